What follows belongs to an exercise in optimizing a design on an open flow for small area and a short achievable clock period; a production flow would make more cautious choices.
Function was checked by simulation only, so behaviour that the tests miss may differ from the original.
Order is by start time. A run may have started before the one above it ended, and the first run may already hold edits.
Some runs may be left out. An edit can pass the tests and still lose a function that they never use.

## flow/design.v

```verilog
module vga_anim #(
    parameter FP_CYC          = 4,
    parameter SYNC_CYC        = 8,
    parameter BP_CYC          = 4,
    parameter LINE_CYC        = 84,
    parameter VIS_LINES       = 48,
    parameter TOTAL_LINES     = 54,
    parameter VS_ON_LINE      = 50,
    parameter VS_OFF_LINE     = 52,
    parameter GW              = 16,
    parameter GH              = 16,
    parameter DWELL_CYC       = 4,
    parameter OFFSET_STEP     = 4,
    parameter OFFSET_BOUND    = 16,
    parameter GRID_INIT_COLOR = 8'h00,
    parameter HSYNC_ACTIVE_LOW = 1,
    parameter VSYNC_ACTIVE_LOW = 1
) (
    input  wire        clk,
    input  wire        rst,           
    input  wire [15:0] script_len,    
    output wire [15:0] script_addr,   
    input  wire [47:0] script_data,   
    output wire        hsync_pin,
    output wire        vsync_pin,
    output wire [5:0]  color,
    output wire [2:0]  fault_code
);
    localparam A_CYC      = FP_CYC;
    localparam B_CYC      = FP_CYC + SYNC_CYC;
    localparam C_CYC      = FP_CYC + SYNC_CYC + BP_CYC;
    localparam E_CYC      = C_CYC + GW * DWELL_CYC;
    localparam LPR        = VIS_LINES / GH;
    localparam GRID_CELLS = GW * GH;
    localparam HCW = $clog2(LINE_CYC);                   
    localparam LNW = $clog2(TOTAL_LINES);                
    localparam GAW = $clog2(GRID_CELLS + GW * LPR + GW);  
    localparam ST_IDLE  = 2'd0;
    localparam ST_PAINT = 2'd1;
    localparam ST_FAULT = 2'd2;
    localparam F_NONE         = 3'd0;
    localparam F_RECT_X_ORDER = 3'd1;
    localparam F_RECT_Y_ORDER = 3'd2;
    localparam F_RECT_X_RANGE = 3'd3;
    localparam F_RECT_Y_RANGE = 3'd4;
    localparam F_TICK_OVERRUN = 3'd5;
    reg [HCW-1:0] hc;
    reg [LNW-1:0] line;
    reg [GAW-1:0] row_base;
    reg        vs;
    reg [7:0]  pix;
    reg [5:0]  col_k;      
    reg [5:0]  dwell;      
    wire line_end  = (hc == LINE_CYC - 1);
    wire visible   = (line < VIS_LINES);
    wire in_window = (hc >= C_CYC) && (hc < E_CYC);
    wire [LNW-1:0] next_line = (line == TOTAL_LINES - 1) ? {LNW{1'b0}} : line + 1'b1;
    wire       first_sample = (hc == C_CYC - 1);
    wire       next_sample  = in_window && (dwell == DWELL_CYC - 1) && (col_k < GW - 1);
    wire       do_sample    = visible && (first_sample || next_sample);
    wire [5:0] sample_k     = first_sample ? 6'd0 : col_k + 6'd1;
    wire [GAW-1:0] read_addr = row_base + sample_k;
    wire [7:0] grid_rdata;
    always @(posedge clk) begin
        if (rst) begin
            hc       <= {HCW{1'b0}};
            line     <= {LNW{1'b0}};
            row_base <= {GAW{1'b0}};
            vs       <= 1'b0;
            pix      <= 8'd0;
            col_k    <= 6'd0;
            dwell    <= 6'd0;
        end else begin
            hc <= line_end ? {HCW{1'b0}} : hc + 1'b1;
            if (line_end) begin
                line     <= next_line;
                row_base <= (next_line / LPR) * GW;
            end
            if (hc == C_CYC - 1) begin
                if (line == VS_ON_LINE)  vs <= 1'b1;
                if (line == VS_OFF_LINE) vs <= 1'b0;
            end
            if (first_sample) begin
                col_k <= 6'd0;
                dwell <= 6'd0;
            end else if (in_window) begin
                if (dwell == DWELL_CYC - 1) begin
                    dwell <= 6'd0;
                    col_k <= col_k + 6'd1;
                end else begin
                    dwell <= dwell + 6'd1;
                end
            end
            if (do_sample)
                pix <= grid_rdata;
        end
    end
    wire hs_log  = !rst && (hc >= A_CYC) && (hc < B_CYC);
    wire vs_log  = !rst && vs;
    assign hsync_pin = hs_log ^ (HSYNC_ACTIVE_LOW != 0);
    assign vsync_pin = vs_log ^ (VSYNC_ACTIVE_LOW != 0);
    assign color     = (!rst && visible && in_window) ? pix[5:0] : 6'd0;
    reg [LNW-1:0] ftc;
    wire tick = line_end && (ftc == TOTAL_LINES - 1);
    always @(posedge clk) begin
        if (rst)
            ftc <= {LNW{1'b0}};
        else if (line_end)
            ftc <= (ftc == TOTAL_LINES - 1) ? {LNW{1'b0}} : ftc + 1'b1;
    end
    reg [1:0]  ai_st;
    reg [15:0] idx;
    reg [7:0]  wr;
    reg [7:0]  off;
    reg [7:0]  px, py, rx1, rx2, ry2, rcol;
    reg [2:0]  fcode;
    wire [16:0] n_ext = {1'b0, idx} + 17'd1;
    wire        n_end = (n_ext >= {1'b0, script_len});
    wire [15:0] n_idx = n_ext[15:0];
    wire [15:0] j_idx = n_end ? 16'd0 : n_idx;
    assign script_addr = rst ? 16'd0 : (ai_st == ST_PAINT) ? j_idx : idx;
    wire [7:0] s_x1   = script_data[7:0];
    wire [7:0] s_y1   = script_data[15:8];
    wire [7:0] s_x2   = script_data[23:16];
    wire [7:0] s_y2   = script_data[31:24];
    wire [7:0] s_col  = script_data[39:32];
    wire [7:0] s_wait = script_data[47:40];
    wire [8:0] ld_x1 = {1'b0, s_x1} + {1'b0, off};
    wire [8:0] ld_x2 = {1'b0, s_x2} + {1'b0, off};
    wire [2:0] ld_fault = (s_x1 > s_x2)  ? F_RECT_X_ORDER :
                          (s_y1 > s_y2)  ? F_RECT_Y_ORDER :
                          (ld_x2 >= GW)  ? F_RECT_X_RANGE :
                          (s_y2 >= GH)   ? F_RECT_Y_RANGE : F_NONE;
    wire [8:0] off_sum  = {1'b0, off} + OFFSET_STEP;
    wire [7:0] off_next = (off_sum >= OFFSET_BOUND) ? 8'd0 : off_sum[7:0];
    wire        grid_we = (ai_st == ST_PAINT) && !tick && !rst;
    wire [GAW-1:0] grid_wa = py * GW + px;
    always @(posedge clk) begin
        if (rst) begin
            ai_st <= ST_IDLE;
            idx   <= 16'd0;
            wr    <= s_wait;           
            off   <= 8'd0;
            px    <= 8'd0;
            py    <= 8'd0;
            rx1   <= 8'd0;
            rx2   <= 8'd0;
            ry2   <= 8'd0;
            rcol  <= 8'd0;
            fcode <= F_NONE;
        end else begin
            case (ai_st)
                ST_IDLE: begin
                    if (tick) begin
                        if (wr != 8'd0) begin
                            wr <= wr - 8'd1;
                        end else if (ld_fault != F_NONE) begin
                            ai_st <= ST_FAULT;
                            fcode <= ld_fault;
                        end else begin
                            rx1   <= ld_x1[7:0];
                            rx2   <= ld_x2[7:0];
                            ry2   <= s_y2;
                            rcol  <= s_col;
                            px    <= ld_x1[7:0];
                            py    <= s_y1;
                            ai_st <= ST_PAINT;
                        end
                    end
                end
                ST_PAINT: begin
                    if (tick) begin
                        ai_st <= ST_FAULT;
                        fcode <= F_TICK_OVERRUN;
                    end else if (px < rx2) begin
                        px <= px + 8'd1;
                    end else if (py < ry2) begin
                        px <= rx1;
                        py <= py + 8'd1;
                    end else if (!n_end && s_wait == 8'd0) begin
                        idx <= n_idx;
                        if (ld_fault != F_NONE) begin
                            ai_st <= ST_FAULT;
                            fcode <= ld_fault;
                        end else begin
                            rx1  <= ld_x1[7:0];
                            rx2  <= ld_x2[7:0];
                            ry2  <= s_y2;
                            rcol <= s_col;
                            px   <= ld_x1[7:0];
                            py   <= s_y1;
                        end
                    end else begin
                        idx   <= j_idx;
                        wr    <= s_wait;
                        off   <= off_next;
                        ai_st <= ST_IDLE;
                    end
                end
                default: ;  
            endcase
        end
    end
    assign fault_code = fcode;
    wire [8*GRID_CELLS-1:0] grid_flat;
    genvar g;
    generate
        for (g = 0; g < GRID_CELLS; g = g + 1) begin : g_cell
            reg [7:0] q;
            always @(posedge clk) begin
                if (rst)
                    q <= GRID_INIT_COLOR;
                else if (grid_we && grid_wa == g)
                    q <= rcol;
            end
            assign grid_flat[8*g +: 8] = q;
        end
    endgenerate
    assign grid_rdata = grid_flat[8*read_addr +: 8];
endmodule
```

## flow/run.sh

```bash
#!/bin/bash
# synth_recipe.tcl (not shown) runs the flow's synth.tcl, then flattens the netlist and writes it again
# the make line also repeats each setting of config.mk as NAME=value (left out here)
make -C /OpenROAD-flow-scripts/flow DESIGN_CONFIG=/design/flow/config.mk WORK_HOME=/design/flow/orfs CLKGATE_MAP_FILE= SYNTH_SCRIPT=/design/flow/synth_recipe.tcl finish
```

## flow/config.mk

```make
export PLATFORM = sky130hd
export DESIGN_NAME = vga_anim
export DESIGN_NICKNAME = vga_anim
export VERILOG_FILES = /design/flow/design.v
export SDC_FILE = /design/flow/constraint.sdc
export NUM_CORES = 4
export LEC_CHECK = 0
export CAP_MARGIN = 20
export CORE_MARGIN = 2
export CORE_UTILIZATION = 40
export SLEW_MARGIN = 20
```

## flow/constraint.sdc

```tcl
create_clock -name core_clock -period 10.0 [get_ports {clk}]
set_input_delay 2.0000 -clock core_clock [delete_from_list [all_inputs] [get_ports {clk}]]
set_output_delay 2.0000 -clock core_clock [all_outputs]
set_load 0.01 [all_outputs]
```

==> results of run 1 <==
cells by family after synthesis:
| group | count (synthesis) | share of synthesized area |
|---|---|---|
| mux | 259 | 0.0593 |
| flops | 1660 | 0.433 |
| fa+ha+maj | 87 | 0.0143 |
| compound gates | 4032 | 0.284 |
| xor+xnor | 70 | 0.00807 |
| simple gates | 2759 | 0.145 |
| buf+inv | 1065 | 0.0559 |
worst paths after layout:
path / to / slack, ps / depth (start not counted)
max: script_addr[12] / 2030 / 17
min reg2reg: ry2[4]$_SDFFE_PP0P_ / 450 / 2
min: ry2[4]$_SDFFE_PP0P_ / 450 / 2
max reg2reg: pix[0]$_SDFFE_PP0P_ / 4180 / 13
metal layers:
metal | vias to the layer above | GRT usage | wire (um)
li1 | 33800 | - | -
met1 | 36000 | 0.373 | 118000
met2 | 3542 | 0.433 | 127000
met3 | 719 | 0.0562 | 26700
met4 | 6 | 0.133 | 13400
met5 | - | 0 | 61
state kept, by name (all words and copies together), names as in the netlist, 7 cells and up:
name      cells
g_cell.q   1536
idx          16
px            8
py            8
rx1           8
rx2           8
ry2           8
wr            8
hc            7
through the flow:
| step | utilization | std cells | worst slack [ps] |
|---|---|---|---|
| 5_1_grt | 0.444 | 12000 | 1580 |
| 4_1_cts | 0.443 | 12000 | 1970 |
| 2_1_floorplan | - | 9932 | 3560 |
| 3_3_place_gp | 0.412 | 11700 | 2200 |
| 3_5_place_dp | 0.412 | 11700 | 2280 |
| 6_report | 0.444 | 12000 | 2030 |
cell type report:
class | count | area, um2 | share of cell area
multi-input combinational | 7207 | 39600 | 0.468
sequential | 1660 | 33300 | 0.394
clock buffer | 280 | 5440 | 0.0643
tap | 2511 | 3140 | 0.0372
timing repair buffer | 236 | 2270 | 0.0269
clock inverter | 49 | 464 | 0.00549
inverter | 72 | 278 | 0.00328
antenna | 11 | 27.5 | 0.000325
Yosys cell counts, types with 25 or more instances:
cell type	count
clkbuf_1	784
inv_1	67
mux4_2	155
ha_1	84
buf_2	131
nand2_1	1947
a21oi_1	1781
xnor2_1	37
o2bb2ai_1	46
a211oi_1	57
mux2i_1	86
o21ai_0	1684
xor2_1	32
a31oi_1	52
o22ai_1	104
nor2_1	425
o221ai_1	64
nor3_1	106
nand3_1	109
buf_4	25
and3_1	32
buf_1	47
a22oi_1	28
nor4_1	26
dfxtp_1	1652
tightest hold or removal path: stages (launching register included):
cell	delay [ps]
dfxtp_1	300
inv_1	60
nor3_1	50
==> run_results.csv, run 1 <==
group,metric,value,unit
die,fp-row-count,160,
global_routing,grt_max_degree,216,
run,cap_violations,0,
clock_network,root_buffer,"clkbuf_16",
setup_path,crit_start,"idx[0]$_SDFFE_PP0P_",
clock_network,cts_sinks,1660,
logic_synthesis,synth_top_area_cell,"dfxtp_1",
clock_network,insertion_delay,840,ps
setup_path,cp_top_family,"simple AND/OR/NAND/NOR gates",
hold_path,hold_class,"flip-flop to flip-flop",
clock_network,ctsResizeCount,0,
setup_path,arrival,5970,ps
logic_synthesis,synth_ff_type,"dfxtp_1",
logic_synthesis,syn_inst,9932,
sta,hold_viol_final,0,
die,dieArea,196000,um2
drt,drc,0,
setup_path,path_max_fanout,17,
die,start_util,0.403,
drt,drt_wl_total,286,mm
final_layout,final_nets,9511,
global_routing,grt.overflow.total,0,
setup_path,crit_path_cell_trace,"ha_1, and3_1, nand3_1, nor3_1, nand3_1, xor2_1, inv_1, ha_1, nand2_1, o21ba_2, o31ai_1, nand4b_1, nor3_1, buf_4, a21oi_1, a31oi_1, clkdlybuf4s50_1",
place,io_buffers,90,
drt,wl_per_cell,23.8,um
place,hpwlAfterDp,167,mm
setup_path,slowest_delay,580,ps
clock_network,clk_path_buf_depth,3,
logic_synthesis,synthArstFlopShare,0,
drt,viasPerCell,6.16,
sta,timing.fmax,0.125,GHz
sta,worst_pin_slew,1230,ps
global_routing,grt_use_total,0.280,
setup_path,crit_required,8000,ps
setup_path,critPathCaptureType,"output pin",
setup_path,cpMaxStageDelayCell,"clkdlybuf4s50_1",
die,core_area,191000,um2
clock_network,cts_inserted_buffers,182,
logic_synthesis,ys_seq_area_frac,0.433,
setup_path,start_kind,"flip-flop",
logic_synthesis,synth_nets,10100,
logic_synthesis,synth_cell_types,97,
place,place_area,78600,um2
die,die_w,442,um
hold_path,hold_start,"ry2[4]$_SDFFE_PP0P_",
logic_synthesis,yosys_register_bits,1660,
die,io_pins,93,
final_layout,fill_cells,18900,
setup_path,rr_startpoint,"hc[4]$_SDFF_PP0_",
clock_network,htree_num_levels,4,
clock_network,holdBufCountCts,0,
final_layout,layout.cells.most_common,"nand2_1",
setup_path,crit_buf_inv,3,
global_routing,grt_pass1_vias,69800,
sta,relSlewSlack,0.181,
global_routing,grt_pass1_wl,432,mm
drt,dr.pass1.iters,8,
final_layout,postLayoutCellArea,84600,um2
sta,setup_viol,0,
place,place_congestion,0.902,
global_routing,antenna_found_initial,12,
sta,slew_viol_final,0,
drt,vias,74100,
sta,fin_tns_setup,0,ps
clock_network,clkSlewWorstSetupHoldPaths,60,ps
setup_path,path_class,"flip-flop to output pin",
logic_synthesis,avgSynthCellArea,7.74,um2
clock_network,tritoncts,"built",
sta,rsz0062_at_grt,"false",
logic_synthesis,yosysWarningCount,1,
sta,post-route-min-period,7970,ps
final_layout,layout-drive-gt1-share,0.0729,
logic_synthesis,synth_area,76900,um2
sta,fin_crit_sh,0.797,
drt,postRouteAntennaNets,0,
logic_synthesis,synth_top_area_frac,0.430,
clock_network,cts_setup_buffers,0,
sta,finClkSkew,27.9,ps
die,dieHeight,442,um
outcome,status,"complete, no violations",
final_layout,syn2layout_area_growth,10.0,%
logic_synthesis,synth-edff-count,8,
drt,drt-initial-drc-count,8962,
logic_synthesis,synth_area_leaders,"dfxtp_1 (43%), a21oi_1 (12%), o21ai_0 (11%), nand2_1 (9.5%), mux4_2 (4.5%)",
final_layout,final_cell_mix,"nand2_1 (1,917), a21oi_1 (1,780), o21ai_0 (1,683), dfxtp_1 (1,645), nor2_1 (419)",
sta,hold_slack,451,ps
Power of run 1 is not shown: the default activity estimate is doubtful for this run.
==> run 2, diff against run 1 <==
==> flow/design.v (replaced) <==
module vga_anim (
    input  wire        clk,
    input  wire        rst,           
    input  wire [15:0] script_len,    
    output wire [15:0] script_addr,   
    input  wire [47:0] script_data,   
    output wire        hsync_pin,
    output wire        vsync_pin,
    output wire [5:0]  color,
    output wire [2:0]  fault_code
);
    reg [6:0] h;
    reg [4:0] ly;
    reg [1:0] sl;
    reg       hsn;         
    reg       vsn;         
    reg       tick;        
    reg [5:0] col;         
    wire h_end     = (h == 7'd83);
    wire line_end  = (h == 7'd68);
    wire visible   = !ly[4];
    wire do_sample = visible && !h[6] && (h[1:0] == 2'd0);
    wire last_line = (ly == 5'd17) && (sl == 2'd2);
    wire [5:0] grid_rdata;
    always @(posedge clk) begin
        if (rst) begin
            h    <= 7'd69;
            ly   <= 5'd0;
            sl   <= 2'd0;
            hsn  <= 1'b1;
            vsn  <= 1'b1;
            tick <= 1'b0;
            col  <= 6'd0;
        end else begin
            h <= h_end ? 7'd0 : h + 7'd1;
            if (line_end) begin
                if (sl == 2'd2) begin
                    sl <= 2'd0;
                    ly <= (ly == 5'd17) ? 5'd0 : ly + 5'd1;
                end else begin
                    sl <= sl + 2'd1;
                end
            end
            if (h == 7'd72) hsn <= 1'b0;
            if (h == 7'd80) hsn <= 1'b1;
            if (h == 7'd0) begin
                if (ly == 5'd16 && sl == 2'd2) vsn <= 1'b0;    
                if (ly == 5'd17 && sl == 2'd1) vsn <= 1'b1;    
            end
            tick <= (h == 7'd67) && last_line;
            if (do_sample)
                col <= grid_rdata;
            else if (h == 7'd64)
                col <= 6'd0;
        end
    end
    assign hsync_pin = rst | hsn;
    assign vsync_pin = rst | vsn;
    assign color     = rst ? 6'd0 : col;
    localparam F_NONE         = 3'd0;
    localparam F_RECT_X_ORDER = 3'd1;
    localparam F_RECT_Y_ORDER = 3'd2;
    localparam F_RECT_X_RANGE = 3'd3;
    localparam F_RECT_Y_RANGE = 3'd4;
    localparam F_TICK_OVERRUN = 3'd5;
    reg        paint;      
    reg        fault;      
    reg [15:0] idx;        
    reg [15:0] sa;         
    reg [7:0]  wr;
    reg [1:0]  off;        
    reg [3:0]  px, py, rx1, rx2, ry2;
    reg [5:0]  rcol;
    reg [2:0]  fcode;
    wire [16:0] sa_inc = {1'b0, sa} + 17'd1;
    wire [15:0] sa_nxt = (sa_inc >= {1'b0, script_len}) ? 16'd0 : sa_inc[15:0];
    wire        n_end  = (sa == 16'd0);
    assign script_addr = rst ? 16'd0 : sa;
    wire [7:0] s_x1   = script_data[7:0];
    wire [7:0] s_y1   = script_data[15:8];
    wire [7:0] s_x2   = script_data[23:16];
    wire [7:0] s_y2   = script_data[31:24];
    wire [5:0] s_col  = script_data[37:32];
    wire [7:0] s_wait = script_data[47:40];
    wire [2:0] x2_hi = {1'b0, s_x2[3:2]} + {1'b0, off};
    wire       x_out = (s_x2[7:4] != 4'd0) || x2_hi[2];
    wire [2:0] ld_fault = (s_x1 > s_x2)           ? F_RECT_X_ORDER :
                          (s_y1 > s_y2)           ? F_RECT_Y_ORDER :
                          x_out                   ? F_RECT_X_RANGE :
                          (s_y2[7:4] != 4'd0)     ? F_RECT_Y_RANGE : F_NONE;
    wire       ld_ok = (ld_fault == F_NONE);
    wire [3:0] ld_x1 = {s_x1[3:2] + off, s_x1[1:0]};
    wire [3:0] ld_x2 = {s_x2[3:2] + off, s_x2[1:0]};
    wire row_last  = (px == rx2);
    wire rect_last = row_last && (py == ry2);
    wire chain     = !n_end && (s_wait == 8'd0);
    wire idle      = !paint && !fault;
    wire draw      = idle && tick && (wr == 8'd0);
    wire cont      = paint && !tick && rect_last && chain;
    wire do_load   = draw || cont;
    always @(posedge clk) begin
        if (rst) begin
            paint <= 1'b0;
            fault <= 1'b0;
            idx   <= 16'd0;
            sa    <= 16'd0;
            wr    <= s_wait;           
            off   <= 2'd0;
            fcode <= F_NONE;
        end else begin
            if (idle && tick && wr != 8'd0)
                wr <= wr - 8'd1;
            if (do_load) begin
                if (ld_ok) begin
                    paint <= 1'b1;
                    sa    <= sa_nxt;
                end else begin
                    paint <= 1'b0;
                    fault <= 1'b1;
                    fcode <= ld_fault;
                end
            end
            if (paint) begin
                if (tick) begin
                    paint <= 1'b0;
                    fault <= 1'b1;
                    fcode <= F_TICK_OVERRUN;
                    sa    <= idx;
                end else if (rect_last) begin
                    idx <= sa;
                    if (!chain) begin
                        wr    <= s_wait;
                        off   <= off + 2'd1;
                        paint <= 1'b0;
                    end
                end
            end
        end
    end
    always @(posedge clk) begin
        if (do_load) begin
            rx1  <= ld_x1;
            rx2  <= ld_x2;
            ry2  <= s_y2[3:0];
            rcol <= s_col;
            px   <= ld_x1;
            py   <= s_y1[3:0];
        end else if (paint && !tick) begin
            if (!row_last) begin
                px <= px + 4'd1;
            end else begin
                px <= rx1;
                py <= py + 4'd1;
            end
        end
    end
    assign fault_code = fcode;
    wire        we = paint && !tick;
    wire [15:0] rsel, csel;
    wire [5:0]  wdata = rst ? 6'd0 : rcol;
    genvar i, j;
    generate
        for (i = 0; i < 16; i = i + 1) begin : g_sel
            assign rsel[i] = rst || (we && py == i);
            assign csel[i] = rst || (px == i);
        end
    endgenerate
    wire [6*256-1:0] grid_flat;
    generate
        for (i = 0; i < 16; i = i + 1) begin : g_row
            for (j = 0; j < 16; j = j + 1) begin : g_cell
                reg [5:0] q;
                always @(posedge clk)
                    if (rsel[i] && csel[j])
                        q <= wdata;
                assign grid_flat[6*(16*i+j) +: 6] = q;
            end
        end
    endgenerate
    wire [15:0] rd_row, rd_col;
    wire [6*16-1:0] colv;
    generate
        for (i = 0; i < 16; i = i + 1) begin : g_rsel
            assign rd_row[i] = (ly[3:0] == i);
            assign rd_col[i] = (h[5:2] == i);
        end
        for (j = 0; j < 16; j = j + 1) begin : g_col
            reg [5:0] acc;
            integer r;
            always @* begin
                acc = 6'd0;
                for (r = 0; r < 16; r = r + 1)
                    acc = acc | ({6{rd_row[r]}} & grid_flat[6*(16*r+j) +: 6]);
            end
            assign colv[6*j +: 6] = acc & {6{rd_col[j]}};
        end
    endgenerate
    reg [5:0] rd_acc;
    integer c;
    always @* begin
        rd_acc = 6'd0;
        for (c = 0; c < 16; c = c + 1)
            rd_acc = rd_acc | colv[6*c +: 6];
    end
    assign grid_rdata = rd_acc;
endmodule
==> run_results.csv, run 2 <==
group,metric,value,unit
outcome,status,"complete, no violations",
setup_path,rr_startpoint,"ly[3]$_SDFFE_PP0P_",
die,dieHeight,403,um
clock_network,holdBufCountCts,0,
logic_synthesis,syn_inst,4102,
global_routing,grt_pass1_vias,38400,
drt,postRouteAntennaNets,0,
final_layout,layout.cells.most_common,"edfxtp_1",
hold_path,hold_class,"flip-flop to flip-flop",
clock_network,cts_sinks,1632,
die,die_w,403,um
final_layout,postLayoutCellArea,72600,um2
drt,drt-initial-drc-count,6654,
final_layout,final_cell_mix,"edfxtp_1 (1,562), nor2_1 (372), a22oi_1 (293), nand2_1 (183), clkbuf_16 (167)",
drt,vias,40200,
clock_network,root_buffer,"clkbuf_16",
logic_synthesis,avgSynthCellArea,15.6,um2
sta,post-route-min-period,6040,ps
logic_synthesis,synthAdderAreaFrac,0.0103,
clock_network,cts_inserted_buffers,166,
logic_synthesis,synthMuxAreaShare,0.0215,
drt,viasPerCell,6.29,
final_layout,regMostFlops,"g_row.g_cell.q",
drt,drc,0,
sta,finClkSkew,37.6,ps
final_layout,final_nets,4315,
logic_synthesis,yosys_register_bits,1632,
die,start_util,0.403,
logic_synthesis,synth_area,63800,um2
final_layout,layout-drive-gt1-share,0.103,
final_layout,antenna_cells,0,
global_routing,grt_use_total,0.258,
drt,dr.pass1.iters,7,
sta,timing.fmax,0.166,GHz
logic_synthesis,synth_cell_types,78,
setup_path,arrival,4040,ps
die,core_area,158000,um2
clock_network,ctsResizeCount,0,
die,fp-row-count,146,
sta,hold_viol_final,0,
logic_synthesis,synthArstFlopShare,0,
setup_path,r2r_cells,11,
run,cap_violations,0,
logic_synthesis,synth-edff-count,1562,
logic_synthesis,synth-simple-area-share,0.0635,
logic_synthesis,synth_top_area_frac,0.735,
drt,wl_per_cell,33.3,um
sta,relSlewSlack,0.208,
logic_synthesis,synth_ff_type,"edfxtp_1",
hold_path,hold_start,"fault$_SDFF_PP0_",
global_routing,grt.overflow.total,0,
logic_synthesis,synth_comb_area_leader,"compound AO/OA/AOI/OAI gates",
logic_synthesis,synth_xor_xnor_area_share,0.00547,
logic_synthesis,synth_nets,4220,
final_layout,top_regs,"g_row.g_cell.q x1536, idx x16, sa x16",
setup_path,crit_required,8000,ps
sta,setup_viol,0,
place,place_area,67600,um2
logic_synthesis,synth_top_area_cell,"edfxtp_1",
place,hpwlAfterDp,126,mm
hold_path,whs_path_depth,1,
setup_path,reg2reg_to,"col[0]$_SDFFE_PP0P_",
final_layout,syn2layout_area_growth,13.7,%
logic_synthesis,yosysMostFrequentCell,"edfxtp_1",
logic_synthesis,synth_compound_area_frac,0.121,
clock_network,cts_setup_buffers,0,
setup_path,start_kind,"input pin",
sta,worst_pin_slew,1190,ps
sta,rsz0062_at_grt,"false",
global_routing,antenna_found_initial,8,
final_layout,final_util,0.458,
setup_path,critPathCaptureType,"output pin",
clock_network,htree_num_levels,4,
setup_path,path_max_fanout,51,
logic_synthesis,synth_area_leaders,"edfxtp_1 (73%), a22oi_1 (3.4%), dfxtp_1 (2.2%), nor2_1 (2.2%), a22o_1 (1.5%)",
clock_network,insertion_delay,810,ps
sta,fin_crit_sh,0.604,
logic_synthesis,ys_seq_area_frac,0.757,
global_routing,grt_pass1_wl,297,mm
die,io_pins,93,
setup_path,regToRegSetupSlack,4670,ps
clock_network,clkSlewWorstSetupHoldPaths,60,ps
logic_synthesis,yosysWarningCount,1,
clock_network,tritoncts,"built",
global_routing,grt_max_degree,238,
place,io_buffers,90,
die,dieArea,163000,um2
final_layout,largest_reg_flops,1536,
clock_network,clk_path_buf_depth,3,
setup_path,path_class,"input pin to output pin",
drt,drt_wl_total,213,mm
logic_synthesis,ys_top_cells_by_count,"edfxtp_1 (1,562), nor2_1 (373), a22oi_1 (293)",
hold_path,whs_endpoint,"fault$_SDFF_PP0_",
place,place_congestion,0.903,
sta,slew_viol_final,0,
==> run 2: per-layer routing <==
metal,share of wire,vias to the layer above,track usage
met4,0.043,8,0.104
met5,0.00032,-,0
met1,0.38,20400,0.353
met3,0.12,460,0.0650
li1,-,16600,-
met2,0.45,2721,0.396
==> run 2: worst max-delay path by stage <==
stage | startpoint | to | slack (ps) | depth (start not counted)
detailed placement | rst | color[5] | 3980 | 4
global route | rst | script_addr[13] | 3830 | 4
global placement | rst | script_addr[8] | 4030 | 4
floorplan | rst | g_row[0].g_cell[0].q[0]$_DFFE_PP_ | -280 | 4
CTS | rst | color[5] | 3970 | 4
finish | rst | script_addr[7] | 3960 | 4
==> run 2: stage by stage <==
stage	hold WS, ps	setup WS (ps)	TNS [ps]	instances
floorplan	454	-280	-376180	4102
global placement	465	4030	0	6100
detailed placement	474	3980	0	6100
CTS	488	3970	0	6395
global route	518	3830	0	6396
finish	484	3960	0	6396
==> run 2: layout make-up <==
cell class | instances | area, um2
clock buffer | 207 | 4340
clock inverter | 88 | 641
fill | 13500 | 85800
inverter | 56 | 210
multi-input combinational | 2130 | 14600
sequential | 1632 | 48300
tap | 2072 | 2590
timing repair buffer | 211 | 1850
==> run 2: cell families after synthesis <==
logic type | count (synthesis)
DFF | 1632
muxes | 127
adders and majority gates | 52
buffers and inverters | 340
AOI/OAI and AO/OA | 1045
and+or+nand+nor | 867
xor gates and xnor gates | 39
==> run 2: worst max-delay path, stage by stage <==
cell	delay (ps)
buf_4	490
buf_4	850
nor2b_1	130
clkdlybuf4s50_1	520
Power of run 2 is not shown: the default activity estimate is doubtful for this run.
==> run 3, diff against run 2 <==
--- a/flow/config.mk
+++ b/flow/config.mk
@@ -8,4 +8,5 @@
 export CAP_MARGIN = 20
 export CORE_MARGIN = 2
 export CORE_UTILIZATION = 40
+export SETUP_SLACK_MARGIN = 5
 export SLEW_MARGIN = 20
==> run_results.csv, run 3 <==
group,metric,value,unit
die,io_pins,93,
final_layout,final_cell_mix,"edfxtp_1 (1,562), nor2_1 (372), a22oi_1 (293), nand2_1 (183), clkbuf_16 (170)",
clock_network,tritoncts,"built",
die,start_util,0.403,
setup_path,crit_start,"ly[0]$_SDFFE_PP0P_",
die,dieArea,163000,um2
sta,relSlewSlack,0.196,
logic_synthesis,yosysMostFrequentCell,"edfxtp_1",
clock_network,root_buffer,"clkbuf_16",
logic_synthesis,ys_seq_area_frac,0.757,
setup_path,rr_startpoint,"ly[0]$_SDFFE_PP0P_",
sta,rsz0062_at_grt,"true",
logic_synthesis,synth_top_area_frac,0.735,
logic_synthesis,synth_ff_type,"edfxtp_1",
logic_synthesis,synth_top_area_cell,"edfxtp_1",
setup_path,path_class,"flip-flop to flip-flop",
drt,drt-initial-drc-count,6701,
sta,hold_viol_final,0,
global_routing,antenna_found_initial,6,
setup_path,start_kind,"flip-flop",
setup_path,crit_required,10650,ps
setup_path,slowest_delay,690,ps
sta,worst_pin_slew,1190,ps
drt,wl_per_cell,33.4,um
setup_path,cpMaxStageDelayCell,"nor4_2",
clock_network,cts_inserted_buffers,164,
drt,drt_wl_total,214,mm
drt,dr.pass1.iters,7,
clock_network,htree_num_levels,4,
logic_synthesis,avgSynthCellArea,15.6,um2
place,place_congestion,0.926,
clock_network,clkSlewWorstSetupHoldPaths,60,ps
logic_synthesis,synth-edff-count,1562,
sta,fin_tns_setup,0,ps
setup_path,arrival,5700,ps
logic_synthesis,synth_nets,4220,
global_routing,grt_max_degree,185,
hold_path,hold_class,"flip-flop to flip-flop",
setup_path,crit_path_cell_trace,"inv_1, ha_4, buf_4, and3_4, buf_4, a22o_1, a221oi_1, nand4_1, a221oi_1, o21ai_0, nor4_2, o32ai_1",
sta,finalWorstSetupSlack,4950,ps
clock_network,clk_path_buf_depth,3,
global_routing,grt_pass1_vias,38500,
run,cap_violations,0,
place,hpwlAfterDp,124,mm
outcome,status,"complete, no violations",
drt,drc,0,
logic_synthesis,synth_area,63800,um2
final_layout,top_regs,"g_row.g_cell.q x1536, idx x16, sa x16",
setup_path,critPathCaptureType,"flip-flop",
hold_path,hold_start,"fault$_SDFF_PP0_",
logic_synthesis,syn_inst,4102,
logic_synthesis,yosys_register_bits,1632,
final_layout,final_nets,4313,
drt,viasPerCell,6.32,
logic_synthesis,yosysWarningCount,1,
drt,postRouteAntennaNets,0,
sta,finClkSkew,24.0,ps
logic_synthesis,synthArstFlopShare,0,
final_layout,largest_reg_flops,1536,
sta,setup_viol,0,
drt,vias,40500,
die,dieHeight,403,um
die,fp-row-count,146,
sta,timing.fmax,0.198,GHz
sta,slew_viol_final,0,
die,core_area,158000,um2
final_layout,syn2layout_area_growth,14.4,%
final_layout,layout.cells.most_common,"edfxtp_1",
clock_network,cts_sinks,1632,
setup_path,path_max_fanout,37,
global_routing,grt.overflow.total,0,
logic_synthesis,ys_top_cells_by_count,"edfxtp_1 (1,562), nor2_1 (373), a22oi_1 (293)",
place,post-place-cells,6097,
final_layout,layout-drive-gt1-share,0.107,
final_layout,fill_cells,13600,
logic_synthesis,synth_cell_types,78,
die,die_w,403,um
clock_network,insertion_delay,820,ps
place,pre_cts_slack,4240,ps
final_layout,fin_cells,6412,
global_routing,grt_use_total,0.259,
sta,fin_crit_sh,0.505,
sta,post-route-min-period,5050,ps
global_routing,grt_pass1_wl,299,mm
final_layout,regMostFlops,"g_row.g_cell.q",
logic_synthesis,synth_area_leaders,"edfxtp_1 (73%), a22oi_1 (3.4%), dfxtp_1 (2.2%), nor2_1 (2.2%), a22o_1 (1.5%)",
place,io_buffers,90,
==> run 3: kinds of logic (layout without fill, tap and decap cells) <==
group / count (synthesis) / after routing / share of synthesized area
AOI/OAI and AO/OA: 1045 / 1045 / 0.121
xor gates and xnor gates: 39 / 39 / 0.00547
adders and majority gates: 52 / 52 / 0.0103
buffers and inverters: 340 / 573 / 0.0214
DFF: 1632 / 1632 / 0.757
muxes: 127 / 127 / 0.0215
other: 0 / 5 / 0
and+or+nand+nor: 867 / 867 / 0.0635
==> run 3: stage by stage <==
step	area (um2)	hold WS (ps)	utilization
6_report	73000	484	0.461
5_1_grt	73000	514	0.461
4_1_cts	72900	484	0.461
3_5_place_dp	67600	473	0.427
3_3_place_gp	67600	465	0.427
2_1_floorplan	63900	454	-
==> run 3: path summary, 6_finish.rpt <==
kind,endpoint,slack (ps),depth (start not counted)
worst min register to register,fault$_SDFF_PP0_,480,1
worst max-delay path,col[5]$_SDFFE_PP0P_,4950,12
worst max register to register,col[5]$_SDFFE_PP0P_,4950,12
worst min-delay path,fault$_SDFF_PP0_,480,1
==> run 3: layer usage <==
layer | GRT usage | share of wire | up-vias
li1 | - | - | 16600
met5 | 0 | 0.000051 | -
met1 | 0.355 | 0.39 | 20700
met2 | 0.396 | 0.45 | 2756
met4 | 0.105 | 0.043 | 2
met3 | 0.0639 | 0.12 | 454
==> run 3: worst max-delay path: cells and delay by family, from the launching register on <==
kind / cells / cell delay [ps]
buf+inv: 3 / 1010
fa+ha+maj: 1 / 360
compound gates: 5 / 1610
flops: 1 / 460
simple gates: 3 / 1390
==> run 3: timing repair <==
action	CTS	global route
endpoints found under the setup margin	13	5
gates cloned	3	0
setup buffers	1	0
hold buffers	0	0
pin swaps	0	0
resized for setup	23	8
==> run 3: final cells by class <==
type | count | area, um2 | area share
clock buffer | 210 | 4410 | 0.0605
inverter | 56 | 214 | 0.00293
tap | 2072 | 2590 | 0.0355
multi-input combinational | 2130 | 14700 | 0.201
antenna | 5 | 12.5 | 0.000171
timing repair buffer | 210 | 1990 | 0.0273
clock inverter | 96 | 747 | 0.0102
timing repair inverter | 1 | 5.00 | 0.0000686
sequential | 1632 | 48300 | 0.662
Power of run 3 is not shown: the default activity estimate is doubtful for this run.
==> run 4, diff against run 3 <==
==> flow/flow/run.sh (new file) <==
#!/bin/bash
# Standard ORFS layout, with timing repair aiming below the clock period:
# repair_timing works on every path whose slack is under SETUP_SLACK_MARGIN.
set -euo pipefail
bash standard.sh SETUP_SLACK_MARGIN=5.5 finish > standard.log 2>&1
==> flow/standard.sh (new file) <==
#!/bin/bash
# synth_recipe.tcl (not shown) runs the flow's synth.tcl, then flattens the netlist and writes it again
# the make line also repeats each setting of config.mk as NAME=value (left out here)
make -C /OpenROAD-flow-scripts/flow DESIGN_CONFIG=/design/flow/config.mk WORK_HOME=/design/flow/orfs CLKGATE_MAP_FILE= SYNTH_SCRIPT=/design/flow/synth_recipe.tcl "${@:-finish}"
--- a/flow/config.mk
+++ b/flow/config.mk
@@ -8,5 +8,4 @@
 export CAP_MARGIN = 20
 export CORE_MARGIN = 2
 export CORE_UTILIZATION = 40
-export SETUP_SLACK_MARGIN = 5
 export SLEW_MARGIN = 20
removed: flow/run.sh
==> run_results.csv, run 4 <==
group,metric,value,unit
outcome,status,"complete, no violations",
die,core_area,158000,um2
global_routing,grt_pass1_wl,302,mm
final_layout,final_cell_mix,"edfxtp_1 (1,562), nor2_1 (368), a22oi_1 (293), nand2_1 (182), clkbuf_16 (170)",
setup_path,arrival,2670,ps
final_layout,top_regs,"g_row.g_cell.q x1536, idx x16, sa x16",
setup_path,r2r_cells,11,
clock_network,cts_sinks,1632,
logic_synthesis,avgSynthCellArea,15.6,um2
setup_path,path_class,"input pin to output pin",
sta,rsz0062_at_grt,"true",
clock_network,root_buffer,"clkbuf_16",
setup_path,critPathCaptureType,"output pin",
place,io_buffers,90,
logic_synthesis,synth_top_area_cell,"edfxtp_1",
drt,drt-initial-drc-count,6950,
drt,postRouteAntennaNets,0,
sta,worst_pin_slew,1190,ps
sta,fin_crit_sh,0.467,
setup_path,crit_start,"rst",
drt,drc,0,
clock_network,holdBufCountCts,0,
place,place_congestion,0.926,
final_layout,fill_cells,13600,
global_routing,grt.overflow.total,0,
run,cap_violations,0,
logic_synthesis,synth_cell_types,78,
die,dieArea,163000,um2
setup_path,endpoint,"hsync_pin",
global_routing,antenna_found_initial,11,
sta,finalWorstSetupSlack,5330,ps
drt,vias,41000,
die,dieHeight,403,um
die,io_pins,93,
sta,hold_viol_final,0,
clock_network,insertion_delay,820,ps
setup_path,rr_startpoint,"ly[1]$_SDFFE_PP0P_",
drt,wl_per_cell,33.8,um
logic_synthesis,synth-edff-count,1562,
global_routing,grt_max_degree,185,
logic_synthesis,yosysWarningCount,1,
final_layout,largest_reg_flops,1536,
die,start_util,0.403,
die,fp-row-count,146,
final_layout,layout-drive-gt1-share,0.122,
sta,timing.fmax,0.214,GHz
sta,post-route-min-period,4670,ps
logic_synthesis,yosys_register_bits,1632,
sta,finClkSkew,23.0,ps
logic_synthesis,synth_top_area_frac,0.735,
drt,viasPerCell,6.37,
global_routing,grt_pass1_vias,38900,
clock_network,clkSlewWorstSetupHoldPaths,60,ps
logic_synthesis,synthArstFlopShare,0,
final_layout,layout.cells.most_common,"edfxtp_1",
sta,slew_viol_final,0,
sta,hold_slack,487,ps
drt,dr.pass1.iters,7,
sta,relSlewSlack,0.198,
final_layout,final_util,0.464,
clock_network,clk_path_buf_depth,3,
place,pre_cts_slack,4240,ps
clock_network,htree_num_levels,4,
setup_path,start_kind,"input pin",
logic_synthesis,syn_inst,4102,
logic_synthesis,synth_ff_type,"edfxtp_1",
drt,drt_wl_total,218,mm
final_layout,regMostFlops,"g_row.g_cell.q",
die,die_w,403,um
logic_synthesis,ys_seq_area_frac,0.757,
setup_path,path_max_fanout,7,
final_layout,final_nets,4330,
logic_synthesis,synth_area,63800,um2
setup_path,crit_required,8000,ps
global_routing,grt_use_total,0.262,
sta,fin_tns_setup,0,ps
sta,setup_viol,0,
final_layout,syn2layout_area_growth,15.0,%
hold_path,hold_class,"flip-flop to flip-flop",
setup_path,regToRegSetupSlack,5450,ps
setup_path,reg2reg_to,"col[1]$_SDFFE_PP0P_",
place,hpwlAfterDp,124,mm
hold_path,whs_path_depth,1,
logic_synthesis,synth_nets,4220,
clock_network,tritoncts,"built",
logic_synthesis,ys_top_cells_by_count,"edfxtp_1 (1,562), nor2_1 (373), a22oi_1 (293)",
logic_synthesis,yosysMostFrequentCell,"edfxtp_1",
clock_network,cts_inserted_buffers,164,
logic_synthesis,synth_area_leaders,"edfxtp_1 (73%), a22oi_1 (3.4%), dfxtp_1 (2.2%), nor2_1 (2.2%), a22o_1 (1.5%)",
[run 4: what timing repair did]
item                       in CTS  in global routing
resized for setup             157                 33
setup endpoints to repair      39                 42
cloned                          7                  1
setup buffers                   7                  6
pin swaps                       3                  6
hold endpoints to repair        0                  0
[run 4: logic make-up (layout without fill, tap and decap cells)]
kind of cell | Yosys count | after routing | synth area share
flops | 1632 | 1632 | 0.757
buf+inv | 340 | 588 | 0.0214
xor+xnor | 39 | 39 | 0.00547
fa+ha+maj | 52 | 52 | 0.0103
simple gates | 867 | 869 | 0.0635
compound gates | 1045 | 1045 | 0.121
mux | 127 | 127 | 0.0215
other cells | 0 | 6 | 0
[run 4: how the worst min path moves through the flow]
stage | endpoint | startpoint
after floorplan | fault$_SDFF_PP0_ | fault$_SDFF_PP0_
after global placement | fault$_SDFF_PP0_ | fault$_SDFF_PP0_
after detailed placement | fcode[0]$_SDFF_PP0_ | fcode[0]$_SDFF_PP0_
after CTS | fcode[0]$_SDFF_PP0_ | fcode[0]$_SDFF_PP0_
after global routing | idx[3]$_SDFFE_PP0P_ | idx[3]$_SDFFE_PP0P_
final | fault$_SDFF_PP0_ | fault$_SDFF_PP0_
[run 4: layer usage]
metal	wire length, um	vias to the layer above	part of all wire	track usage
met3	27700	507	0.13	0.0654
li1	-	16700	-	-
met4	10200	4	0.047	0.115
met2	97300	3011	0.45	0.398
met1	82300	20800	0.38	0.359
met5	21	-	0.000096	0
[run 4: layout make-up]
cell class,instances,area (um2),area share
Multi-Input combinational cell,2132,14900,0.203
Tap cell,2072,2590,0.0353
Timing Repair inverter,1,5.00,0.0000682
Timing Repair Buffer,225,2230,0.0304
Antenna cell,6,15.0,0.000205
Clock buffer,210,4410,0.0601
Clock inverter,96,747,0.0102
Sequential cell,1632,48300,0.658
Inverter,56,214,0.00291
[run 4: through the flow]
stage,instance area [um2],instances
2_1_floorplan,63900,4102
3_3_place_gp,67600,6097
3_5_place_dp,67600,6097
4_1_cts,73200,6417
5_1_grt,73400,6424
6_report,73400,6430
[run 4: critical path: stages]
cell and delay [ps]:
buf_16 110, buf_16 150, or2_4 270, buf_6 130
Power of run 4 is not shown: the default activity estimate is doubtful for this run.
==> run 5, diff against run 4 <==
==> flow/flow/run.sh (replaced) <==
#!/bin/bash
# Standard ORFS layout (standard.sh, unchanged synthesis) with:
#  - timing repair aiming below the clock period (repair_timing works on every
#    path whose slack is under SETUP_SLACK_MARGIN),
#  - plain buf_1 port buffers (repair resizes them where timing needs it),
#  - larger clock-tree sink clusters (fewer leaf clock buffers).
set -euo pipefail
bash standard.sh \
  SETUP_SLACK_MARGIN=5.5 \
  "BUFFER_PORTS_ARGS=-buffer_cell sky130_fd_sc_hd__buf_1" \
  CTS_CLUSTER_SIZE=25 CTS_CLUSTER_DIAMETER=90 \
  finish > standard.log 2>&1
--- a/flow/config.mk
+++ b/flow/config.mk
@@ -7,5 +7,5 @@
 export LEC_CHECK = 0
 export CAP_MARGIN = 20
 export CORE_MARGIN = 2
-export CORE_UTILIZATION = 40
+export CORE_UTILIZATION = 45
 export SLEW_MARGIN = 20
==> run_results.csv, run 5 <==
group,metric,value,unit
sta,finClkSkew,34.2,ps
logic_synthesis,synth_area,63800,um2
logic_synthesis,synth_ff_type,"edfxtp_1",
setup_path,cpMaxStageDelayCell,"or2_4",
logic_synthesis,synth_nets,4220,
die,core_area,141000,um2
drt,drt_wl_total,215,mm
logic_synthesis,synthArstFlopShare,0,
final_layout,largest_reg_flops,1536,
logic_synthesis,synth-edff-count,1562,
sta,relSlewSlack,0.228,
final_layout,syn2layout_area_growth,9.08,%
logic_synthesis,yosys_register_bits,1632,
global_routing,grt_max_degree,202,
global_routing,grtUsageMet1,0.404,
logic_synthesis,ys_seq_area_frac,0.757,
clock_network,clk_path_buf_depth,3,
die,fp-row-count,138,
die,start_util,0.452,
logic_synthesis,synth_cell_types,78,
global_routing,grt_pass1_vias,38000,
global_routing,use_met2,0.440,
drt,vias,40400,
clock_network,clkSlewWorstSetupHoldPaths,100,ps
setup_path,crit_path_cell_trace,"clkbuf_16, buf_16, or2_4, buf_6",
hold_path,whs_endpoint,"fault$_SDFF_PP0_",
clock_network,cts_sinks,1632,
final_layout,layout.cells.most_common,"edfxtp_1",
clock_network,tritoncts,"built",
clock_network,holdBufCountCts,0,
global_routing,grt.overflow.total,0,
final_layout,multiInputGateArea,14900,um2
setup_path,crit_required,8000,ps
setup_path,slowest_delay,230,ps
logic_synthesis,yosysWarningCount,1,
clock_network,root_buffer,"clkbuf_16",
setup_path,regToRegSetupSlack,5360,ps
global_routing,grt_pass1_wl,298,mm
run,cap_violations,0,
sta,rsz0062_at_grt,"true",
place,hpwlAfterDp,127,mm
sta,post-route-min-period,4660,ps
clock_network,cts_inserted_buffers,76,
sta,setup_viol,0,
final_layout,layout-drive-gt1-share,0.0924,
final_layout,fill_cells,12100,
global_routing,grt_use_total,0.291,
global_routing,met3_usage,0.0709,
drt,wl_per_cell,35.6,um
setup_path,reg2reg_to,"col[3]$_SDFFE_PP0P_",
logic_synthesis,synth_top_area_cell,"edfxtp_1",
drt,postRouteAntennaNets,0,
hold_path,hold_start,"fault$_SDFF_PP0_",
drt,viasPerCell,6.67,
drt,drc,0,
final_layout,regArea,48300,um2
place,io_buffers,90,
logic_synthesis,avgSynthCellArea,15.6,um2
setup_path,arrival,2660,ps
setup_path,path_class,"input pin to output pin",
drt,drt-initial-drc-count,7157,
sta,slew_viol_final,0,
drt,dr.pass1.iters,6,
sta,fin_crit_sh,0.466,
setup_path,critPathCaptureType,"output pin",
hold_path,hold_class,"flip-flop to flip-flop",
setup_path,start_kind,"input pin",
die,die_w,381,um
global_routing,antenna_found_initial,6,
sta,timing.fmax,0.215,GHz
die,io_pins,93,
die,dieHeight,381,um
setup_path,path_max_fanout,6,
sta,hold_viol_final,0,
logic_synthesis,syn_inst,4102,
setup_path,rr_startpoint,"ly[2]$_SDFFE_PP0P_",
global_routing,grt.busiest_layer,"met2",
outcome,status,"complete, no violations",
logic_synthesis,synth_area_leaders,"edfxtp_1 (73%), a22oi_1 (3.4%), dfxtp_1 (2.2%), nor2_1 (2.2%), a22o_1 (1.5%)",
setup_path,r2r_cells,11,
logic_synthesis,yosysMostFrequentCell,"edfxtp_1",
die,dieArea,145000,um2
final_layout,final_cell_mix,"edfxtp_1 (1,562), nor2_1 (371), a22oi_1 (293), nand2_1 (181), o21ai_0 (132)",
final_layout,regMostFlops,"g_row.g_cell.q",
clock_network,htree_num_levels,3,
place,place_congestion,0.911,
final_layout,top_regs,"g_row.g_cell.q x1536, idx x16, sa x16",
clock_network,insertion_delay,740,ps
final_layout,final_nets,4245,
sta,fin_tns_setup,0,ps
logic_synthesis,ys_top_cells_by_count,"edfxtp_1 (1,562), nor2_1 (373), a22oi_1 (293)",
logic_synthesis,synth_top_area_frac,0.735,
sta,worst_pin_slew,1160,ps
hold_path,whs_path_depth,1,
-- run 5: layer usage --
| layer | vias to the layer above | wire length [um] | part of all wire |
|---|---|---|---|
| li1 | 16400 | - | - |
| met1 | 20600 | 81000 | 0.38 |
| met2 | 2938 | 95500 | 0.44 |
| met3 | 452 | 28500 | 0.13 |
| met4 | 6 | 10200 | 0.048 |
| met5 | - | 35 | 0.00016 |
-- run 5: through the flow --
stage	setup slack [ps]	hold WS [ps]	util	cell area [um2]	instances
2_1_floorplan	4880	454	-	63900	4102
3_3_place_gp	4050	464	0.473	66800	5919
3_5_place_dp	4040	473	0.473	66800	5919
4_1_cts	5350	497	0.491	69400	6044
5_1_grt	5340	517	0.493	69600	6048
6_report	5340	491	0.493	69600	6050
-- run 5: worst max-delay path, delay by kind of cell --
family	cells	cell delay [ps]
buffers and inverters	3	420
and+or+nand+nor	1	230
-- run 5: logic make-up after synthesis --
logic type	Yosys count	synth area share
fa+ha+maj	52	0.0103
mux	127	0.0215
buf+inv	340	0.0214
xor+xnor	39	0.00547
flops	1632	0.757
simple gates	867	0.0635
compound gates	1045	0.121
-- run 5: final cells by class --
type / instances / area share
timing repair buffer: 228 / 0.0245
multi-input combinational: 2132 / 0.213
tap: 1890 / 0.0340
inverter: 56 / 0.00307
sequential: 1632 / 0.694
timing repair inverter: 1 / 0.0000719
clock buffer: 103 / 0.0297
antenna: 2 / 0.0000719
clock inverter: 6 / 0.00124
-- run 5: how the worst max path moves through the flow --
stage,startpoint,to,slack [ps],depth (start not counted)
final,rst,vsync_pin,5340,4
after global routing,rst,vsync_pin,5340,4
after CTS,rst,vsync_pin,5350,4
after detailed placement,rst,vsync_pin,4040,4
after global placement,rst,vsync_pin,4050,4
after floorplan,rst,g_row[0].g_cell[0].q[0]$_DFFE_PP_,4880,4
-- run 5: what timing repair did --
action	4_1_cts	5_1_grt
resized for setup	62	40
endpoints found under the setup margin	30	29
pin swaps	5	5
gates cloned	8	0
setup buffers	8	3
Power of run 5 is not shown: the default activity estimate is doubtful for this run.
==> run 6, diff against run 5 <==
--- a/flow/design.v
+++ b/flow/design.v
@@ -178,21 +178,21 @@
         end
     endgenerate
     wire [15:0] rd_row, rd_col;
-    wire [6*16-1:0] colv;
+    wire [6*16-1:0] rowv;
     generate
         for (i = 0; i < 16; i = i + 1) begin : g_rsel
             assign rd_row[i] = (ly[3:0] == i);
             assign rd_col[i] = (h[5:2] == i);
         end
-        for (j = 0; j < 16; j = j + 1) begin : g_col
+        for (j = 0; j < 16; j = j + 1) begin : g_rowv
             reg [5:0] acc;
             integer r;
             always @* begin
                 acc = 6'd0;
                 for (r = 0; r < 16; r = r + 1)
-                    acc = acc | ({6{rd_row[r]}} & grid_flat[6*(16*r+j) +: 6]);
-            end
-            assign colv[6*j +: 6] = acc & {6{rd_col[j]}};
+                    acc = acc | ({6{rd_col[r]}} & grid_flat[6*(16*j+r) +: 6]);
+            end
+            assign rowv[6*j +: 6] = acc & {6{rd_row[j]}};
         end
     endgenerate
     reg [5:0] rd_acc;
@@ -200,7 +200,7 @@
     always @* begin
         rd_acc = 6'd0;
         for (c = 0; c < 16; c = c + 1)
-            rd_acc = rd_acc | colv[6*c +: 6];
+            rd_acc = rd_acc | rowv[6*c +: 6];
     end
     assign grid_rdata = rd_acc;
 endmodule
==> flow/flow/run.sh (replaced) <==
#!/bin/bash
# Standard ORFS layout (standard.sh, unchanged synthesis) with:
#  - timing repair aiming below the clock period (repair_timing works on every
#    path whose slack is under SETUP_SLACK_MARGIN),
#  - plain buf_1 port buffers (repair resizes them where timing needs it),
#  - larger clock-tree sink clusters (fewer leaf clock buffers),
#  - rst placed among the output pins it gates (flow/io.tcl).
set -euo pipefail
bash standard.sh \
  SETUP_SLACK_MARGIN=5.5 \
  "BUFFER_PORTS_ARGS=-buffer_cell sky130_fd_sc_hd__buf_1" \
  CTS_CLUSTER_SIZE=25 CTS_CLUSTER_DIAMETER=90 \
  IO_CONSTRAINTS=$PWD/flow/io.tcl \
  finish > standard.log 2>&1
==> flow/flow/io.tcl (new file) <==
# Keep rst next to the outputs it gates, so the reset-to-output paths
# (input delay + output delay + a gate) stay short.
set_io_pin_constraint -group -order -region bottom:* -pin_names {
  script_addr[15] script_addr[14] script_addr[13] script_addr[12]
  script_addr[11] script_addr[10] script_addr[9] script_addr[8]
  color[5] color[4] color[3] hsync_pin rst vsync_pin color[2] color[1] color[0]
  script_addr[7] script_addr[6] script_addr[5] script_addr[4]
  script_addr[3] script_addr[2] script_addr[1] script_addr[0]
}
==> run_results.csv, run 6 <==
group,metric,value,unit
global_routing,grt_pass1_wl,313,mm
logic_synthesis,avgSynthCellArea,15.9,um2
clock_network,tritoncts,"built",
setup_path,regToRegSetupSlack,5410,ps
logic_synthesis,synth_nets,4123,
die,core_area,141000,um2
logic_synthesis,yosysMostFrequentCell,"edfxtp_1",
sta,timing.fmax,0.209,GHz
global_routing,antenna_found_initial,8,
drt,dr.pass1.iters,7,
final_layout,layout.cells.most_common,"edfxtp_1",
logic_synthesis,synth-edff-count,1562,
die,die_w,380,um
final_layout,fill_cells,11900,
place,hpwlAfterDp,140,mm
clock_network,cts_inserted_buffers,76,
drt,drt_wl_total,230,mm
logic_synthesis,synthArstFlopShare,0,
place,post-place-cells,5863,
sta,slew_viol_final,0,
outcome,status,"complete, no violations",
logic_synthesis,synth_cell_types,86,
setup_path,arrival,2780,ps
logic_synthesis,synth_area_leaders,"edfxtp_1 (74%), a22oi_1 (3.8%), nor2_1 (2.2%), dfxtp_1 (2.2%), a22o_1 (1.9%)",
clock_network,holdBufCountCts,0,
die,fp-row-count,138,
drt,vias,40800,
run,cap_violations,0,
logic_synthesis,synth_top_area_frac,0.736,
sta,post-route-min-period,4780,ps
global_routing,grt_pass1_vias,37400,
die,io_pins,93,
clock_network,root_buffer,"clkbuf_16",
global_routing,grt_max_degree,111,
global_routing,grt_use_total,0.311,
setup_path,crit_required,8000,ps
logic_synthesis,synth_ff_type,"edfxtp_1",
drt,postRouteAntennaNets,0,
logic_synthesis,yosys_register_bits,1632,
clock_network,insertion_delay,720,ps
sta,rsz0062_at_grt,"true",
place,io_buffers,90,
sta,fin_tns_setup,0,ps
drt,viasPerCell,6.79,
final_layout,syn2layout_area_growth,9.50,%
final_layout,multiInputGateArea,14600,um2
sta,relSlewSlack,0.129,
die,dieHeight,380,um
final_layout,largest_reg_flops,1536,
setup_path,critPathCaptureType,"output pin",
drt,drc,0,
die,dieArea,145000,um2
logic_synthesis,ys_seq_area_frac,0.758,
final_layout,final_nets,4198,
die,start_util,0.452,
final_layout,fin_cells,6016,
clock_network,clk_path_buf_depth,3,
sta,hold_viol_final,0,
sta,worst_pin_slew,1300,ps
sta,setup_viol,0,
clock_network,cts_sinks,1632,
final_layout,final_cell_mix,"edfxtp_1 (1,562), nor2_1 (366), a22oi_1 (319), buf_4 (144), a22o_1 (139)",
sta,finClkSkew,28.8,ps
setup_path,path_class,"input pin to output pin",
place,place_congestion,1.00,
setup_path,start_kind,"input pin",
clock_network,htree_num_levels,3,
clock_network,clkSlewWorstSetupHoldPaths,100,ps
sta,fin_crit_sh,0.478,
final_layout,layout-drive-gt1-share,0.107,
drt,wl_per_cell,38.3,um
logic_synthesis,synth_top_area_cell,"edfxtp_1",
final_layout,top_regs,"g_row.g_cell.q x1536, idx x16, sa x16",
global_routing,grt.overflow.total,0,
final_layout,regArea,48300,um2
setup_path,path_max_fanout,6,
logic_synthesis,syn_inst,4005,
final_layout,regMostFlops,"g_row.g_cell.q",
logic_synthesis,yosysWarningCount,1,
logic_synthesis,ys_top_cells_by_count,"edfxtp_1 (1,562), nor2_1 (378), a22oi_1 (319)",
drt,drt-initial-drc-count,6943,
hold_path,hold_class,"flip-flop to flip-flop",
logic_synthesis,synth_area,63700,um2
-- run 6: cell types whose count changed in the layout (fill, tap and decap cells not counted), sizes merged, moves of 20 or more --
cell and delta:
nand2 -70, mux2i -38, a21oi -36, a22o +30
buf +30, mux2 +28, a22oi +27, o2bb2ai -27
o21ai -25, nand4 -20
-- run 6: timing repair --
item                                   in CTS  in global routing
cloned                                      6                  0
setup buffers                               6                 15
gates resized for setup                    62                 21
setup endpoints to repair                 405                186
endpoints found under the hold margin       0                  0
-- run 6: kinds of logic (layout without fill, tap and decap cells) --
| logic type | count (synthesis) | count (layout) | share of synthesized area |
|---|---|---|---|
| simple gates | 787 | 788 | 0.0585 |
| compound gates | 1064 | 1064 | 0.126 |
| buf+inv | 316 | 424 | 0.0223 |
| mux | 114 | 114 | 0.0194 |
| flops | 1632 | 1632 | 0.758 |
| other cells | 0 | 12 | 0 |
| xor+xnor | 40 | 40 | 0.00550 |
| fa+ha+maj | 52 | 52 | 0.0103 |
-- run 6: final cells by class --
type / count / area share
clock inverters: 5 / 0.00111
clock buffers: 107 / 0.0305
multi-input cells: 2058 / 0.209
well taps: 1890 / 0.0339
repair buffers: 260 / 0.0294
diodes: 12 / 0.000430
inverters: 52 / 0.00282
flip-flops and latches: 1632 / 0.693
-- run 6: metal layers --
| layer | share of wire | vias up | track usage |
|---|---|---|---|
| li1 | - | 16300 | - |
| met1 | 0.37 | 20700 | 0.423 |
| met2 | 0.44 | 3243 | 0.460 |
| met3 | 0.13 | 625 | 0.0859 |
| met4 | 0.062 | 4 | 0.160 |
| met5 | 0.00010 | - | 0 |
-- run 6: final timing paths --
kind | from | end | depth (start not counted)
max reg2reg | h[2]$_SDFF_PP1_ | col[4]$_SDFFE_PP0P_ | 10
min reg2reg | idx[2]$_SDFFE_PP0P_ | idx[2]$_SDFFE_PP0P_ | 2
min | idx[2]$_SDFFE_PP0P_ | idx[2]$_SDFFE_PP0P_ | 2
max | rst | vsync_pin | 4
-- run 6: critical path, cell delays in order --
cell       delay (ps)
clkbuf_16         160
buf_16            160
or2_4             290
buf_6             140
-- run 6: through the flow --
step	instance area [um2]	setup slack (ps)	utilization	hold WS, ps
floorplan	63800	4890	-	432
global placement	66800	3960	0.474	469
detailed placement	66900	3830	0.474	475
CTS	69500	5230	0.493	501
global route	69700	5210	0.494	524
finish	69800	5220	0.495	499
Power of run 6 is not shown: the default activity estimate is doubtful for this run.
==> run 7, diff against run 6 <==
--- a/flow/design.v
+++ b/flow/design.v
@@ -72,6 +72,9 @@
     reg [3:0]  px, py, rx1, rx2, ry2;
     reg [5:0]  rcol;
     reg [2:0]  fcode;
+    reg        rst_r;      
+    always @(posedge clk)
+        rst_r <= rst;
     wire [16:0] sa_inc = {1'b0, sa} + 17'd1;
     wire [15:0] sa_nxt = (sa_inc >= {1'b0, script_len}) ? 16'd0 : sa_inc[15:0];
     wire        n_end  = (sa == 16'd0);
@@ -102,14 +105,9 @@
         if (rst) begin
             paint <= 1'b0;
             fault <= 1'b0;
-            idx   <= 16'd0;
             sa    <= 16'd0;
-            wr    <= s_wait;           
-            off   <= 2'd0;
             fcode <= F_NONE;
         end else begin
-            if (idle && tick && wr != 8'd0)
-                wr <= wr - 8'd1;
             if (do_load) begin
                 if (ld_ok) begin
                     paint <= 1'b1;
@@ -126,13 +124,25 @@
                     fault <= 1'b1;
                     fcode <= F_TICK_OVERRUN;
                     sa    <= idx;
-                end else if (rect_last) begin
-                    idx <= sa;
-                    if (!chain) begin
-                        wr    <= s_wait;
-                        off   <= off + 2'd1;
-                        paint <= 1'b0;
-                    end
+                end else if (rect_last && !chain) begin
+                    paint <= 1'b0;
+                end
+            end
+        end
+    end
+    always @(posedge clk) begin
+        if (rst_r) begin
+            idx <= 16'd0;
+            wr  <= s_wait;
+            off <= 2'd0;
+        end else begin
+            if (idle && tick && wr != 8'd0)
+                wr <= wr - 8'd1;
+            if (paint && !tick && rect_last) begin
+                idx <= sa;
+                if (!chain) begin
+                    wr  <= s_wait;
+                    off <= off + 2'd1;
                 end
             end
         end
@@ -157,12 +167,12 @@
     assign fault_code = fcode;
     wire        we = paint && !tick;
     wire [15:0] rsel, csel;
-    wire [5:0]  wdata = rst ? 6'd0 : rcol;
+    wire [5:0]  wdata = rst_r ? 6'd0 : rcol;
     genvar i, j;
     generate
         for (i = 0; i < 16; i = i + 1) begin : g_sel
-            assign rsel[i] = rst || (we && py == i);
-            assign csel[i] = rst || (px == i);
+            assign rsel[i] = rst_r || (we && py == i);
+            assign csel[i] = rst_r || (px == i);
         end
     endgenerate
     wire [6*256-1:0] grid_flat;
@@ -177,30 +187,59 @@
             end
         end
     endgenerate
-    wire [15:0] rd_row, rd_col;
-    wire [6*16-1:0] rowv;
+    wire [15:0] rs, cs;
     generate
         for (i = 0; i < 16; i = i + 1) begin : g_rsel
-            assign rd_row[i] = (ly[3:0] == i);
-            assign rd_col[i] = (h[5:2] == i);
-        end
-        for (j = 0; j < 16; j = j + 1) begin : g_rowv
-            reg [5:0] acc;
-            integer r;
-            always @* begin
-                acc = 6'd0;
-                for (r = 0; r < 16; r = r + 1)
-                    acc = acc | ({6{rd_col[r]}} & grid_flat[6*(16*j+r) +: 6]);
-            end
-            assign rowv[6*j +: 6] = acc & {6{rd_row[j]}};
-        end
-    endgenerate
-    reg [5:0] rd_acc;
-    integer c;
-    always @* begin
-        rd_acc = 6'd0;
-        for (c = 0; c < 16; c = c + 1)
-            rd_acc = rd_acc | rowv[6*c +: 6];
-    end
-    assign grid_rdata = rd_acc;
-endmodule
+            assign rs[i] = (ly[3:0] == i);
+            assign cs[i] = (h[5:2] == i);
+        end
+    endgenerate
+    genvar b, p;
+    generate
+        for (b = 0; b < 6; b = b + 1) begin : g_rbit
+            wire [31:0] half;      
+            wire [10:0] cn;        
+            wire [2:0]  part;
+            for (j = 0; j < 16; j = j + 1) begin : g_col
+                wire [5:0] tn;
+                for (p = 0; p < 5; p = p + 1) begin : g_tri
+                    rd_aoi222 u_t (
+                        .a1(grid_flat[6*(16*(3*p)+j) + b]),   .a2(rs[3*p]),
+                        .b1(grid_flat[6*(16*(3*p+1)+j) + b]), .b2(rs[3*p+1]),
+                        .c1(grid_flat[6*(16*(3*p+2)+j) + b]), .c2(rs[3*p+2]),
+                        .y(tn[p]));
+                end
+                rd_nand2 u_l (.a(grid_flat[6*(16*15+j) + b]), .b(rs[15]), .y(tn[5]));
+                rd_nand3 u_h0 (.a(tn[0]), .b(tn[1]), .c(tn[2]), .y(half[2*j]));
+                rd_nand3 u_h1 (.a(tn[3]), .b(tn[4]), .c(tn[5]), .y(half[2*j+1]));
+            end
+            for (p = 0; p < 11; p = p + 1) begin : g_ctri
+                localparam integer H0 = 3*p;
+                localparam integer H1 = (3*p+1 > 31) ? 31 : 3*p+1;
+                localparam integer H2 = (3*p+2 > 31) ? 31 : 3*p+2;
+                rd_aoi222 u_c (
+                    .a1(half[H0]), .a2(cs[H0/2]),
+                    .b1(half[H1]), .b2(cs[H1/2]),
+                    .c1(half[H2]), .c2(cs[H2/2]),
+                    .y(cn[p]));
+            end
+            rd_nand4 u_p0 (.a(cn[0]), .b(cn[1]), .c(cn[2]),  .d(cn[3]), .y(part[0]));
+            rd_nand4 u_p1 (.a(cn[4]), .b(cn[5]), .c(cn[6]),  .d(cn[7]), .y(part[1]));
+            rd_nand3 u_p2 (.a(cn[8]), .b(cn[9]), .c(cn[10]), .y(part[2]));
+            assign grid_rdata[b] = |part;
+        end
+    endgenerate
+endmodule
+module rd_aoi222 (input wire a1, input wire a2, input wire b1, input wire b2,
+                  input wire c1, input wire c2, output wire y);
+    assign y = ~((a1 & a2) | (b1 & b2) | (c1 & c2));
+endmodule
+module rd_nand2 (input wire a, input wire b, output wire y);
+    assign y = ~(a & b);
+endmodule
+module rd_nand3 (input wire a, input wire b, input wire c, output wire y);
+    assign y = ~(a & b & c);
+endmodule
+module rd_nand4 (input wire a, input wire b, input wire c, input wire d, output wire y);
+    assign y = ~(a & b & c & d);
+endmodule
==> flow/flow/run.sh (replaced) <==
#!/bin/bash
# Standard ORFS layout (standard.sh, unchanged synthesis) with:
#  - timing repair aiming below the clock period (repair_timing works on every
#    path whose slack is under SETUP_SLACK_MARGIN),
#  - plain buf_1 port buffers (repair resizes them where timing needs it),
#  - larger clock-tree sink clusters (fewer leaf clock buffers).
set -euo pipefail
bash standard.sh \
  SETUP_SLACK_MARGIN=5.5 \
  "BUFFER_PORTS_ARGS=-buffer_cell sky130_fd_sc_hd__buf_1" \
  CTS_CLUSTER_SIZE=25 CTS_CLUSTER_DIAMETER=90 \
  finish > standard.log 2>&1
--- a/flow/config.mk
+++ b/flow/config.mk
@@ -7,5 +7,7 @@
 export LEC_CHECK = 0
 export CAP_MARGIN = 20
 export CORE_MARGIN = 2
-export CORE_UTILIZATION = 45
+export CORE_UTILIZATION = 50
 export SLEW_MARGIN = 20
+export SYNTH_HIERARCHICAL = 1
+export SYNTH_MINIMUM_KEEP_SIZE = 0
removed: flow/flow/io.tcl
==> run_results.csv, run 7 <==
group,metric,value,unit
outcome,status,"complete, no violations",
clock_network,clk_path_buf_depth,3,
drt,dr.pass1.iters,15,
sta,hold_viol_final,0,
setup_path,crit_path_cell_trace,"clkbuf_16, buf_12, or2_4, buf_6",
global_routing,antenna_found_initial,1,
clock_network,cts_inserted_buffers,76,
die,dieHeight,352,um
logic_synthesis,yosysWarningCount,7,
global_routing,grt_max_degree,239,
final_layout,syn2layout_area_growth,9.30,%
global_routing,grt_pass1_wl,227,mm
setup_path,start_kind,"input pin",
sta,relSlewSlack,0.186,
global_routing,grt_use_total,0.249,
setup_path,slowest_delay,250,ps
global_routing,grt_pass1_vias,34400,
logic_synthesis,ys_seq_area_frac,0.800,
drt,vias,35100,
logic_synthesis,synth_nets,3561,
drt,postRouteAntennaNets,0,
sta,rsz0062_at_grt,"true",
logic_synthesis,syn_inst,3443,
setup_path,rr_startpoint,"ly[0]$_SDFFE_PP0P_",
place,io_buffers,90,
place,hpwlAfterDp,93.5,mm
setup_path,regToRegSetupSlack,5660,ps
final_layout,layout.cells.most_common,"edfxtp_1",
drt,viasPerCell,6.65,
final_layout,regMostFlops,"g_row.g_cell.q",
logic_synthesis,avgSynthCellArea,17.5,um2
sta,setup_viol,0,
setup_path,cp_top_family,"buffers and inverters",
logic_synthesis,synth_cell_types,58,
die,io_pins,93,
logic_synthesis,synth_area,60400,um2
logic_synthesis,synth_area_leaders,"edfxtp_1 (78%), a222oi_1 (9.0%), dfxtp_1 (2.4%), nor2_1 (2.2%), nand3_1 (1.8%)",
setup_path,path_class,"input pin to output pin",
die,fp-row-count,127,
setup_path,reg2reg_to,"col[1]$_SDFFE_PP0P_",
setup_path,crit_required,8000,ps
logic_synthesis,yosysMostFrequentCell,"edfxtp_1",
sta,finClkSkew,27.6,ps
logic_synthesis,synth_top_area_cell,"edfxtp_1",
setup_path,path_max_fanout,8,
drt,drt_wl_total,155,mm
sta,post-route-min-period,4650,ps
drt,drt-initial-drc-count,6651,
drt,drc,0,
setup_path,critPathCaptureType,"output pin",
sta,worst_pin_slew,1220,ps
sta,fin_tns_setup,0,ps
hold_path,whs_path_depth,2,
run,cap_violations,0,
clock_network,tritoncts,"built",
die,start_util,0.504,
sta,slew_viol_final,0,
clock_network,insertion_delay,690,ps
clock_network,cts_sinks,1633,
logic_synthesis,synth-edff-count,1562,
die,die_w,352,um
sta,fin_crit_sh,0.465,
global_routing,grt.overflow.total,0,
logic_synthesis,synthArstFlopShare,0,
setup_path,cpMaxStageDelayCell,"or2_4",
logic_synthesis,yosys_register_bits,1633,
logic_synthesis,synth_top_area_frac,0.776,
setup_path,crit_buf_inv,3,
drt,wl_per_cell,29.4,um
place,place_congestion,0.865,
hold_path,hold_class,"flip-flop to flip-flop",
hold_path,whs_endpoint,"sa[6]$_SDFF_PP0_",
final_layout,final_nets,3743,
final_layout,top_regs,"g_row.g_cell.q x1536, idx x16, sa x16",
final_layout,antenna_cells,0,
setup_path,arrival,2650,ps
final_layout,layout-drive-gt1-share,0.0773,
final_layout,largest_reg_flops,1536,
hold_path,hold_start,"idx[6]$_SDFFE_PP0P_",
final_layout,final_cell_mix,"edfxtp_1 (1,562), a222oi_1 (546), nor2_1 (351), nand3_1 (214), nand2_1 (140)",
clock_network,clkSlewWorstSetupHoldPaths,90,ps
setup_path,r2r_cells,10,
die,core_area,120000,um2
sta,timing.fmax,0.215,GHz
logic_synthesis,ys_top_cells_by_count,"edfxtp_1 (1,562), a222oi_1 (546), nor2_1 (360)",
clock_network,htree_num_levels,3,
clock_network,root_buffer,"clkbuf_16",
logic_synthesis,synth_ff_type,"edfxtp_1",
die,dieArea,124000,um2
-- run 7: worst max-delay path by stage --
stage                              from                                end  slack, ps  cells after the start
after CTS                           rst                          vsync_pin       5350                      4
after detailed placement            rst                          vsync_pin       4810                      4
after floorplan           rst_r$_DFF_P_  g_row[0].g_cell[0].q[3]$_DFFE_PP_       4680                      3
final                               rst                          hsync_pin       5350                      4
after global placement              rst                          vsync_pin       4820                      4
after global routing                rst                     script_addr[7]       5340                      4
-- run 7: cell type report --
| type | count | area, um2 |
|---|---|---|
| inverters | 57 | 214 |
| well taps | 1612 | 2020 |
| clock inverters | 11 | 160 |
| multi-input cells | 1678 | 11900 |
| repair buffers | 179 | 1380 |
| clock buffers | 103 | 2020 |
| flip-flops and latches | 1633 | 48300 |
| fillers | 9195 | 53900 |
-- run 7: kinds of logic after synthesis --
logic type | share of synthesized area
flops | 0.800
simple gates | 0.0658
xor+xnor | 0.00580
buf+inv | 0.00853
mux | 0.00466
compound gates | 0.104
fa+ha+maj | 0.0109
-- run 7: worst reg2reg max path: stages, from the launching register on --
cell	delay [ps]
dfxtp_1	430
inv_1	100
ha_1	270
and2_4	360
buf_4	450
a222oi_1	580
nand3_1	290
a222oi_1	570
nand4_1	510
nor3_2	520
o32ai_1	140
-- run 7: timing repair --
item / CTS / global route
hold buffers: 0 / 0
resized for setup: 52 / 17
cloned: 4 / 0
setup endpoints to repair: 25 / 44
pin swaps: 1 / 6
setup buffers: 4 / 6
-- run 7: per-layer routing --
| metal | wire (um) | part of all wire | track usage | vias up |
|---|---|---|---|---|
| li1 | - | - | - | 15100 |
| met1 | 60500 | 0.39 | 0.353 | 17900 |
| met2 | 74800 | 0.48 | 0.407 | 1911 |
| met3 | 16000 | 0.10 | 0.0385 | 174 |
| met4 | 3500 | 0.023 | 0.0643 | 0 |
| met5 | 0 | 0 | 0 | - |
-- run 7: stage by stage --
stage               std cells  worst slack [ps]  instance area, um2   util  hold WS [ps]
global placement         5142              4820               63300  0.528           455
finish                   5273              5350               66000  0.550           462
detailed placement       5142              4810               63300  0.528           446
global route             5273              5340               66000  0.550           501
CTS                      5264              5350               65800  0.549           464
floorplan                3443              4680               60600      -           429
-- run 7: per-module statistics from Yosys, one instance, submodules excluded --
module | area, um2 | times used | flops+latches
rd_nand2 | 3.75 | 96 | 0
rd_nand3 | 5.00 | 198 | 0
rd_nand4 | 6.26 | 12 | 0
rd_aoi222 | 10.0 | 546 | 0
vga_anim | 53500 | 1 | 1633
Power of run 7 is not shown: the default activity estimate is doubtful for this run.
==> run 8, diff against run 7 <==
--- a/flow/design.v
+++ b/flow/design.v
@@ -12,8 +12,8 @@
     reg [6:0] h;
     reg [4:0] ly;
     reg [1:0] sl;
-    reg       hsn;         
-    reg       vsn;         
+    reg       hs;          
+    reg       vs;          
     reg       tick;        
     reg [5:0] col;         
     wire h_end     = (h == 7'd83);
@@ -22,15 +22,15 @@
     wire do_sample = visible && !h[6] && (h[1:0] == 2'd0);
     wire last_line = (ly == 5'd17) && (sl == 2'd2);
     wire [5:0] grid_rdata;
-    always @(posedge clk) begin
-        if (rst) begin
-            h    <= 7'd69;
+    reg  rst_r;
+    wire rr = rst | rst_r;
+    always @(posedge clk)
+        rst_r <= rst;
+    always @(posedge clk) begin
+        if (rst_r) begin
+            h    <= 7'd70;         
             ly   <= 5'd0;
             sl   <= 2'd0;
-            hsn  <= 1'b1;
-            vsn  <= 1'b1;
-            tick <= 1'b0;
-            col  <= 6'd0;
         end else begin
             h <= h_end ? 7'd0 : h + 7'd1;
             if (line_end) begin
@@ -41,11 +41,20 @@
                     sl <= sl + 2'd1;
                 end
             end
-            if (h == 7'd72) hsn <= 1'b0;
-            if (h == 7'd80) hsn <= 1'b1;
+        end
+    end
+    always @(posedge clk) begin
+        if (rr) begin
+            hs   <= 1'b0;
+            vs   <= 1'b0;
+            tick <= 1'b0;
+            col  <= 6'd0;
+        end else begin
+            if (h == 7'd72) hs <= 1'b1;
+            if (h == 7'd80) hs <= 1'b0;
             if (h == 7'd0) begin
-                if (ly == 5'd16 && sl == 2'd2) vsn <= 1'b0;    
-                if (ly == 5'd17 && sl == 2'd1) vsn <= 1'b1;    
+                if (ly == 5'd16 && sl == 2'd2) vs <= 1'b1;     
+                if (ly == 5'd17 && sl == 2'd1) vs <= 1'b0;     
             end
             tick <= (h == 7'd67) && last_line;
             if (do_sample)
@@ -54,8 +63,10 @@
                 col <= 6'd0;
         end
     end
-    assign hsync_pin = rst | hsn;
-    assign vsync_pin = rst | vsn;
+    wire rst_n;
+    io_inv   u_rstn (.a(rst), .y(rst_n));
+    io_nand2 u_hs   (.a(rst_n), .b(hs), .y(hsync_pin));
+    io_nand2 u_vs   (.a(rst_n), .b(vs), .y(vsync_pin));
     assign color     = rst ? 6'd0 : col;
     localparam F_NONE         = 3'd0;
     localparam F_RECT_X_ORDER = 3'd1;
@@ -72,9 +83,6 @@
     reg [3:0]  px, py, rx1, rx2, ry2;
     reg [5:0]  rcol;
     reg [2:0]  fcode;
-    reg        rst_r;      
-    always @(posedge clk)
-        rst_r <= rst;
     wire [16:0] sa_inc = {1'b0, sa} + 17'd1;
     wire [15:0] sa_nxt = (sa_inc >= {1'b0, script_len}) ? 16'd0 : sa_inc[15:0];
     wire        n_end  = (sa == 16'd0);
@@ -102,7 +110,7 @@
     wire cont      = paint && !tick && rect_last && chain;
     wire do_load   = draw || cont;
     always @(posedge clk) begin
-        if (rst) begin
+        if (rr) begin
             paint <= 1'b0;
             fault <= 1'b0;
             sa    <= 16'd0;
@@ -243,3 +251,9 @@
 module rd_nand4 (input wire a, input wire b, input wire c, input wire d, output wire y);
     assign y = ~(a & b & c & d);
 endmodule
+module io_inv (input wire a, output wire y);
+    assign y = ~a;
+endmodule
+module io_nand2 (input wire a, input wire b, output wire y);
+    assign y = ~(a & b);
+endmodule
==> flow/flow/run.sh (replaced) <==
#!/bin/bash
# Standard ORFS layout (standard.sh, unchanged synthesis) with:
#  - timing repair aiming below the clock period (repair_timing works on every
#    path whose slack is under SETUP_SLACK_MARGIN),
#  - plain buf_1 port buffers (repair resizes them where timing needs it),
#  - larger clock-tree sink clusters (fewer leaf clock buffers),
#  - rst placed among the output pins it gates (flow/io.tcl), so its input
#    buffer can drive the output gates directly,
#  - a max-fanout design rule added to the floorplan's constraints, so that
#    repair_design splits the grid's very wide data nets into smaller ones
#    (the clock period, I/O delays and loads are unchanged).
set -euo pipefail
ARGS=(
  SETUP_SLACK_MARGIN=5.65
  "BUFFER_PORTS_ARGS=-buffer_cell sky130_fd_sc_hd__buf_1"
  CTS_CLUSTER_SIZE=25 CTS_CLUSTER_DIAMETER=90
  IO_CONSTRAINTS=$PWD/flow/io.tcl
)
RES=$PWD/orfs/results/$FLOW_PLATFORM/vga_anim/base
bash standard.sh "${ARGS[@]}" floorplan > standard_floorplan.log 2>&1
echo 'set_max_fanout 80 [current_design]' >> "$RES/2_floorplan.sdc"
bash standard.sh "${ARGS[@]}" finish > standard_finish.log 2>&1
==> flow/flow/io.tcl (new file) <==
# Keep rst next to the outputs it gates, so the reset-to-output paths
# (input delay + output delay + a gate) stay short.
set_io_pin_constraint -group -order -region bottom:* -pin_names {
  script_addr[15] script_addr[14] script_addr[13] script_addr[12]
  script_addr[11] script_addr[10] script_addr[9] script_addr[8]
  color[5] color[4] color[3] hsync_pin rst vsync_pin color[2] color[1] color[0]
  script_addr[7] script_addr[6] script_addr[5] script_addr[4]
  script_addr[3] script_addr[2] script_addr[1] script_addr[0]
}
--- a/flow/config.mk
+++ b/flow/config.mk
@@ -7,7 +7,7 @@
 export LEC_CHECK = 0
 export CAP_MARGIN = 20
 export CORE_MARGIN = 2
-export CORE_UTILIZATION = 50
+export CORE_UTILIZATION = 45
 export SLEW_MARGIN = 20
 export SYNTH_HIERARCHICAL = 1
 export SYNTH_MINIMUM_KEEP_SIZE = 0
==> run_results.csv, run 8 <==
group,metric,value,unit
setup_path,path_class,"input pin to output pin",
final_layout,top_regs,"g_row.g_cell.q x1536, idx x16, sa x16",
sta,fin_tns_setup,0,ps
logic_synthesis,yosysMostFrequentCell,"edfxtp_1",
logic_synthesis,synth_xor_xnor_area_share,0.00624,
clock_network,clk_path_buf_depth,3,
logic_synthesis,synth_area,60300,um2
logic_synthesis,synth_area_leaders,"edfxtp_1 (78%), a222oi_1 (9.1%), dfxtp_1 (2.4%), nor2_1 (2.1%), nand3_1 (1.8%)",
clock_network,insertion_delay,690,ps
setup_path,path_max_fanout,11,
final_layout,final_nets,3742,
sta,setup_viol,0,
final_layout,fin_cells,5421,
drt,drt_wl_total,158,mm
setup_path,arrival,2540,ps
logic_synthesis,avgSynthCellArea,17.7,um2
final_layout,final_cell_mix,"edfxtp_1 (1,562), a222oi_1 (546), nor2_1 (333), nand3_1 (213), nand2_1 (146)",
logic_synthesis,yosys_register_bits,1633,
setup_path,crit_required,8000,ps
run,cap_violations,0,
final_layout,layout.cells.most_common,"edfxtp_1",
drt,drt-initial-drc-count,5928,
place,post-place-cells,5305,
sta,hold_viol_final,0,
drt,drc,0,
logic_synthesis,synth_top_area_frac,0.777,
place,place_congestion,0.841,
clock_network,root_buffer,"clkbuf_16",
setup_path,regToRegSetupSlack,5750,ps
drt,postRouteAntennaNets,0,
final_layout,layout-drive-gt1-share,0.0857,
sta,slew_viol_final,0,
setup_path,cp_top_family,"buffers and inverters",
logic_synthesis,synth_compound_area_frac,0.106,
clock_network,clkSlewWorstSetupHoldPaths,100,ps
clock_network,htree_num_levels,3,
clock_network,cts_sinks,1633,
logic_synthesis,synth-edff-count,1562,
final_layout,final_util,0.497,
clock_network,holdBufCountCts,0,
place,io_buffers,90,
logic_synthesis,yosysWarningCount,7,
setup_path,start_kind,"input pin",
logic_synthesis,ys_seq_area_frac,0.801,
sta,relSlewSlack,0.234,
logic_synthesis,synth_comb_area_leader,"compound AO/OA/AOI/OAI gates",
die,die_w,370,um
setup_path,cpMaxStageDelayCell,"buf_16",
logic_synthesis,synth_ff_type,"edfxtp_1",
sta,post-route-min-period,4540,ps
setup_path,crit_path_cell_trace,"buf_12, buf_16, nor2b_2, buf_2",
sta,fin_crit_sh,0.454,
logic_synthesis,ys_top_cells_by_count,"edfxtp_1 (1,562), a222oi_1 (546), nor2_1 (338)",
global_routing,grt_pass1_vias,33000,
logic_synthesis,synth_nets,3536,
outcome,status,"complete, no violations",
global_routing,grt_max_degree,81,
die,dieHeight,370,um
logic_synthesis,synth_cell_types,63,
clock_network,cts_inserted_buffers,76,
die,io_pins,93,
logic_synthesis,synth_top_area_cell,"edfxtp_1",
sta,worst_pin_slew,1140,ps
logic_synthesis,synth-simple-area-share,0.0640,
logic_synthesis,synthAdderAreaFrac,0.0109,
global_routing,grt_pass1_wl,227,mm
place,hpwlAfterDp,96.1,mm
final_layout,largest_reg_flops,1536,
logic_synthesis,synthMuxAreaShare,0.00386,
final_layout,fill_cells,10900,
hold_path,hold_class,"flip-flop to flip-flop",
drt,vias,34500,
global_routing,antenna_found_initial,2,
setup_path,slowest_delay,150,ps
sta,timing.fmax,0.220,GHz
drt,dr.pass1.iters,14,
global_routing,grt_use_total,0.225,
global_routing,grt.overflow.total,0,
sta,finClkSkew,36.6,ps
drt,wl_per_cell,29.1,um
die,fp-row-count,134,
die,dieArea,137000,um2
final_layout,antenna_cells,0,
die,start_util,0.453,
final_layout,syn2layout_area_growth,9.75,%
clock_network,tritoncts,"built",
final_layout,regMostFlops,"g_row.g_cell.q",
logic_synthesis,syn_inst,3418,
logic_synthesis,synthArstFlopShare,0,
setup_path,critPathCaptureType,"output pin",
die,core_area,133000,um2
drt,viasPerCell,6.36,
sta,rsz0062_at_grt,"true",
setup_path,crit_buf_inv,3,
-- run 8: area by class of cell --
class,instances,area (um2),share of cell area
sequential,1633,48300,0.730
multi-input combinational,1662,12000,0.181
tap,1768,2210,0.0334
clock buffer,98,2040,0.0308
timing repair buffer,202,1350,0.0204
inverter,49,196,0.00297
clock inverter,9,129,0.00195
-- run 8: worst paths after layout --
path / startpoint / end / cells past startpoint
max: rst / color[2] / 4
min: fcode[1]$_SDFF_PP0_ / fcode[1]$_SDFF_PP0_ / 2
max reg2reg: ly[0]$_SDFFE_PP0P_ / col[0]$_SDFFE_PP0P_ / 11
min reg2reg: fcode[1]$_SDFF_PP0_ / fcode[1]$_SDFF_PP0_ / 2
-- run 8: routing by layer --
metal / global-route usage / vias up / share of wire
li1: - / 15000 / -
met1: 0.318 / 17600 / 0.40
met2: 0.368 / 1603 / 0.49
met3: 0.0345 / 184 / 0.087
met4: 0.0534 / 0 / 0.024
met5: 0 / - / 0
-- run 8: repair_timing --
item | 4_1_cts | 5_1_grt
setup endpoints to repair | 25 | 43
pin swaps | 1 | 3
setup buffers | 2 | 4
cloned | 2 | 0
gates resized for setup | 55 | 20
-- run 8: Yosys stat by module (local to each module, per instance) --
module,flip-flops and latches,times used,cells inside
rd_nand4,0,12,1
rd_nand3,0,198,1
io_inv,0,1,1
vga_anim,1633,1,2563
rd_nand2,0,96,1
rd_aoi222,0,546,1
io_nand2,0,2,1
-- run 8: worst min-delay path: cells and delay by family (launching register included) --
| kind | cells | cell delay [ps] |
|---|---|---|
| AND/OR/NAND/NOR | 1 | 50 |
| AO/OA/AOI/OAI | 1 | 50 |
| flip-flops | 1 | 330 |
-- run 8: logic make-up after synthesis --
kind of cell | count (synthesis)
fa+ha+maj | 52
mux | 23
xor+xnor | 43
simple gates | 845
flops | 1633
compound gates | 699
buf+inv | 123
-- run 8: stage by stage --
step           area (um2)  hold WS (ps)  worst slack, ps
5_1_grt             66200           495             5440
4_1_cts             66100           464             5460
3_3_place_gp        63700           447             5150
6_report            66200           466             5460
3_5_place_dp        63700           448             5150
2_1_floorplan       60400           427             4480
Power of run 8 is not shown: the default activity estimate is doubtful for this run.
==> run 9, diff against run 8 <==
--- a/flow/design.v
+++ b/flow/design.v
@@ -22,15 +22,15 @@
     wire do_sample = visible && !h[6] && (h[1:0] == 2'd0);
     wire last_line = (ly == 5'd17) && (sl == 2'd2);
     wire [5:0] grid_rdata;
-    reg  rst_r;
-    wire rr = rst | rst_r;
-    always @(posedge clk)
-        rst_r <= rst;
-    always @(posedge clk) begin
-        if (rst_r) begin
-            h    <= 7'd70;         
+    always @(posedge clk) begin
+        if (rst) begin
+            h    <= 7'd69;
             ly   <= 5'd0;
             sl   <= 2'd0;
+            hs   <= 1'b0;
+            vs   <= 1'b0;
+            tick <= 1'b0;
+            col  <= 6'd0;
         end else begin
             h <= h_end ? 7'd0 : h + 7'd1;
             if (line_end) begin
@@ -41,15 +41,6 @@
                     sl <= sl + 2'd1;
                 end
             end
-        end
-    end
-    always @(posedge clk) begin
-        if (rr) begin
-            hs   <= 1'b0;
-            vs   <= 1'b0;
-            tick <= 1'b0;
-            col  <= 6'd0;
-        end else begin
             if (h == 7'd72) hs <= 1'b1;
             if (h == 7'd80) hs <= 1'b0;
             if (h == 7'd0) begin
@@ -83,6 +74,9 @@
     reg [3:0]  px, py, rx1, rx2, ry2;
     reg [5:0]  rcol;
     reg [2:0]  fcode;
+    reg        rst_r;      
+    always @(posedge clk)
+        rst_r <= rst;
     wire [16:0] sa_inc = {1'b0, sa} + 17'd1;
     wire [15:0] sa_nxt = (sa_inc >= {1'b0, script_len}) ? 16'd0 : sa_inc[15:0];
     wire        n_end  = (sa == 16'd0);
@@ -110,7 +104,7 @@
     wire cont      = paint && !tick && rect_last && chain;
     wire do_load   = draw || cont;
     always @(posedge clk) begin
-        if (rr) begin
+        if (rst) begin
             paint <= 1'b0;
             fault <= 1'b0;
             sa    <= 16'd0;
--- a/flow/flow/run.sh
+++ b/flow/flow/run.sh
@@ -4,17 +4,14 @@
 #    path whose slack is under SETUP_SLACK_MARGIN),
 #  - plain buf_1 port buffers (repair resizes them where timing needs it),
 #  - larger clock-tree sink clusters (fewer leaf clock buffers),
-#  - rst placed among the output pins it gates (flow/io.tcl), so its input
-#    buffer can drive the output gates directly,
 #  - a max-fanout design rule added to the floorplan's constraints, so that
 #    repair_design splits the grid's very wide data nets into smaller ones
 #    (the clock period, I/O delays and loads are unchanged).
 set -euo pipefail
 ARGS=(
-  SETUP_SLACK_MARGIN=5.65
+  SETUP_SLACK_MARGIN=5.5
   "BUFFER_PORTS_ARGS=-buffer_cell sky130_fd_sc_hd__buf_1"
   CTS_CLUSTER_SIZE=25 CTS_CLUSTER_DIAMETER=90
-  IO_CONSTRAINTS=$PWD/flow/io.tcl
 )
 RES=$PWD/orfs/results/$FLOW_PLATFORM/vga_anim/base
 bash standard.sh "${ARGS[@]}" floorplan > standard_floorplan.log 2>&1
removed: flow/flow/io.tcl
==> run_results.csv, run 9 <==
group,metric,value,unit
final_layout,final_nets,3738,
global_routing,grt_use_total,0.221,
setup_path,path_max_fanout,8,
die,dieHeight,370,um
die,start_util,0.453,
drt,dr.pass1.iters,13,
global_routing,grt_pass1_vias,33400,
final_layout,syn2layout_area_growth,9.42,%
final_layout,layout-drive-gt1-share,0.0765,
drt,drt-initial-drc-count,6212,
logic_synthesis,ys_seq_area_frac,0.800,
final_layout,regMostFlops,"g_row.g_cell.q",
logic_synthesis,synth_nets,3550,
final_layout,multiInputGateArea,11900,um2
logic_synthesis,synthArstFlopShare,0,
logic_synthesis,yosysMostFrequentCell,"edfxtp_1",
global_routing,grt_pass1_wl,224,mm
sta,post-route-min-period,4530,ps
outcome,status,"complete, no violations",
logic_synthesis,synth_top_area_cell,"edfxtp_1",
sta,relSlewSlack,0.253,
logic_synthesis,synth_area_leaders,"edfxtp_1 (78%), a222oi_1 (9.1%), dfxtp_1 (2.4%), nor2_1 (2.1%), nand3_1 (1.8%)",
logic_synthesis,synth-edff-count,1562,
sta,worst_pin_slew,1120,ps
drt,postRouteAntennaNets,0,
sta,finClkSkew,39.3,ps
sta,slew_viol_final,0,
final_layout,postLayoutCellArea,66100,um2
hold_path,hold_class,"flip-flop to flip-flop",
die,core_area,133000,um2
drt,drt_wl_total,153,mm
global_routing,grt.overflow.total,0,
place,hpwlAfterDp,92.9,mm
setup_path,crit_required,8000,ps
sta,timing.fmax,0.221,GHz
drt,vias,34200,
global_routing,antenna_found_initial,0,
place,io_buffers,90,
clock_network,insertion_delay,710,ps
die,die_w,370,um
clock_network,root_buffer,"clkbuf_16",
final_layout,largest_reg_flops,1536,
final_layout,layout.cells.most_common,"edfxtp_1",
logic_synthesis,avgSynthCellArea,17.6,um2
global_routing,grt_max_degree,79,
clock_network,tritoncts,"built",
logic_synthesis,syn_inst,3432,
logic_synthesis,synth_top_area_frac,0.777,
final_layout,fill_cells,11000,
sta,fin_tns_setup,0,ps
place,place_area,63600,um2
sta,rsz0062_at_grt,"true",
setup_path,critPathCaptureType,"output pin",
die,dieArea,137000,um2
final_layout,top_regs,"g_row.g_cell.q x1536, idx x16, sa x16",
final_layout,regArea,48300,um2
drt,wl_per_cell,28.4,um
setup_path,arrival,2530,ps
logic_synthesis,synth_cell_types,60,
place,place_congestion,0.832,
logic_synthesis,synth_ff_type,"edfxtp_1",
setup_path,path_class,"input pin to output pin",
clock_network,htree_num_levels,3,
logic_synthesis,yosys_register_bits,1633,
final_layout,antenna_cells,0,
logic_synthesis,yosysWarningCount,7,
die,fp-row-count,134,
drt,viasPerCell,6.33,
logic_synthesis,synth_area,60400,um2
clock_network,cts_inserted_buffers,76,
sta,setup_viol,0,
clock_network,clkSlewWorstSetupHoldPaths,100,ps
drt,drc,0,
die,io_pins,93,
setup_path,start_kind,"input pin",
sta,fin_crit_sh,0.453,
sta,hold_viol_final,0,
logic_synthesis,ys_top_cells_by_count,"edfxtp_1 (1,562), a222oi_1 (546), nor2_1 (341)",
clock_network,clk_path_buf_depth,3,
final_layout,final_cell_mix,"edfxtp_1 (1,562), a222oi_1 (546), nor2_1 (333), nand3_1 (217), nand2_1 (142)",
clock_network,cts_sinks,1633,
run,cap_violations,0,
run 9: cells by family after synthesis:
family | Yosys count | synth area share
multiplexers | 20 | 0.00336
flip-flops | 1633 | 0.800
AND/OR/NAND/NOR | 849 | 0.0638
adder cells (fa/ha/maj) | 52 | 0.0109
XOR/XNOR | 43 | 0.00649
buffers and inverters | 138 | 0.00895
AO/OA/AOI/OAI | 697 | 0.106
run 9: path summary, 6_finish.rpt:
kind	slack, ps	endpoint	depth (start not counted)	startpoint
hold / removal	480	sa[1]$_SDFF_PP0_	2	idx[1]$_SDFFE_PP0P_
setup reg to reg	5530	col[4]$_SDFFE_PP0P_	10	ly[2]$_SDFFE_PP0P_
hold reg to reg	480	sa[1]$_SDFF_PP0_	2	idx[1]$_SDFFE_PP0P_
setup / recovery	5470	script_addr[2]	4	rst
run 9: what timing repair did:
item / in CTS / in global routing
endpoints found under the hold margin: 0 / 0
gates resized for setup: 42 / 34
hold buffers: 0 / 0
cloned: 3 / 0
setup buffers: 2 / 0
setup endpoints to repair: 24 / 27
pin swaps: 0 / 5
run 9: metrics by stage:
stage / cells / util / hold slack, ps / worst slack (ps)
after detailed placement: 5305 / 0.477 / 458 / 5020
after floorplan: 3432 / - / 435 / 4680
after global routing: 5404 / 0.496 / 532 / 5440
after CTS: 5404 / 0.494 / 482 / 5470
final: 5404 / 0.496 / 484 / 5470
after global placement: 5304 / 0.477 / 451 / 5030
run 9: worst max-delay path, cell delays in order:
cell       delay [ps]
clkbuf_16         140
buf_16            150
nor2b_1           100
buf_2             140
run 9: metal layers:
| metal | track usage | vias up | wire length (um) |
|---|---|---|---|
| met1 | 0.311 | 17400 | 61800 |
| met2 | 0.358 | 1650 | 73300 |
| met5 | 0 | - | 0 |
| li1 | - | 15100 | - |
| met3 | 0.0344 | 153 | 14800 |
| met4 | 0.0586 | 0 | 3440 |
run 9: final cells by class:
class / instances / area share
Clock buffer: 84 / 0.0299
Clock inverter: 10 / 0.00157
Inverter: 61 / 0.00354
Multi-Input combinational cell: 1661 / 0.180
Sequential cell: 1633 / 0.732
Tap cell: 1768 / 0.0335
Timing Repair Buffer: 187 / 0.0196
run 9: Yosys stat by module, one instance, submodules excluded:
module / times used / cells inside / cell area, um2
rd_nand4: 12 / 1 / 6.26
rd_nand3: 198 / 1 / 5.00
vga_anim: 1 / 2577 / 53500
io_inv: 1 / 1 / 3.75
io_nand2: 2 / 1 / 3.75
rd_aoi222: 546 / 1 / 10.0
rd_nand2: 96 / 1 / 3.75
Power of run 9 is not shown: the default activity estimate is doubtful for this run.
==> run 10, diff against run 9 <==
--- a/flow/design.v
+++ b/flow/design.v
@@ -22,15 +22,15 @@
     wire do_sample = visible && !h[6] && (h[1:0] == 2'd0);
     wire last_line = (ly == 5'd17) && (sl == 2'd2);
     wire [5:0] grid_rdata;
-    always @(posedge clk) begin
-        if (rst) begin
-            h    <= 7'd69;
+    reg  rst_r;
+    wire rr = rst | rst_r;
+    always @(posedge clk)
+        rst_r <= rst;
+    always @(posedge clk) begin
+        if (rst_r) begin
+            h    <= 7'd70;         
             ly   <= 5'd0;
             sl   <= 2'd0;
-            hs   <= 1'b0;
-            vs   <= 1'b0;
-            tick <= 1'b0;
-            col  <= 6'd0;
         end else begin
             h <= h_end ? 7'd0 : h + 7'd1;
             if (line_end) begin
@@ -41,6 +41,15 @@
                     sl <= sl + 2'd1;
                 end
             end
+        end
+    end
+    always @(posedge clk) begin
+        if (rr) begin
+            hs   <= 1'b0;
+            vs   <= 1'b0;
+            tick <= 1'b0;
+            col  <= 6'd0;
+        end else begin
             if (h == 7'd72) hs <= 1'b1;
             if (h == 7'd80) hs <= 1'b0;
             if (h == 7'd0) begin
@@ -74,9 +83,6 @@
     reg [3:0]  px, py, rx1, rx2, ry2;
     reg [5:0]  rcol;
     reg [2:0]  fcode;
-    reg        rst_r;      
-    always @(posedge clk)
-        rst_r <= rst;
     wire [16:0] sa_inc = {1'b0, sa} + 17'd1;
     wire [15:0] sa_nxt = (sa_inc >= {1'b0, script_len}) ? 16'd0 : sa_inc[15:0];
     wire        n_end  = (sa == 16'd0);
@@ -104,7 +110,7 @@
     wire cont      = paint && !tick && rect_last && chain;
     wire do_load   = draw || cont;
     always @(posedge clk) begin
-        if (rst) begin
+        if (rr) begin
             paint <= 1'b0;
             fault <= 1'b0;
             sa    <= 16'd0;
--- a/flow/flow/run.sh
+++ b/flow/flow/run.sh
@@ -4,14 +4,17 @@
 #    path whose slack is under SETUP_SLACK_MARGIN),
 #  - plain buf_1 port buffers (repair resizes them where timing needs it),
 #  - larger clock-tree sink clusters (fewer leaf clock buffers),
+#  - rst placed among the output pins it gates (flow/io.tcl), so its input
+#    buffer can drive the output gates directly,
 #  - a max-fanout design rule added to the floorplan's constraints, so that
 #    repair_design splits the grid's very wide data nets into smaller ones
 #    (the clock period, I/O delays and loads are unchanged).
 set -euo pipefail
 ARGS=(
-  SETUP_SLACK_MARGIN=5.5
+  SETUP_SLACK_MARGIN=6.0
   "BUFFER_PORTS_ARGS=-buffer_cell sky130_fd_sc_hd__buf_1"
   CTS_CLUSTER_SIZE=25 CTS_CLUSTER_DIAMETER=90
+  IO_CONSTRAINTS=$PWD/flow/io.tcl
 )
 RES=$PWD/orfs/results/$FLOW_PLATFORM/vga_anim/base
 bash standard.sh "${ARGS[@]}" floorplan > standard_floorplan.log 2>&1
==> flow/flow/io.tcl (new file) <==
# Keep rst next to the outputs it gates, so the reset-to-output paths
# (input delay + output delay + a gate) stay short.
set_io_pin_constraint -group -order -region bottom:* -pin_names {
  script_addr[15] script_addr[14] script_addr[13] script_addr[12]
  script_addr[11] script_addr[10] script_addr[9] script_addr[8]
  color[5] color[4] color[3] hsync_pin rst vsync_pin color[2] color[1] color[0]
  script_addr[7] script_addr[6] script_addr[5] script_addr[4]
  script_addr[3] script_addr[2] script_addr[1] script_addr[0]
}
==> run_results.csv, run 10 <==
group,metric,value,unit
setup_path,start_kind,"input pin",
die,dieArea,137000,um2
sta,worst_pin_slew,1140,ps
final_layout,largest_reg_flops,1536,
clock_network,cts_inserted_buffers,76,
global_routing,grt_max_degree,81,
global_routing,antenna_found_initial,3,
final_layout,syn2layout_area_growth,10.3,%
setup_path,path_max_fanout,11,
final_layout,antenna_cells,0,
final_layout,layout-drive-gt1-share,0.0923,
clock_network,tritoncts,"built",
sta,timing.fmax,0.219,GHz
logic_synthesis,yosysWarningCount,7,
clock_network,htree_num_levels,3,
clock_network,cts_sinks,1633,
logic_synthesis,synth-edff-count,1562,
hold_path,hold_start,"fcode[1]$_SDFF_PP0_",
logic_synthesis,yosysMostFrequentCell,"edfxtp_1",
sta,setup_viol,0,
die,start_util,0.453,
logic_synthesis,synth_top_area_frac,0.777,
clock_network,clk_path_buf_depth,3,
place,place_congestion,0.900,
logic_synthesis,synth_top_area_cell,"edfxtp_1",
setup_path,path_class,"input pin to output pin",
logic_synthesis,syn_inst,3418,
drt,drt_wl_total,159,mm
sta,fin_crit_sh,0.456,
clock_network,insertion_delay,690,ps
sta,hold_viol_final,0,
run,cap_violations,0,
sta,finClkSkew,30.3,ps
clock_network,root_buffer,"clkbuf_16",
global_routing,grt_pass1_vias,32700,
logic_synthesis,ys_seq_area_frac,0.801,
logic_synthesis,synthArstFlopShare,0,
setup_path,arrival,2560,ps
final_layout,multiInputGateArea,12200,um2
final_layout,regMostFlops,"g_row.g_cell.q",
logic_synthesis,yosys_register_bits,1633,
logic_synthesis,synth_cell_types,63,
setup_path,crit_start,"rst",
setup_path,critPathCaptureType,"output pin",
global_routing,grt_pass1_wl,229,mm
place,io_buffers,90,
final_layout,top_regs,"g_row.g_cell.q x1536, idx x16, sa x16",
final_layout,final_nets,3746,
drt,vias,34500,
die,die_w,370,um
clock_network,holdBufCountCts,0,
logic_synthesis,synth_nets,3536,
logic_synthesis,synth_ff_type,"edfxtp_1",
outcome,status,"complete, no violations",
sta,fin_tns_setup,0,ps
logic_synthesis,synth_area,60300,um2
logic_synthesis,avgSynthCellArea,17.7,um2
setup_path,crit_required,8000,ps
final_layout,fill_cells,10900,
global_routing,grt.overflow.total,0,
die,io_pins,93,
logic_synthesis,ys_top_cells_by_count,"edfxtp_1 (1,562), a222oi_1 (546), nor2_1 (338)",
drt,postRouteAntennaNets,0,
die,dieHeight,370,um
drt,drc,0,
final_layout,layout.cells.most_common,"edfxtp_1",
clock_network,clkSlewWorstSetupHoldPaths,100,ps
sta,post-route-min-period,4560,ps
drt,drt-initial-drc-count,5945,
sta,relSlewSlack,0.239,
logic_synthesis,synth_area_leaders,"edfxtp_1 (78%), a222oi_1 (9.1%), dfxtp_1 (2.4%), nor2_1 (2.1%), nand3_1 (1.8%)",
final_layout,regArea,48300,um2
sta,rsz0062_at_grt,"true",
final_layout,final_cell_mix,"edfxtp_1 (1,562), a222oi_1 (546), nor2_1 (333), nand3_1 (208), nand2_1 (145)",
setup_path,rr_startpoint,"ly[0]$_SDFFE_PP0P_",
place,hpwlAfterDp,97.2,mm
drt,dr.pass1.iters,13,
die,core_area,133000,um2
die,fp-row-count,134,
global_routing,grt_use_total,0.228,
drt,viasPerCell,6.36,
drt,wl_per_cell,29.4,um
sta,slew_viol_final,0,
hold_path,hold_class,"flip-flop to flip-flop",
## run 10: cell count changes after synthesis, moves of 6 or more
| cell | before | now |
|---|---|---|
| o21ai_0 | 32 | 26 |
| nor2b_1 | 27 | 36 |
| o32ai_1 | 6 | 0 |
| o21ai_1 | 0 | 11 |
| nor3_1 | 20 | 13 |
| inv_1 | 61 | 49 |
| o31ai_1 | 1 | 8 |
## run 10: through the flow
step / instances / hold WS [ps] / setup WS, ps / util / cell area (um2)
6_report: 5421 / 474 / 5440 / 0.499 / 66600
5_1_grt: 5421 / 502 / 5430 / 0.499 / 66600
4_1_cts: 5415 / 475 / 5440 / 0.498 / 66400
3_5_place_dp: 5306 / 457 / 5080 / 0.479 / 63900
3_3_place_gp: 5306 / 441 / 5090 / 0.479 / 63900
2_1_floorplan: 3418 / 430 / 4480 / - / 60700
## run 10: cell families after synthesis
kind of cell	synth area share
AND/OR/NAND/NOR	0.0640
adder cells (fa/ha/maj)	0.0109
multiplexers	0.00386
buffers and inverters	0.00813
flip-flops	0.801
AO/OA/AOI/OAI	0.106
XOR/XNOR	0.00624
## run 10: layout make-up
cell class,count,share of cell area
Sequential cell,1633,0.726
Multi-Input combinational cell,1663,0.183
Tap cell,1768,0.0332
Clock buffer,94,0.0304
Timing Repair Buffer,205,0.0228
Inverter,49,0.00301
Clock inverter,9,0.00190
## run 10: layer usage
layer / part of all wire / GRT usage / vias up / wire (um)
met5: 0 / 0 / - / 0
met4: 0.024 / 0.0575 / 0 / 3840
met3: 0.095 / 0.0335 / 154 / 15100
met2: 0.48 / 0.362 / 1686 / 75800
met1: 0.41 / 0.332 / 17600 / 64600
li1: - / - / 15000 / -
## run 10: final timing paths
path                         endpoint  depth (start not counted)  slack (ps)
setup / recovery       script_addr[4]                          4        5440
hold / removal    fcode[1]$_SDFF_PP0_                          2         470
setup reg to reg  col[3]$_SDFFE_PP0P_                         11        6010
hold reg to reg   fcode[1]$_SDFF_PP0_                          2         470
## run 10: critical path: stages
cell,delay (ps)
clkbuf_16,140
buf_16,160
nor2b_4,130
buf_6,120
## run 10: Yosys stat by module (local to each module, per instance)
| module | area (um2) | cells inside | flip-flops and latches |
|---|---|---|---|
| vga_anim | 53400 | 2563 | 1633 |
| rd_nand3 | 5.00 | 1 | 0 |
| io_nand2 | 3.75 | 1 | 0 |
| rd_nand2 | 3.75 | 1 | 0 |
| rd_aoi222 | 10.0 | 1 | 0 |
| rd_nand4 | 6.26 | 1 | 0 |
| io_inv | 3.75 | 1 | 0 |
## run 10: what timing repair did
| item | CTS | global route |
|---|---|---|
| gates resized for setup | 72 | 29 |
| hold endpoints to repair | 0 | 0 |
| endpoints found under the setup margin | 43 | 106 |
| setup buffers | 4 | 5 |
| pin swaps | 16 | 20 |
| cloned | 2 | 1 |
Power of run 10 is not shown: the default activity estimate is doubtful for this run.
==> run 11, diff against run 10 <==
--- a/flow/flow/run.sh
+++ b/flow/flow/run.sh
@@ -11,7 +11,7 @@
 #    (the clock period, I/O delays and loads are unchanged).
 set -euo pipefail
 ARGS=(
-  SETUP_SLACK_MARGIN=6.0
+  SETUP_SLACK_MARGIN=5.85
   "BUFFER_PORTS_ARGS=-buffer_cell sky130_fd_sc_hd__buf_1"
   CTS_CLUSTER_SIZE=25 CTS_CLUSTER_DIAMETER=90
   IO_CONSTRAINTS=$PWD/flow/io.tcl
--- a/flow/config.mk
+++ b/flow/config.mk
@@ -7,7 +7,7 @@
 export LEC_CHECK = 0
 export CAP_MARGIN = 20
 export CORE_MARGIN = 2
-export CORE_UTILIZATION = 45
+export CORE_UTILIZATION = 50
 export SLEW_MARGIN = 20
 export SYNTH_HIERARCHICAL = 1
 export SYNTH_MINIMUM_KEEP_SIZE = 0
==> run_results.csv, run 11 <==
group,metric,value,unit
hold_path,hold_class,"flip-flop to flip-flop",
final_layout,layout-drive-gt1-share,0.0878,
die,dieHeight,351,um
final_layout,layout.cells.most_common,"edfxtp_1",
final_layout,fin_cells,5249,
sta,finClkSkew,31.9,ps
setup_path,crit_required,8000,ps
logic_synthesis,synthArstFlopShare,0,
sta,fin_tns_setup,0,ps
logic_synthesis,synth_xor_xnor_area_share,0.00624,
global_routing,antenna_found_initial,2,
setup_path,path_class,"input pin to output pin",
place,post-place-cells,5142,
place,place_congestion,0.880,
setup_path,critPathCaptureType,"output pin",
sta,relSlewSlack,0.192,
logic_synthesis,yosysWarningCount,7,
place,hpwlAfterDp,99.3,mm
logic_synthesis,syn_inst,3418,
sta,setup_viol,0,
final_layout,final_nets,3733,
global_routing,grt_use_total,0.257,
logic_synthesis,synth_top_area_frac,0.777,
setup_path,arrival,2400,ps
setup_path,slowest_delay,150,ps
setup_path,r2r_cells,10,
die,core_area,120000,um2
die,io_pins,93,
clock_network,holdBufCountCts,0,
clock_network,cts_sinks,1633,
logic_synthesis,synth_ff_type,"edfxtp_1",
sta,hold_viol_final,0,
clock_network,insertion_delay,690,ps
drt,dr.pass1.iters,15,
drt,drc,0,
setup_path,start_kind,"input pin",
final_layout,syn2layout_area_growth,9.63,%
run,cap_violations,0,
global_routing,grt_pass1_vias,34200,
logic_synthesis,synth-edff-count,1562,
sta,hold_slack,479,ps
drt,drt-initial-drc-count,6594,
drt,drt_wl_total,160,mm
logic_synthesis,synth_comb_area_leader,"compound AO/OA/AOI/OAI gates",
logic_synthesis,yosys_register_bits,1633,
logic_synthesis,synth_top_area_cell,"edfxtp_1",
logic_synthesis,synthAdderAreaFrac,0.0109,
logic_synthesis,synth_area_leaders,"edfxtp_1 (78%), a222oi_1 (9.1%), dfxtp_1 (2.4%), nor2_1 (2.1%), nand3_1 (1.8%)",
final_layout,postLayoutCellArea,66100,um2
logic_synthesis,synth_compound_area_frac,0.106,
logic_synthesis,synth_nets,3536,
place,place_area,63500,um2
drt,wl_per_cell,30.4,um
outcome,status,"complete, no violations",
logic_synthesis,yosysMostFrequentCell,"edfxtp_1",
sta,fin_crit_sh,0.440,
die,dieArea,123000,um2
logic_synthesis,synth_cell_types,63,
die,die_w,351,um
logic_synthesis,ys_seq_area_frac,0.801,
logic_synthesis,synthMuxAreaShare,0.00386,
clock_network,cts_inserted_buffers,76,
place,io_buffers,90,
logic_synthesis,avgSynthCellArea,17.7,um2
clock_network,htree_num_levels,3,
setup_path,cpMaxStageDelayCell,"clkbuf_16",
logic_synthesis,synth-simple-area-share,0.0640,
clock_network,tritoncts,"built",
final_layout,regMostFlops,"g_row.g_cell.q",
clock_network,clkSlewWorstSetupHoldPaths,100,ps
logic_synthesis,ys_top_cells_by_count,"edfxtp_1 (1,562), a222oi_1 (546), nor2_1 (338)",
die,start_util,0.504,
final_layout,final_cell_mix,"edfxtp_1 (1,562), a222oi_1 (546), nor2_1 (332), nand3_1 (209), nand2_1 (146)",
global_routing,grt_pass1_wl,231,mm
sta,rsz0062_at_grt,"true",
sta,slew_viol_final,0,
sta,timing.fmax,0.227,GHz
drt,postRouteAntennaNets,0,
global_routing,grt_max_degree,81,
clock_network,clk_path_buf_depth,3,
final_layout,top_regs,"g_row.g_cell.q x1536, idx x16, sa x16",
global_routing,grt.overflow.total,0,
die,fp-row-count,127,
final_layout,fill_cells,9292,
final_layout,largest_reg_flops,1536,
logic_synthesis,synth_area,60300,um2
clock_network,root_buffer,"clkbuf_16",
drt,vias,34900,
sta,worst_pin_slew,1210,ps
sta,post-route-min-period,4400,ps
setup_path,crit_path_cell_trace,"clkbuf_16, nor2b_4, buf_6",
setup_path,path_max_fanout,6,
drt,viasPerCell,6.64,
hold_path,whs_path_depth,1,
-- run 11: cell type report --
cell class / instances / area (um2) / area share
flip-flops and latches: 1633 / 48300 / 0.731
multi-input cells: 1662 / 12000 / 0.182
clock buffers: 90 / 2060 / 0.0312
well taps: 1612 / 2020 / 0.0305
repair buffers: 193 / 1420 / 0.0215
inverters: 49 / 196 / 0.00297
clock inverters: 8 / 93.8 / 0.00142
diodes: 2 / 5.00 / 0.0000757
-- run 11: timing repair --
item / 4_1_cts / 5_1_grt
pin swaps: 17 / 12
endpoints found under the setup margin: 42 / 44
gates resized for setup: 87 / 27
setup buffers: 1 / 1
cloned: 2 / 1
-- run 11: worst max-delay path: cells and delay by family --
kind | cells | cell delay (ps)
buf+inv | 2 | 270
simple gates | 1 | 130
-- run 11: routing by layer --
layer,track usage,share of wire
met5,0,0.00076
met1,0.352,0.38
met4,0.0716,0.028
met3,0.0425,0.099
met2,0.429,0.49
-- run 11: worst paths after layout --
| kind | startpoint | end | slack [ps] |
|---|---|---|---|
| setup / recovery | rst | script_addr[7] | 5600 |
| hold / removal | h[0]$_SDFF_PP0_ | h[0]$_SDFF_PP0_ | 480 |
| setup reg to reg | ly[1]$_SDFFE_PP0P_ | col[4]$_SDFFE_PP0P_ | 5810 |
| hold reg to reg | h[0]$_SDFF_PP0_ | h[0]$_SDFF_PP0_ | 480 |
-- run 11: Yosys stat by module (local to each module, per instance) --
module | flip-flops and latches | cell area, um2 | copies in the design
vga_anim | 1633 | 53400 | 1
rd_aoi222 | 0 | 10.0 | 546
rd_nand4 | 0 | 6.26 | 12
rd_nand3 | 0 | 5.00 | 198
io_inv | 0 | 3.75 | 1
io_nand2 | 0 | 3.75 | 2
rd_nand2 | 0 | 3.75 | 96
-- run 11: through the flow --
stage	utilization	setup WS (ps)
detailed placement	0.530	4670
global route	0.552	5590
CTS	0.551	5600
floorplan	-	4480
global placement	0.530	4710
finish	0.552	5600
-- run 11: kinds of logic after synthesis --
| group | Yosys count |
|---|---|
| XOR/XNOR | 43 |
| AND/OR/NAND/NOR | 845 |
| adder cells (fa/ha/maj) | 52 |
| AO/OA/AOI/OAI | 699 |
| flip-flops | 1633 |
| multiplexers | 23 |
| buffers and inverters | 123 |
Power of run 11 is not shown: the default activity estimate is doubtful for this run.

## port drivers added, routing unchanged
The results above use ideal ports. As a check the final layouts listed here were re-extracted and re-timed, cells and wires unchanged. Step 1 sets driving cells, clkbuf_16 on the clock port and buf_2 on the other inputs (assumed; they add their load-dependent delay and slew). Step 2 times the ports against the registers' clock, not the clock port: input delays grow and output delays shrink by t, the midpoint of the rising clock arrivals with the driver on. Slacks: ideal ports / drivers / drivers and shift; pairs: ideal ports / drivers.
run | t, ns | slack for setup (ns) | worst setup path after step 2 | worst register clock-pin slew, ns
run 1 | 0.920 | 2.028 / 1.941 / 2.182 | input to output | 0.07 / 0.07
run 2 | 0.872 | 3.963 / 3.932 / 3.932 | input to output | 0.07 / 0.07
run 3 | 0.883 | 4.946 / 4.946 / 4.682 | input to register | 0.07 / 0.07
run 4 | 0.879 | 5.330 / 5.248 / 4.791 | input to register | 0.07 / 0.07
run 5 | 0.798 | 5.344 / 5.241 / 5.130 | input to register | 0.11 / 0.11
run 6 | 0.779 | 5.218 / 5.119 / 4.579 | input to register | 0.11 / 0.11
run 7 | 0.762 | 5.351 / 5.310 / 5.251 | input to register | 0.10 / 0.10
run 8 | 0.763 | 5.458 / 5.413 / 5.243 | input to register | 0.10 / 0.10
run 9 | 0.772 | 5.469 / 5.429 / 5.026 | input to register | 0.10 / 0.10
run 10 | 0.751 | 5.444 / 5.401 / 5.378 | input to register | 0.10 / 0.10
run 11 | 0.762 | 5.603 / 5.429 / 5.230 | input to register | 0.10 / 0.10
After both steps setup and hold are still met in every run listed. For run 6, which loses most, drivers alone change the setup slack by -0.099 ns; drivers and shift together by -0.639 ns.
